This is an optimization exercise on Yosys and OpenROAD, whose aim is small area, a short achievable clock period and few clock cycles, not a production implementation. At most, simulation tests tie the RTL to the original design; equivalence was not proved. Runs are listed by start time; runs that overlapped did not see each other's results, and the first one shown may already differ from the original design. Some runs may be left out. An edit can pass the tests and still lose a function that they never use. No functional check of the RTL was part of run 3. Power and IR drop assume default switching activity.

## run.sh

```bash
#!/bin/bash
# synth_recipe.tcl (not shown) runs the flow's synth.tcl, then flattens the netlist and writes it again
# the make line also repeats each setting of config.mk as NAME=value (left out here)
make -C /OpenROAD-flow-scripts/flow DESIGN_CONFIG=/design/flow/config.mk WORK_HOME=/design/flow/orfs CLKGATE_MAP_FILE= SYNTH_SCRIPT=/design/flow/synth_recipe.tcl finish
```

## config.mk

```make
export PLATFORM = sky130hd
export DESIGN_NAME = tgm_traj
export DESIGN_NICKNAME = tgm_traj
export VERILOG_FILES = /design/flow/design.v
export SDC_FILE = /design/flow/constraint.sdc
export NUM_CORES = 4
export LEC_CHECK = 0
export CAP_MARGIN = 20
export CORE_MARGIN = 2
export CORE_UTILIZATION = 40
export SLEW_MARGIN = 20
```

## constraint.sdc

```tcl
create_clock -name core_clock -period 8.0 [get_ports {clk}]
set_input_delay 1.6000 -clock core_clock [delete_from_list [all_inputs] [get_ports {clk}]]
set_output_delay 1.6000 -clock core_clock [all_outputs]
set_load 0.01 [all_outputs]
```

## design.v

```verilog
module tgm_div (
    input  wire        clk,
    input  wire        rst,
    input  wire        start,
    input  wire [47:0] dividend,
    input  wire [31:0] divisor,
    output reg  [47:0] quo,
    output reg  [31:0] rem,
    output reg         done
);
    reg  [31:0] d;
    reg  [5:0]  cnt;
    reg         busy;
    wire [32:0] rem_sh = {rem, quo[47]};
    wire        ge     = rem_sh >= {1'b0, d};
    wire [32:0] diff   = rem_sh - {1'b0, d};
    always @(posedge clk) begin
        if (rst) begin
            busy <= 1'b0;
            done <= 1'b0;
            cnt  <= 6'd0;
        end else begin
            done <= 1'b0;
            if (start) begin
                quo  <= dividend;
                rem  <= 32'd0;
                d    <= divisor;
                cnt  <= 6'd48;
                busy <= 1'b1;
            end else if (busy) begin
                rem <= ge ? diff[31:0] : rem_sh[31:0];
                quo <= {quo[46:0], ge};
                cnt <= cnt - 6'd1;
                if (cnt == 6'd1) begin
                    busy <= 1'b0;
                    done <= 1'b1;
                end
            end
        end
    end
endmodule
module tgm_traj (
    input  wire        clk,
    input  wire        rst,
    input  wire [31:0] period_us,
    input  wire        cmd_valid,
    output wire        cmd_ready,
    input  wire [2:0]  cmd_op,
    input  wire [15:0] cmd_start,
    input  wire [15:0] cmd_end,
    input  wire [31:0] cmd_duration,
    input  wire        cmd_shape,
    output reg         rsp_valid,
    output reg  [15:0] rsp_duty,
    output reg         rsp_active,
    output reg         rsp_ok
);
    localparam OP_TICK      = 3'd0;
    localparam OP_ENQ       = 3'd1;
    localparam OP_SET_DUTY  = 3'd2;
    localparam OP_START     = 3'd3;
    localparam OP_STOP      = 3'd4;
    localparam OP_STOP_OUT  = 3'd5;
    localparam SHAPE_STEP   = 1'b0;
    localparam S_IDLE    = 3'd0;
    localparam S_CHECK   = 3'd1;
    localparam S_START   = 3'd2;
    localparam S_TDIV    = 3'd3;
    localparam S_ADV     = 3'd4;
    localparam S_LDIV    = 3'd5;
    localparam S_STEPEND = 3'd6;
    localparam S_DONE    = 3'd7;
    localparam C_REQ   = 2'd0;
    localparam C_LOOP  = 2'd1;
    localparam C_CHAIN = 2'd2;
    reg [2:0]  state;
    reg [1:0]  ctx;
    reg [15:0] q_start [0:15];
    reg [15:0] q_end   [0:15];
    reg [31:0] q_dur   [0:15];
    reg        q_shape [0:15];
    reg [3:0]  q_head;
    reg [3:0]  q_tail;
    reg        auto_en;
    reg        start_pend;
    reg        duty_pend;
    reg        auto_active;
    reg [15:0] duty_cmd;
    reg [15:0] duty_out;
    reg [15:0] seg_start;
    reg [15:0] seg_end;
    reg        seg_shape;
    reg [31:0] seg_total;
    reg [31:0] seg_step;
    reg signed [48:0] seg_acc;
    reg [15:0] res;
    reg         div_start;
    reg  [47:0] div_a;
    reg  [31:0] div_b;
    wire [47:0] div_q;
    wire [31:0] div_r;
    wire        div_done;
    tgm_div u_div (
        .clk(clk), .rst(rst), .start(div_start),
        .dividend(div_a), .divisor(div_b),
        .quo(div_q), .rem(div_r), .done(div_done)
    );
    assign cmd_ready = (state == S_IDLE);
    wire              q_empty = (q_head == q_tail);
    wire              q_full  = ((q_head + 4'd1) == q_tail);
    wire signed [48:0] delta  = $signed({33'd0, seg_end}) - $signed({33'd0, seg_start});
    wire signed [48:0] acc_n  = seg_acc + delta;
    wire       [47:0] acc_mag = acc_n[48] ? -acc_n[47:0] : acc_n[47:0];
    reg               acc_neg;
    always @(posedge clk) begin
        if (q_full == 1'b0 && state == S_IDLE && cmd_valid && cmd_op == OP_ENQ) begin
            q_start[q_head] <= cmd_start;
            q_end[q_head]   <= cmd_end;
            q_dur[q_head]   <= cmd_duration;
            q_shape[q_head] <= cmd_shape;
        end
    end
    always @(posedge clk) begin
        if (rst) begin
            state       <= S_IDLE;
            ctx         <= C_REQ;
            q_head      <= 4'd0;
            q_tail      <= 4'd0;
            auto_en     <= 1'b0;
            start_pend  <= 1'b0;
            duty_pend   <= 1'b0;
            auto_active <= 1'b0;
            duty_cmd    <= 16'd0;
            duty_out    <= 16'd0;
            seg_start   <= 16'd0;
            seg_end     <= 16'd0;
            seg_shape   <= SHAPE_STEP;
            seg_total   <= 32'd0;
            seg_step    <= 32'd0;
            seg_acc     <= 49'sd0;
            acc_neg     <= 1'b0;
            res         <= 16'd0;
            div_start   <= 1'b0;
            div_a       <= 48'd0;
            div_b       <= 32'd0;
            rsp_valid   <= 1'b0;
            rsp_duty    <= 16'd0;
            rsp_active  <= 1'b0;
            rsp_ok      <= 1'b0;
        end else begin
            rsp_valid <= 1'b0;
            div_start <= 1'b0;
            case (state)
            S_IDLE: begin
                if (cmd_valid) begin
                    rsp_duty   <= duty_out;
                    rsp_active <= auto_active;
                    rsp_ok     <= 1'b1;
                    case (cmd_op)
                    OP_TICK: begin
                        if (!auto_en) begin
                            auto_active <= 1'b0;
                            start_pend  <= 1'b0;
                            state       <= S_CHECK;
                        end else if (start_pend) begin
                            start_pend <= 1'b0;
                            ctx        <= C_REQ;
                            state      <= S_START;
                        end else begin
                            state <= S_CHECK;
                        end
                    end
                    OP_ENQ: begin
                        rsp_valid <= 1'b1;
                        if (q_full) begin
                            rsp_ok <= 1'b0;
                        end else begin
                            q_head <= q_head + 4'd1;
                        end
                    end
                    OP_SET_DUTY: begin
                        rsp_valid <= 1'b1;
                        duty_cmd  <= cmd_start;
                        duty_pend <= 1'b1;
                    end
                    OP_START: begin
                        rsp_valid  <= 1'b1;
                        auto_en    <= 1'b1;
                        start_pend <= 1'b1;
                    end
                    OP_STOP: begin
                        rsp_valid <= 1'b1;
                        auto_en   <= 1'b0;
                    end
                    OP_STOP_OUT: begin
                        rsp_valid <= 1'b1;
                        auto_en   <= 1'b0;
                        duty_cmd  <= 16'd0;
                        duty_pend <= 1'b1;
                    end
                    default: begin
                        rsp_valid <= 1'b1;
                    end
                    endcase
                end
            end
            S_CHECK: begin
                if (auto_active) begin
                    state <= S_ADV;
                end else begin
                    if (duty_pend) begin
                        res       <= duty_cmd;
                        duty_pend <= 1'b0;
                    end else begin
                        res <= duty_out;
                    end
                    state <= S_DONE;
                end
            end
            S_START: begin
                if (q_empty) begin
                    auto_active <= 1'b0;
                    case (ctx)
                    C_REQ:   state <= S_CHECK;
                    C_LOOP: begin
                        res   <= seg_end;    
                        state <= S_DONE;
                    end
                    default: state <= S_DONE;
                    endcase
                end else begin
                    seg_start   <= q_start[q_tail];
                    seg_end     <= q_end[q_tail];
                    seg_shape   <= q_shape[q_tail];
                    seg_step    <= 32'd0;
                    seg_acc     <= 49'sd0;
                    auto_active <= 1'b1;
                    q_tail      <= q_tail + 4'd1;
                    div_a       <= {16'd0, q_dur[q_tail]};
                    div_b       <= period_us;
                    div_start   <= 1'b1;
                    state       <= S_TDIV;
                end
            end
            S_TDIV: begin
                if (div_done) begin
                    seg_total <= div_q[31:0];
                    case (ctx)
                    C_REQ:   state <= S_CHECK;
                    C_LOOP:  state <= S_ADV;
                    default: state <= S_DONE;
                    endcase
                end
            end
            S_ADV: begin
                if (seg_step >= seg_total) begin
                    ctx   <= C_LOOP;
                    state <= S_START;
                end else if (seg_shape == SHAPE_STEP) begin
                    res      <= seg_end;
                    seg_step <= seg_step + 32'd1;
                    state    <= S_STEPEND;
                end else begin
                    seg_acc   <= acc_n;
                    acc_neg   <= acc_n[48];
                    div_a     <= acc_mag;
                    div_b     <= seg_total;
                    div_start <= 1'b1;
                    state     <= S_LDIV;
                end
            end
            S_LDIV: begin
                if (div_done) begin
                    res      <= acc_neg ? (seg_start - div_q[15:0]) : (seg_start + div_q[15:0]);
                    seg_step <= seg_step + 32'd1;
                    state    <= S_STEPEND;
                end
            end
            S_STEPEND: begin
                if (seg_step == seg_total) begin
                    ctx   <= C_CHAIN;
                    state <= S_START;
                end else begin
                    state <= S_DONE;
                end
            end
            S_DONE: begin
                duty_out   <= res;
                rsp_valid  <= 1'b1;
                rsp_duty   <= res;
                rsp_active <= auto_active;
                rsp_ok     <= 1'b1;
                state      <= S_IDLE;
            end
            default: state <= S_IDLE;
            endcase
        end
    end
endmodule
```

==> results of run 1 <==
==> cells by family after synthesis <==
kind of cell,synth area share
adder cells (fa/ha/maj),0.0317
multiplexers,0.128
XOR/XNOR,0.0250
buffers and inverters,0.0225
flip-flops,0.636
AO/OA/AOI/OAI,0.0817
AND/OR/NAND/NOR,0.0753
==> flip-flops by register name (all words and copies together), names as in the netlist, 2 cells and up, named ones only <==
name	flops
duty_out	16
state	3
u_div.d	32
seg_acc	49
duty_cmd	16
rsp_duty	16
div_a	48
u_div.cnt	6
ctx	2
u_div.rem	32
q_head	4
div_b	32
q_shape	16
q_end	256
q_dur	512
res	16
q_start	256
seg_start	16
seg_step	32
seg_total	32
u_div.quo	48
seg_end	16
q_tail	4
==> power breakdown <==
part / switching [mW] / internal [mW] / total [mW] / leakage (nW)
logic: 1.51 / 0.886 / 2.40 / 8.50
registers: 0.0800 / 8.34 / 8.42 / 13.0
clock network: 3.02 / 4.26 / 7.28 / 2.51
total: 4.61 / 13.5 / 18.1 / 24.0
==> metrics by stage <==
stage	util	cell area (um2)	power, mW	worst slack [ns]	instances
after detailed placement	0.427	68600	10.9	0.908	6654
after global routing	0.460	73700	18.8	0.126	6944
after global placement	0.427	68600	10.9	1.04	6654
after floorplan	-	64600	10.2	0.572	4534
after CTS	0.460	73700	18.2	0.828	6942
final	0.460	73700	18.1	0.742	6948
==> synth_stat cells, drive strengths merged, types with 14 or more instances <==
cell type,count
xnor2,109
a311oi,51
o21ai,145
a21o,44
inv,148
or3,19
o21a,26
nand3,42
xor2,75
a21oi,257
edfxtp,1152
mux2i,26
nor4,14
ha,157
buf,40
nor2b,21
and3,18
nand4,29
clkbuf,196
mux4,325
nand2,445
nor2,385
a22oi,59
dfxtp,324
a31oi,26
nor3,67
mux2,58
nand2b,22
a211oi,47
a22o,16
==> how the worst max path moves through the flow <==
stage,from,cells after the start,to,slack [ns]
after CTS,seg_end[0],26,div_a[13],0.83
after detailed placement,seg_end[0],26,div_a[13],0.91
after global routing,seg_start[1],28,div_a[13],0.13
after floorplan,cmd_valid,6,q_dur[3][0],0.57
final,seg_end[0],26,div_a[13],0.74
after global placement,seg_end[0],26,div_a[13],1.04
==> metal layers <==
| layer | vias up | wire (um) | share of wire |
|---|---|---|---|
| met1 | 19662 | 71500 | 0.43 |
| met5 | - | 95 | 0.00058 |
| met2 | 958 | 79400 | 0.48 |
| met3 | 249 | 8800 | 0.053 |
| met4 | 14 | 4720 | 0.029 |
| li1 | 17658 | - | - |
==> layout make-up <==
type | count | area (um2) | share of cell area
antenna | 6 | 15.0 | 0.000204
clock buffer | 198 | 4180 | 0.0566
clock inverter | 90 | 978 | 0.0133
inverter | 149 | 559 | 0.00758
multi-input combinational | 2673 | 22200 | 0.301
sequential | 1476 | 41100 | 0.557
tap | 2160 | 2700 | 0.0367
timing repair buffer | 196 | 1980 | 0.0269
==> results.cfg, run 1 <==
[critical_path]
rr_endpoint = div_a[13]
crit_family = compound AO/OA/AOI/OAI gates
crit_fanout = 19
reg2reg_from = seg_end[0]
path_class = flop to flop
r2r_cells = 26
critPathMaxStageDelay_ns = 0.94
crit_buf_inv = 4
required_ns = 8.69
r2r_setup_slack_ns = 0.74
worstSetupEndpointType = flop
arrival_ns = 7.95
startpoint_type = flop
slowest_stage = xnor2_1

[timing]
rsz0062_at_grt = false
max_slew.worst_pin.slew_ns = 1.16
finClkSkew_ns = 0.0308
fin_crit_sh = 0.907
slew_violations = 0
slew_headroom = 0.224
setup_tns_ns = 0
min_period_ns = 7.26
hold_viol = 0
hold_slack_ns = 0.431
fmax_mhz = 138
setup_viol = 0

[floorplan]
ios = 123
chipHeight_um = 406
die_area_um2 = 165000
initial_core_util = 0.403
die_x_um = 406
coreArea_um2 = 160000
fp-row-count = 147

[clocking]
insertion_delay_ns = 0.81
h-tree-depth = 4
cts_tree = built
clkTransAtPathRegs_ns = 0.06
cts_made_buffers = 157
cts_root_buf = clkbuf_16
clock_path_buffers = 3
cts_sinks = 1476
cts_setup_buffers = 0
cts_hold_buffers = 0
post_cts_resized = 0

[logic_synthesis]
ys_types = 93
ys.warnings.count = 2
syn_inst = 4534
syn-cell-area_um2 = 64600
ys_ff_latch = 1476
syn-num-nets = 4798
yosys.area.top_type = edfxtp_1
synth-edff-count = 1152
synth_top_area_frac = 0.536
synthFlopType = edfxtp_1
synth.avg_cell_area_um2 = 14.2
netlist_top_cells_area = edfxtp_1 54%, mux4_2 11%, dfxtp_1 10%
postSynth.asyncResetShare = 0
ys_seq_area_frac = 0.636

[global_route]
met1_usage = 0.272
grt_use_met3 = 0.0341
grt_max_degree = 105
grt_overflow_total = 0
busiest_layer = met2
antenna_found_initial = 15
met2_usage = 0.326
grt_pass1_vias = 38087
track_usage = 0.200
grt_pass1_wl_um = 245000

[finish]
nets = 4917
layout_common_cells = 1152 x edfxtp_1, 445 x nand2_1, 369 x nor2_1, 325 x mux4_2, 315 x dfxtp_1
syn2layout_area_growth_pct = 14.2
drive_above_1_share = 0.159
layout_commonest_cell = edfxtp_1
fillers = 14195

[pwr]
power_density_nw_per_um2 = 245
ir_drop_v = 0.000225
p_leak_nw = 24.0

[routing]
drtIter0Drc = 3332
drc = 0
via_count = 38541
antenna_left = 0
wl_per_cell_um = 23.7
routed_wl_um = 164000
viasPerCell = 5.55
drtPass1Iterations = 8

[placement]
gp_congestion = 0.921
hpwl_um = 101000
port_buffers = 122

[run_status]
status = timing/DRC/antenna clean

[min_path]
whs_path_depth = 0
worstHoldEndpoint = u_div.d[20]
hold_start = div_b[20]
hp-class = flop to flop

[run]
drv_cap = 0
Testbench counts, summed over its fixed seeds: cycles 582,812.
==> inputs of run 2 (changes only) <==
==> design.v (replaced) <==
module tgm_div (
    input  wire [15:0] rem,      
    input  wire [1:0]  bits,     
    input  wire [15:0] d,        
    input  wire [17:0] d3,       
    output wire [15:0] rem_n,
    output wire [1:0]  q
);
    wire [17:0] r4 = {rem, bits};
    wire [18:0] c1 = {1'b0, r4} - {3'b0, d};
    wire [18:0] c2 = {1'b0, r4} - {2'b0, d, 1'b0};
    wire [18:0] c3 = {1'b0, r4} - {1'b0, d3};
    assign q     = !c3[18] ? 2'd3 : !c2[18] ? 2'd2 : !c1[18] ? 2'd1 : 2'd0;
    assign rem_n = !c3[18] ? c3[15:0] : !c2[18] ? c2[15:0] : !c1[18] ? c1[15:0] : r4[15:0];
endmodule
module tgm_traj (
    input  wire        clk,
    input  wire        rst,
    input  wire [31:0] period_us,
    input  wire        cmd_valid,
    output wire        cmd_ready,
    input  wire [2:0]  cmd_op,
    input  wire [15:0] cmd_start,
    input  wire [15:0] cmd_end,
    input  wire [31:0] cmd_duration,
    input  wire        cmd_shape,
    output reg         rsp_valid,
    output reg  [15:0] rsp_duty,
    output reg         rsp_active,
    output reg         rsp_ok
);
    localparam MEMSZ = 13;
    localparam OP_TICK      = 3'd0;
    localparam OP_ENQ       = 3'd1;
    localparam OP_SET_DUTY  = 3'd2;
    localparam OP_START     = 3'd3;
    localparam OP_STOP      = 3'd4;
    localparam OP_STOP_OUT  = 3'd5;
    reg         rdy;
    reg         busy;
    assign cmd_ready = rdy;
    wire acc     = cmd_valid & rdy;
    wire c_tick  = acc & (cmd_op == OP_TICK);
    wire c_enq   = acc & (cmd_op == OP_ENQ);
    reg [31:0] per;
    always @(posedge clk) per <= period_us;
    reg        auto_en;
    reg        start_pend;
    reg        duty_pend;
    reg        auto_active;
    reg [15:0] duty_cmd;
    reg [15:0] duty_out;
    reg [3:0]  cnt;       
    reg        ld_pend;   
    reg [15:0] m_start [0:MEMSZ-1];
    reg [15:0] m_end   [0:MEMSZ-1];
    reg [31:0] m_dur   [0:MEMSZ-1];
    reg        m_shape [0:MEMSZ-1];
    reg [3:0]  wptr;
    reg [3:0]  rptr;
    reg [3:0]  mcnt;
    wire mfull = (mcnt == MEMSZ);
    wire mwe   = rdy & !mfull;           
    wire enq_ok = c_enq & (cnt != 4'd15);
    always @(posedge clk) begin
        if (mwe) begin
            m_start[wptr] <= cmd_start;
            m_end[wptr]   <= cmd_end;
            m_dur[wptr]   <= cmd_duration;
            m_shape[wptr] <= cmd_shape;
        end
    end
    reg        tv, td, tset;
    reg [15:0] ts_a;           
    reg [15:0] ts_b;           
    reg        ts_lin, ts_sign, ts_z;
    reg [31:0] tq, tr;
    reg [5:0]  tcnt;
    reg        dv, dd, dset;
    reg [15:0] d_vl, d_A;
    reg [31:0] d_T;
    reg        d_sign, d_z, d_one;
    reg [15:0] d_R, d_Q;
    reg [17:0] d_3T;
    reg [3:0]  dcnt;
    reg        rv;
    reg [15:0] r_vl, r_dq, r_dr;
    reg [31:0] r_T;
    reg        r_sign, r_z, r_one;
    wire d_leave = dv & dd & !rv;
    wire t_leave = tv & td & (!dv | d_leave);
    wire t_load  = (!tv | t_leave) & (mcnt != 4'd0);
    wire        ts_neg = ts_b < ts_a;
    wire [15:0] ts_A   = ts_neg ? ts_a - ts_b : ts_b - ts_a;
    wire        t_zero = tq < per;
    wire        t_fast = {6'd0, tq[31:6]} < per;
    wire [32:0] t_rs   = {tr, tq[31]};
    wire [33:0] t_diff = {1'b0, t_rs} - {2'b0, per};
    wire        t_ge   = !t_diff[33];
    always @(posedge clk) begin
        if (rst) begin
            tv <= 1'b0;
        end else if (t_load) begin
            tv <= 1'b1;
            td <= 1'b0;
            tset <= 1'b1;
            ts_a <= m_start[rptr];
            ts_b <= m_end[rptr];
            ts_lin <= m_shape[rptr];
            tq <= m_dur[rptr];
        end else if (t_leave) begin
            tv <= 1'b0;
        end else if (tv && tset) begin
            tset <= 1'b0;
            ts_sign <= ts_neg;
            ts_b <= ts_A;
            ts_a <= (!ts_lin || t_zero) ? ts_b : ts_a;
            ts_z <= t_zero;
            if (t_zero) begin
                tq <= 32'd0;
                td <= 1'b1;
            end else if (t_fast) begin
                tr <= {6'd0, tq[31:6]};
                tq <= {tq[5:0], 26'd0};
                tcnt <= 6'd6;
            end else begin
                tr <= 32'd0;
                tcnt <= 6'd32;
            end
        end else if (tv && !td) begin
            tr <= t_ge ? t_diff[31:0] : t_rs[31:0];
            tq <= {tq[30:0], t_ge};
            tcnt <= tcnt - 6'd1;
            if (tcnt == 6'd1) td <= 1'b1;
        end
    end
    wire d_load = t_leave;
    wire d_big  = tq > {16'd0, ts_b};    
    function [3:0] msb16(input [15:0] x);
        integer i;
        begin
            msb16 = 4'd0;
            for (i = 0; i < 16; i = i + 1)
                if (x[i]) msb16 = i[3:0];
        end
    endfunction
    wire [3:0] d_msbA = msb16(d_A);
    wire [3:0] d_msbT = msb16(d_T[15:0]);
    wire [3:0] d_k    = d_msbA - d_msbT;
    wire [3:0] d_nd   = {1'b0, d_k[3:1]} + 4'd1;       
    wire [4:0] d_sh   = {d_nd, 1'b0};                  
    wire [31:0] d_As  = {d_A, 16'd0} >> d_sh;
    wire [15:0] d_Rn;
    wire [1:0]  d_qd;
    tgm_div u_div (
        .rem(d_R), .bits(d_Q[15:14]), .d(d_T[15:0]), .d3(d_3T),
        .rem_n(d_Rn), .q(d_qd)
    );
    always @(posedge clk) begin
        if (rst) begin
            dv <= 1'b0;
        end else if (d_load) begin
            dv <= 1'b1;
            dset <= 1'b0;
            d_vl <= ts_a;
            d_A <= ts_b;
            d_T <= tq;
            d_z <= ts_z;
            d_one <= (tq == 32'd1);
            if (!ts_lin || ts_z) begin
                dd <= 1'b1;
                d_sign <= 1'b0;
                d_Q <= 16'd0;
                d_R <= 16'd0;
            end else if (d_big) begin
                dd <= 1'b1;
                d_sign <= ts_sign;
                d_Q <= 16'd0;
                d_R <= ts_b;
            end else begin
                dd <= 1'b0;
                d_sign <= ts_sign;
                dset <= 1'b1;
            end
        end else if (d_leave) begin
            dv <= 1'b0;
        end else if (dv && dset) begin
            dset <= 1'b0;
            d_R <= d_As[31:16];
            d_Q <= d_As[15:0];
            d_3T <= {2'b0, d_T[15:0]} + {1'b0, d_T[15:0], 1'b0};
            dcnt <= d_nd;
        end else if (dv && !dd) begin
            d_R <= d_Rn;
            d_Q <= {d_Q[13:0], d_qd};
            dcnt <= dcnt - 4'd1;
            if (dcnt == 4'd1) dd <= 1'b1;
        end
    end
    wire r_take;
    always @(posedge clk) begin
        if (rst) begin
            rv <= 1'b0;
        end else if (d_leave) begin
            rv <= 1'b1;
            r_vl <= d_vl;
            r_T <= d_T;
            r_dq <= d_Q;
            r_dr <= d_R;
            r_sign <= d_sign;
            r_z <= d_z;
            r_one <= d_one;
        end else if (r_take) begin
            rv <= 1'b0;
        end
    end
    wire [15:0] r_X   = r_sign ? ~r_dq : r_dq;
    wire [32:0] r_e   = {17'd0, r_dr} - {1'b0, r_T};
    wire [15:0] r_v1  = r_vl + r_X + {15'd0, r_sign};
    wire [31:0] r_Tm1 = r_T - 32'd1;
    reg [15:0] a_v;       
    reg [31:0] a_n;       
    reg [31:0] a_r;       
    reg [32:0] a_e;       
    reg [15:0] a_dr;
    reg [15:0] a_X;       
    reg        a_sign;
    wire a_n0 = (a_n == 32'd0);
    wire a_n1 = (a_n == 32'd1);
    wire [32:0] adv_b = {1'b0, a_r} + a_e;
    wire        wrap  = !adv_b[32];
    wire [31:0] adv_r = wrap ? adv_b[31:0] : a_r + {16'd0, a_dr};
    wire [15:0] adv_v = a_v + a_X + {15'd0, wrap ^ a_sign};
    wire tick_eval = busy | c_tick;
    wire cnt0 = (cnt == 4'd0);
    wire cnt1 = (cnt == 4'd1);
    wire br_off   = !auto_en;
    wire br_start = auto_en & start_pend;
    wire br_adv   = auto_en & !start_pend & auto_active;
    wire br_man   = auto_en & !start_pend & !auto_active;
    wire want_pop = (br_start & !cnt0) | (br_adv & a_n0 & !cnt0);
    wire t_wait   = (want_pop & (!rv | ld_pend)) | (br_adv & ld_pend);
    wire pa       = tick_eval & want_pop & rv & !ld_pend;       
    wire na       = tick_eval & br_adv & !ld_pend & !a_n0;      
    wire zh       = br_adv & !ld_pend & a_n0 & cnt0;            
    wire partial  = pa & r_z & !cnt1;
    wire t_done   = tick_eval & !t_wait & !partial;
    wire chain     = na & a_n1;
    wire chain_ld  = chain & !cnt0 & rv;
    wire chain_def = chain & !cnt0 & !rv;
    wire pa_chain  = pa & !r_z & r_one & !cnt1;
    wire ldp_fill  = ld_pend & rv;
    assign r_take  = ldp_fill | pa | chain_ld;
    wire a_load  = ldp_fill | (pa & r_z) | chain_ld;
    wire a_first = pa & !r_z;
    wire a_adv   = na & !chain_ld;
    wire [15:0] man_d = duty_pend ? duty_cmd : duty_out;
    reg  [15:0] t_d;
    reg         t_act;
    always @(*) begin
        if (br_off) begin
            t_d = man_d; t_act = 1'b0;
        end else if (br_start && cnt0) begin
            t_d = man_d; t_act = 1'b0;
        end else if (want_pop) begin
            if (r_z) begin
                t_d = r_vl; t_act = 1'b0;        
            end else begin
                t_d = r_v1; t_act = !(r_one & cnt1);
            end
        end else if (br_adv) begin
            if (a_n0) begin
                t_d = a_v; t_act = 1'b0;         
            end else begin
                t_d = adv_v; t_act = !(a_n1 & cnt0);
            end
        end else begin
            t_d = man_d; t_act = 1'b0;
        end
    end
    wire t_man = br_off | (br_start & cnt0) | br_man;
    wire [3:0] cnt_dec = {3'd0, pa | chain_ld | chain_def} + {3'd0, pa_chain};
    wire [3:0] cnt_n   = cnt + {3'd0, enq_ok} - cnt_dec;
    wire [3:0] mcnt_n  = mcnt + {3'd0, enq_ok} - {3'd0, t_load};
    wire       busy_n  = tick_eval & !t_done;
    always @(posedge clk) begin
        if (rst) begin
            rdy         <= 1'b1;
            busy        <= 1'b0;
            cnt         <= 4'd0;
            mcnt        <= 4'd0;
            wptr        <= 4'd0;
            rptr        <= 4'd0;
            ld_pend     <= 1'b0;
            auto_en     <= 1'b0;
            start_pend  <= 1'b0;
            duty_pend   <= 1'b0;
            auto_active <= 1'b0;
            duty_cmd    <= 16'd0;
            duty_out    <= 16'd0;
            rsp_valid   <= 1'b0;
            rsp_duty    <= 16'd0;
            rsp_active  <= 1'b0;
            rsp_ok      <= 1'b0;
        end else begin
            busy <= busy_n;
            rdy  <= !busy_n & !((mcnt_n == MEMSZ) & (cnt_n != 4'd15));
            cnt  <= cnt_n;
            mcnt <= mcnt_n;
            if (enq_ok) wptr <= (wptr == MEMSZ - 1) ? 4'd0 : wptr + 4'd1;
            if (t_load) rptr <= (rptr == MEMSZ - 1) ? 4'd0 : rptr + 4'd1;
            if (ldp_fill) ld_pend <= 1'b0;
            else if (pa_chain | chain_def) ld_pend <= 1'b1;
            if (acc) begin
                case (cmd_op)
                OP_SET_DUTY: begin
                    duty_cmd  <= cmd_start;
                    duty_pend <= 1'b1;
                end
                OP_START: begin
                    auto_en    <= 1'b1;
                    start_pend <= 1'b1;
                end
                OP_STOP: begin
                    auto_en <= 1'b0;
                end
                OP_STOP_OUT: begin
                    auto_en   <= 1'b0;
                    duty_cmd  <= 16'd0;
                    duty_pend <= 1'b1;
                end
                default: ;
                endcase
            end
            if (tick_eval & !t_wait) begin
                start_pend <= 1'b0;
                if (partial) begin
                    auto_active <= 1'b1;
                end else begin
                    auto_active <= t_act;
                    duty_out    <= t_d;
                    if (t_man) duty_pend <= 1'b0;
                end
            end
            rsp_valid <= (acc & !c_tick) | t_done;
            if (t_done) begin
                rsp_duty   <= t_d;
                rsp_active <= t_act;
                rsp_ok     <= 1'b1;
            end else begin
                rsp_duty   <= duty_out;
                rsp_active <= auto_active;
                rsp_ok     <= !(c_enq & (cnt == 4'd15));
            end
        end
    end
    always @(posedge clk) begin
        if (a_load) begin
            a_v    <= r_vl;
            a_n    <= r_T;
            a_r    <= 32'd0;
            a_e    <= r_e;
            a_dr   <= r_dr;
            a_X    <= r_X;
            a_sign <= r_sign;
        end else if (a_first) begin
            a_v    <= r_v1;
            a_n    <= r_Tm1;
            a_r    <= {16'd0, r_dr};
            a_e    <= r_e;
            a_dr   <= r_dr;
            a_X    <= r_X;
            a_sign <= r_sign;
        end else if (a_adv) begin
            a_v    <= adv_v;
            a_n    <= a_n - 32'd1;
            a_r    <= adv_r;
        end
    end
endmodule
==> run 2 against run 1 <==
Effect of this change:
- fmax is 20% higher
- hold slack worse by 0.026 ns
- total power is 30% higher
- clock-buffer cell count is 15 lower
- clock skew is 0.0093 ns higher
- cell area is 5.7% higher
- still clean on timing, DRC and antenna
- synthesized cell count is 12% higher
- wire length is 7.1% higher
- utilization is 0.59 points lower
- die area is 7.0% higher
- sequential power is 16% higher
- clock power is 7.0% lower
==> results.cfg, run 2 <==
[run_status]
status = timing/DRC/antenna clean

[critical_path]
worstSetupEndpointType = flop
r2r_cells = 20
crit_fanout = 9
arrival_ns = 6.73
path_class = flop to flop
r2r_setup_slack_ns = 1.94
startpoint_type = flop
required_ns = 8.67

[global_route]
grt_overflow_total = 0
grt_pass1_vias = 43284
track_usage = 0.200
antenna_found_initial = 11
grt_max_degree = 81
grt_pass1_wl_um = 267000

[timing]
max_slew.worst_pin.slew_ns = 1.11
slew_headroom = 0.261
fmax_mhz = 165
setup_tns_ns = 0
rsz0062_at_grt = false
min_period_ns = 6.06
finClkSkew_ns = 0.0401
setup_viol = 0
hold_slack_ns = 0.405
slew_violations = 0
fin_crit_sh = 0.758
hold_viol = 0
fin_ws_ns = 1.94

[pwr]
p_leak_nw = 27.0
power_frac_seq = 0.414
netSwitchingFraction = 0.325
pwr-share-clk = 0.287
finalPower_mw = 23.6
comb_power_share = 0.299
power.internal_mw = 15.9
ir_drop_v = 0.000271
switchingPower_mw = 7.66
power_density_nw_per_um2 = 302

[clocking]
cts_tree = built
cts_setup_buffers = 0
h-tree-depth = 4
clkTransAtPathRegs_ns = 0.06
insertion_delay_ns = 0.81
clock_path_buffers = 3
post_cts_resized = 0
cts_sinks = 1417
cts_hold_buffers = 0
cts_root_buf = clkbuf_16
cts_made_buffers = 149

[placement]
dpl_cell_area_um2 = 73100
port_buffers = 122
gp_congestion = 0.913
place_inst = 7381
place_worst_setup_slack_ns = 1.83
hpwl_um = 116000

[logic_synthesis]
yosysMostFrequentCell = edfxtp_1
synth.avg_cell_area_um2 = 13.6
ys_ff_latch = 1417
ys_seq_area_frac = 0.594
syn-num-nets = 5533
synth-edff-count = 1272
ys.warnings.count = 1
synth_top_area_frac = 0.552
syn_inst = 5087
netlist_top_cells_area = edfxtp_1 55%, mux4_2 8.4%, ha_1 5.9%
yosys.area.top_type = edfxtp_1
synthFlopType = edfxtp_1
postSynth.asyncResetShare = 0
ys_types = 100
syn-cell-area_um2 = 69100
synthTopCellsByCount = 1272 x edfxtp_1, 326 x ha_1, 324 x nand2_1, 318 x a21oi_1, 298 x nor2_1

[routing]
routed_wl_um = 176000
wl_per_cell_um = 23.0
drtPass1Iterations = 6
via_count = 43240
viasPerCell = 5.64
drtIter0Drc = 3561
antenna_left = 0
drc = 0

[finish]
fillers = 15084
top_register = m_dur
nets = 5669
largest_reg_flops = 416
layout_commonest_cell = edfxtp_1
drive_above_1_share = 0.122
layoutNonFillerInstCount = 7660
biggestRegsByFlops = m_dur: 416 flops, m_end: 208 flops, m_start: 208 flops
layout_common_cells = 1272 x edfxtp_1, 326 x ha_1, 323 x nand2_1, 315 x a21oi_1, 294 x nor2_1
fin_util = 0.454
stdcell_area_um2 = 78000
syn2layout_area_growth_pct = 12.7

[floorplan]
die_x_um = 420
ios = 123
chipHeight_um = 420
fp-row-count = 152
die_area_um2 = 176000
initial_core_util = 0.403
coreArea_um2 = 172000

[min_path]
hp-class = flop to flop
whs_path_depth = 0

[run]
drv_cap = 0
-- run 2: cell count changes after synthesis, moves of 61 or more --
cell      change
mux4_2       -68
nand2_1     -121
mux2i_1      +70
nand3_1      +72
dfxtp_1     -179
inv_1        +66
edfxtp_1    +120
a21oi_1      +61
nor2_1       -87
o21ai_0     +100
ha_1        +169
-- run 2: worst paths after layout --
path,from,end
worst max register to register,a_e[0],duty_out[10]
worst max-delay path,a_e[0],duty_out[10]
worst min register to register,d_T[21],r_T[21]
worst min-delay path,d_T[21],r_T[21]
-- run 2: logic make-up (layout without fill, tap and decap cells) --
family,Yosys count,count (layout),share of synthesized area
flip-flops,1417,1417,0.594
multiplexers,369,369,0.100
XOR/XNOR,233,233,0.0295
other,0,2,0
buffers and inverters,421,682,0.0234
AO/OA/AOI/OAI,1140,1140,0.107
AND/OR/NAND/NOR,1164,1164,0.0813
adder cells (fa/ha/maj),343,343,0.0639
-- run 2: power groups by stage --
stage	clock network (mW)	logic, mW	registers, mW
floorplan	0	5.28	9.41
global placement	0	6.95	9.91
detailed placement	0	7.02	9.92
CTS	6.92	7.06	9.76
global route	7.19	7.78	9.82
finish	6.77	7.04	9.76
-- run 2: worst max-delay path, cell delays in order (launching register included) --
cell and delay, ns:
edfxtp_1 0.37, ha_1 0.23, fa_1 0.44, a211oi_1 0.31, o211a_1 0.24, o211ai_1 0.19, a21oi_1 0.46, o2111ai_1 0.27
nor2_2 0.51, xnor2_1 0.23, fa_1 0.46, fa_1 0.42, nor2b_1 0.17, o31a_1 0.20, o211ai_1 0.11, a21oi_1 0.25
nor2_1 0.10, xnor2_1 0.19, nand2_1 0.08, a311o_1 0.37, a311oi_1 0.34
-- run 2: layout make-up --
type | instances | area, um2 | share of cell area
repair buffers | 191 | 1770 | 0.0227
multi-input cells | 3249 | 26600 | 0.341
well taps | 2310 | 2890 | 0.0371
flip-flops and latches | 1417 | 41100 | 0.527
inverters | 215 | 810 | 0.0104
diodes | 2 | 5.00 | 0.0000642
clock inverters | 93 | 838 | 0.0108
clock buffers | 183 | 3930 | 0.0504
-- run 2: layer usage --
layer | GRT usage | wire (um) | vias up
li1 | - | - | 20067
met5 | 0 | 130 | -
met4 | 0.0609 | 4630 | 18
met2 | 0.331 | 85300 | 1192
met3 | 0.0292 | 9390 | 287
met1 | 0.271 | 76800 | 21676
Testbench counts for the RTL of run 2, summed over its fixed seeds: cycles 21,467.
==> inputs of run 3 (changes only) <==
--- a/design.v
+++ b/design.v
@@ -1,3 +1,39 @@
+module tgm_add #(
+    parameter W = 32
+) (
+    input  wire [W-1:0] a,
+    input  wire [W-1:0] b,
+    input  wire         ci,
+    output wire [W-1:0] s,
+    output wire         co
+);
+    localparam L = $clog2(W + 1);
+    reg [W:0] g, p;
+    integer l, k, m;
+    always @(*) begin
+        g = {a & b, ci};
+        p = {a ^ b, 1'b0};
+        for (l = 0; l < L; l = l + 1)
+            for (k = W; k >= 0; k = k - 1)
+                if (((k >> l) & 1) == 1) begin
+                    m = ((k >> l) << l) - 1;
+                    g[k] = g[k] | (p[k] & g[m]);
+                    p[k] = p[k] & p[m];
+                end
+    end
+    assign s  = a ^ b ^ g[W-1:0];
+    assign co = g[W];
+endmodule
+module tgm_ge #(
+    parameter W = 32
+) (
+    input  wire [W-1:0] a,
+    input  wire [W-1:0] b,
+    output wire         ge
+);
+    wire [W-1:0] s;
+    tgm_add #(.W(W)) u_add (.a(a), .b(~b), .ci(1'b1), .s(s), .co(ge));
+endmodule
 module tgm_div (
     input  wire [15:0] rem,      
     input  wire [1:0]  bits,     
@@ -7,11 +43,13 @@
     output wire [1:0]  q
 );
     wire [17:0] r4 = {rem, bits};
-    wire [18:0] c1 = {1'b0, r4} - {3'b0, d};
-    wire [18:0] c2 = {1'b0, r4} - {2'b0, d, 1'b0};
-    wire [18:0] c3 = {1'b0, r4} - {1'b0, d3};
-    assign q     = !c3[18] ? 2'd3 : !c2[18] ? 2'd2 : !c1[18] ? 2'd1 : 2'd0;
-    assign rem_n = !c3[18] ? c3[15:0] : !c2[18] ? c2[15:0] : !c1[18] ? c1[15:0] : r4[15:0];
+    wire [17:0] c1, c2, c3;
+    wire        g1, g2, g3;
+    tgm_add #(.W(18)) u_c1 (.a(r4), .b(~{2'b0, d}),       .ci(1'b1), .s(c1), .co(g1));
+    tgm_add #(.W(18)) u_c2 (.a(r4), .b(~{1'b0, d, 1'b0}), .ci(1'b1), .s(c2), .co(g2));
+    tgm_add #(.W(18)) u_c3 (.a(r4), .b(~d3),              .ci(1'b1), .s(c3), .co(g3));
+    assign q     = g3 ? 2'd3 : g2 ? 2'd2 : g1 ? 2'd1 : 2'd0;
+    assign rem_n = g3 ? c3[15:0] : g2 ? c2[15:0] : g1 ? c1[15:0] : r4[15:0];
 endmodule
 module tgm_traj (
     input  wire        clk,
@@ -25,8 +63,8 @@
     input  wire [31:0] cmd_duration,
     input  wire        cmd_shape,
     output reg         rsp_valid,
-    output reg  [15:0] rsp_duty,
-    output reg         rsp_active,
+    output wire [15:0] rsp_duty,
+    output wire        rsp_active,
     output reg         rsp_ok
 );
     localparam MEMSZ = 13;
@@ -39,6 +77,10 @@
     reg         rdy;
     reg         busy;
     assign cmd_ready = rdy;
+    reg [15:0] duty_out;
+    reg        auto_active;
+    assign rsp_duty   = duty_out;
+    assign rsp_active = auto_active;
     wire acc     = cmd_valid & rdy;
     wire c_tick  = acc & (cmd_op == OP_TICK);
     wire c_enq   = acc & (cmd_op == OP_ENQ);
@@ -47,9 +89,7 @@
     reg        auto_en;
     reg        start_pend;
     reg        duty_pend;
-    reg        auto_active;
     reg [15:0] duty_cmd;
-    reg [15:0] duty_out;
     reg [3:0]  cnt;       
     reg        ld_pend;   
     reg [15:0] m_start [0:MEMSZ-1];
@@ -76,8 +116,8 @@
     reg        ts_lin, ts_sign, ts_z;
     reg [31:0] tq, tr;
     reg [5:0]  tcnt;
-    reg        dv, dd, dset;
-    reg [15:0] d_vl, d_A;
+    reg        dv, dd;
+    reg [15:0] d_vl;
     reg [31:0] d_T;
     reg        d_sign, d_z, d_one;
     reg [15:0] d_R, d_Q;
@@ -92,42 +132,52 @@
     wire t_load  = (!tv | t_leave) & (mcnt != 4'd0);
     wire        ts_neg = ts_b < ts_a;
     wire [15:0] ts_A   = ts_neg ? ts_a - ts_b : ts_b - ts_a;
-    wire        t_zero = tq < per;
-    wire        t_fast = {6'd0, tq[31:6]} < per;
+    wire [31:0] h_dur  = m_dur[rptr];
+    wire        h_nz, h_n3, h_n6;
+    tgm_ge #(.W(32)) u_hz (.a(h_dur),                 .b(per), .ge(h_nz));
+    tgm_ge #(.W(32)) u_h3 (.a({3'd0, h_dur[31:3]}),  .b(per), .ge(h_n3));
+    tgm_ge #(.W(32)) u_h6 (.a({6'd0, h_dur[31:6]}),  .b(per), .ge(h_n6));
+    wire        h_zero = !h_nz;
+    wire        h_f3   = !h_n3;
+    wire        h_f6   = !h_n6;
     wire [32:0] t_rs   = {tr, tq[31]};
-    wire [33:0] t_diff = {1'b0, t_rs} - {2'b0, per};
-    wire        t_ge   = !t_diff[33];
+    wire [32:0] t_diff;
+    wire        t_ge;
+    tgm_add #(.W(33)) u_tsub (.a(t_rs), .b(~{1'b0, per}), .ci(1'b1), .s(t_diff), .co(t_ge));
     always @(posedge clk) begin
         if (rst) begin
             tv <= 1'b0;
         end else if (t_load) begin
             tv <= 1'b1;
-            td <= 1'b0;
-            tset <= 1'b1;
-            ts_a <= m_start[rptr];
+            ts_a <= (h_zero || !m_shape[rptr]) ? m_end[rptr] : m_start[rptr];
             ts_b <= m_end[rptr];
             ts_lin <= m_shape[rptr];
-            tq <= m_dur[rptr];
-        end else if (t_leave) begin
-            tv <= 1'b0;
-        end else if (tv && tset) begin
-            tset <= 1'b0;
-            ts_sign <= ts_neg;
-            ts_b <= ts_A;
-            ts_a <= (!ts_lin || t_zero) ? ts_b : ts_a;
-            ts_z <= t_zero;
-            if (t_zero) begin
+            ts_z <= h_zero;
+            tset <= !h_zero;
+            td <= h_zero;
+            if (h_zero) begin
                 tq <= 32'd0;
-                td <= 1'b1;
-            end else if (t_fast) begin
-                tr <= {6'd0, tq[31:6]};
-                tq <= {tq[5:0], 26'd0};
+            end else if (h_f3) begin
+                tr <= {3'd0, h_dur[31:3]};
+                tq <= {h_dur[2:0], 29'd0};
+                tcnt <= 6'd3;
+            end else if (h_f6) begin
+                tr <= {6'd0, h_dur[31:6]};
+                tq <= {h_dur[5:0], 26'd0};
                 tcnt <= 6'd6;
             end else begin
                 tr <= 32'd0;
+                tq <= h_dur;
                 tcnt <= 6'd32;
             end
+        end else if (t_leave) begin
+            tv <= 1'b0;
         end else if (tv && !td) begin
+            if (tset) begin
+                tset <= 1'b0;
+                ts_sign <= ts_neg;
+                ts_b <= ts_A;
+            end
             tr <= t_ge ? t_diff[31:0] : t_rs[31:0];
             tq <= {tq[30:0], t_ge};
             tcnt <= tcnt - 6'd1;
@@ -135,7 +185,9 @@
         end
     end
     wire d_load = t_leave;
-    wire d_big  = tq > {16'd0, ts_b};    
+    wire d_small;                          
+    tgm_ge #(.W(32)) u_big (.a({16'd0, ts_b}), .b(tq), .ge(d_small));
+    wire d_big  = !d_small;                
     function [3:0] msb16(input [15:0] x);
         integer i;
         begin
@@ -144,12 +196,12 @@
                 if (x[i]) msb16 = i[3:0];
         end
     endfunction
-    wire [3:0] d_msbA = msb16(d_A);
-    wire [3:0] d_msbT = msb16(d_T[15:0]);
+    wire [3:0] d_msbA = msb16(ts_b);
+    wire [3:0] d_msbT = msb16(tq[15:0]);
     wire [3:0] d_k    = d_msbA - d_msbT;
     wire [3:0] d_nd   = {1'b0, d_k[3:1]} + 4'd1;       
     wire [4:0] d_sh   = {d_nd, 1'b0};                  
-    wire [31:0] d_As  = {d_A, 16'd0} >> d_sh;
+    wire [31:0] d_As  = {ts_b, 16'd0} >> d_sh;
     wire [15:0] d_Rn;
     wire [1:0]  d_qd;
     tgm_div u_div (
@@ -161,9 +213,7 @@
             dv <= 1'b0;
         end else if (d_load) begin
             dv <= 1'b1;
-            dset <= 1'b0;
             d_vl <= ts_a;
-            d_A <= ts_b;
             d_T <= tq;
             d_z <= ts_z;
             d_one <= (tq == 32'd1);
@@ -180,16 +230,13 @@
             end else begin
                 dd <= 1'b0;
                 d_sign <= ts_sign;
-                dset <= 1'b1;
+                d_R <= d_As[31:16];
+                d_Q <= d_As[15:0];
+                d_3T <= {2'b0, tq[15:0]} + {1'b0, tq[15:0], 1'b0};
+                dcnt <= d_nd;
             end
         end else if (d_leave) begin
             dv <= 1'b0;
-        end else if (dv && dset) begin
-            dset <= 1'b0;
-            d_R <= d_As[31:16];
-            d_Q <= d_As[15:0];
-            d_3T <= {2'b0, d_T[15:0]} + {1'b0, d_T[15:0], 1'b0};
-            dcnt <= d_nd;
         end else if (dv && !dd) begin
             d_R <= d_Rn;
             d_Q <= {d_Q[13:0], d_qd};
@@ -215,8 +262,11 @@
         end
     end
     wire [15:0] r_X   = r_sign ? ~r_dq : r_dq;
-    wire [32:0] r_e   = {17'd0, r_dr} - {1'b0, r_T};
-    wire [15:0] r_v1  = r_vl + r_X + {15'd0, r_sign};
+    wire [32:0] r_e;
+    wire [15:0] r_v1;
+    wire        r_e_co, r_v1_co;
+    tgm_add #(.W(33)) u_re  (.a({17'd0, r_dr}), .b(~{1'b0, r_T}), .ci(1'b1), .s(r_e), .co(r_e_co));
+    tgm_add #(.W(16)) u_rv1 (.a(r_vl), .b(r_X), .ci(r_sign), .s(r_v1), .co(r_v1_co));
     wire [31:0] r_Tm1 = r_T - 32'd1;
     reg [15:0] a_v;       
     reg [31:0] a_n;       
@@ -227,10 +277,17 @@
     reg        a_sign;
     wire a_n0 = (a_n == 32'd0);
     wire a_n1 = (a_n == 32'd1);
-    wire [32:0] adv_b = {1'b0, a_r} + a_e;
+    wire [32:0] adv_b;
+    wire [31:0] adv_a;
+    wire [15:0] adv_v0, adv_v1;
+    wire        adv_b_co, adv_a_co, adv_v0_co, adv_v1_co;
+    tgm_add #(.W(33)) u_advb (.a({1'b0, a_r}), .b(a_e), .ci(1'b0), .s(adv_b), .co(adv_b_co));
+    tgm_add #(.W(32)) u_adva (.a(a_r), .b({16'd0, a_dr}), .ci(1'b0), .s(adv_a), .co(adv_a_co));
+    tgm_add #(.W(16)) u_adv0 (.a(a_v), .b(a_X), .ci(1'b0), .s(adv_v0), .co(adv_v0_co));
+    tgm_add #(.W(16)) u_adv1 (.a(a_v), .b(a_X), .ci(1'b1), .s(adv_v1), .co(adv_v1_co));
     wire        wrap  = !adv_b[32];
-    wire [31:0] adv_r = wrap ? adv_b[31:0] : a_r + {16'd0, a_dr};
-    wire [15:0] adv_v = a_v + a_X + {15'd0, wrap ^ a_sign};
+    wire [31:0] adv_r = wrap ? adv_b[31:0] : adv_a;
+    wire [15:0] adv_v = (wrap ^ a_sign) ? adv_v1 : adv_v0;
     wire tick_eval = busy | c_tick;
     wire cnt0 = (cnt == 4'd0);
     wire cnt1 = (cnt == 4'd1);
@@ -299,8 +356,6 @@
             duty_cmd    <= 16'd0;
             duty_out    <= 16'd0;
             rsp_valid   <= 1'b0;
-            rsp_duty    <= 16'd0;
-            rsp_active  <= 1'b0;
             rsp_ok      <= 1'b0;
         end else begin
             busy <= busy_n;
@@ -343,15 +398,7 @@
                 end
             end
             rsp_valid <= (acc & !c_tick) | t_done;
-            if (t_done) begin
-                rsp_duty   <= t_d;
-                rsp_active <= t_act;
-                rsp_ok     <= 1'b1;
-            end else begin
-                rsp_duty   <= duty_out;
-                rsp_active <= auto_active;
-                rsp_ok     <= !(c_enq & (cnt == 4'd15));
-            end
+            rsp_ok    <= t_done | !(c_enq & (cnt == 4'd15));
         end
     end
     always @(posedge clk) begin
--- a/config.mk
+++ b/config.mk
@@ -5,7 +5,10 @@
 export SDC_FILE = /design/flow/constraint.sdc
 export NUM_CORES = 4
 export LEC_CHECK = 0
+export ABC_CLOCK_PERIOD_IN_PS = 2500
 export CAP_MARGIN = 20
 export CORE_MARGIN = 2
 export CORE_UTILIZATION = 40
+export SETUP_SLACK_MARGIN = 5
 export SLEW_MARGIN = 20
+export TNS_END_PERCENT = 100
==> run 3 against run 2 <==
Effect of this change:
- cell area up 12%
- first-iteration DRC count up 20%
- largest power group is now combinational cells
- clock power up 0.9%
- total power up 30%
- sequential cell count down 34
- clock skew up 0.015 ns
- sequential power down 3.7%
- register-to-register slack better by 1.4 ns
- global-route usage up 2.3 points
==> results.cfg, run 3 <==
[logic_synthesis]
netlist_top_cells_area = edfxtp_1 56%, mux4_2 7.4%, ha_1 6.7%
yosysMostFrequentCell = edfxtp_1
synth-edff-count = 1255
syn_inst = 4867
synthTopCellsByCount = 1255 x edfxtp_1, 361 x ha_1, 305 x a21oi_1, 271 x nor2_1, 236 x nand2_1
syn-cell-area_um2 = 67600
syn-num-nets = 5372
yosys.area.top_type = edfxtp_1
ys.warnings.count = 5
synthFlopType = edfxtp_1
ys_ff_latch = 1383
synth_top_area_frac = 0.557
ys_seq_area_frac = 0.595
postSynth.asyncResetShare = 0
synth.avg_cell_area_um2 = 13.9
ys_types = 96

[floorplan]
fp-row-count = 150
die_area_um2 = 172000
chipHeight_um = 415
initial_core_util = 0.404
die_x_um = 415
coreArea_um2 = 168000
ios = 123

[routing]
drtPass1Iterations = 6
drc = 0
routed_wl_um = 203000
met1_length_um = 82800
top_layer_used = met5
route.met3.wl_um = 12000
drtIter0Drc = 4285
viasPerCell = 5.80
via_count = 46043
antenna_left = 0
route.met2.wl_um = 98300
wl_per_cell_um = 25.5

[pwr]
comb_power_share = 0.471
p_leak_nw = 31.3
finalPower_mw = 30.6
netSwitchingFraction = 0.359
switchingPower_mw = 11.0
power.internal_mw = 19.7
power_frac_seq = 0.307
pwr-share-clk = 0.223
ir_drop_v = 0.000317
power_density_nw_per_um2 = 352

[critical_path]
path_class = flop to flop
crit_chain = ha_4 > and4_4 > a221oi_2 > o21ai_2 > o211ai_1 > buf_4 > a31oi_4 > a41oi_2 > o31ai_2 > a21o_1 > fa_2 > xnor3_2 > buf_12 > a311oi_4 > o211ai_1 > a31oi_2 > buf_4 > nor2_4 > xor2_1 > a21oi_1
crit_fanout = 4
critPathMaxStageDelay_ns = 0.44
worstSetupEndpointType = flop
startpoint_type = flop
required_ns = 8.52
slowest_stage = edfxtp_1
arrival_ns = 5.21

[placement]
hpwl_um = 115000
dpl_cell_area_um2 = 72200
gp_congestion = 0.882
port_buffers = 122

[clocking]
clkTransAtPathRegs_ns = 0.06
cts_sinks = 1383
cts_tree = built
cts_made_buffers = 147
insertion_delay_ns = 0.80
cts_root_buf = clkbuf_16
clock_path_buffers = 3
h-tree-depth = 4
cts_hold_buffers = 0

[timing]
fin_crit_sh = 0.586
max_slew.worst_pin.slew_ns = 1.11
finClkSkew_ns = 0.0546
fmax_mhz = 213
setup_tns_ns = 0
hold_slack_ns = 0.416
min_period_ns = 4.69
slew_violations = 0
setup_viol = 0
hold_viol = 0
slew_headroom = 0.262
rsz0062_at_grt = true

[finish]
drive_above_1_share = 0.311
seq_area_um2 = 40300
multi_input_area_um2 = 29700
largest_reg_flops = 416
nets = 6112
stdcell_area_um2 = 87200
fillers = 13639
top_register = m_dur
syn2layout_area_growth_pct = 28.9
fin_util = 0.520
layout_commonest_cell = edfxtp_1
layout_common_cells = 1255 x edfxtp_1, 368 x buf_4, 300 x ha_1, 224 x a21oi_1, 223 x nor2_1
biggestRegsByFlops = m_dur: 416 flops, m_end: 208 flops, m_start: 208 flops

[run_status]
status = timing/DRC/antenna clean

[global_route]
antenna_found_initial = 9
grt_pass1_wl_um = 291000
track_usage = 0.223
grt_pass1_vias = 45171
grt_max_degree = 66
grt_overflow_total = 0

[min_path]
hp-class = flop to flop

[run]
drv_cap = 0
[run 3: cells by family (layout without fill, tap and decap cells)]
group / count (synthesis) / after routing / synth area share
simple gates: 962 / 974 / 0.0684
flops: 1383 / 1383 / 0.595
compound gates: 1106 / 1113 / 0.108
fa+ha+maj: 402 / 402 / 0.0789
xor+xnor: 216 / 217 / 0.0282
mux: 358 / 358 / 0.0948
other cells: 0 / 2 / 0
buf+inv: 440 / 1279 / 0.0263
[run 3: final timing paths]
kind                 from       to  slack (ns)  cells past startpoint
setup / recovery   a_e[8]  a_v[14]        3.31                     20
hold / removal    d_T[19]  r_T[19]        0.42                      0
setup reg to reg   a_e[8]  a_v[14]        3.31                     20
hold reg to reg   d_T[19]  r_T[19]        0.42                      0
[run 3: metrics by stage]
| step | setup slack [ns] | cells |
|---|---|---|
| 2_1_floorplan | 3.59 | 4867 |
| 3_3_place_gp | 2.23 | 7061 |
| 3_5_place_dp | 2.22 | 7061 |
| 4_1_cts | 3.20 | 7737 |
| 5_1_grt | 3.11 | 7931 |
| 6_report | 3.31 | 7932 |
[run 3: area by class of cell]
cell class,count,share of cell area
clock buffer,184,0.0449
inverter,237,0.0107
antenna,2,0.0000574
clock inverter,84,0.0102
timing repair inverter,6,0.000962
sequential,1383,0.462
timing repair buffer,768,0.0979
tap,2204,0.0316
multi-input combinational,3064,0.341
[run 3: power by group through the flow]
stage               combinational, mW  clock [mW]  sequential [mW]
floorplan                        7.26           0             9.29
global placement                 9.16           0             9.78
detailed placement               9.26           0             9.79
CTS                              12.8        6.94             9.38
global route                     15.3        7.20             9.43
finish                           14.4        6.83             9.40
[run 3: timing repair]
action / in CTS / in global routing
gates cloned: 57 / 25
setup buffers: 351 / 168
pin swaps: 226 / 206
endpoints found under the setup margin: 557 / 652
gates resized for setup: 718 / 367
[run 3: critical path: cells and delay by family (launching register included)]
family,cells,cell delay (ns)
AO/OA/AOI/OAI,11,2.03
adder cells (fa/ha/maj),2,0.70
buffers and inverters,3,0.52
XOR/XNOR,2,0.51
flip-flops,1,0.44
AND/OR/NAND/NOR,2,0.23
[run 3: layer usage]
layer / vias to the layer above / track usage
li1: 20427 / -
met1: 23390 / 0.292
met2: 1708 / 0.371
met3: 508 / 0.0333
met4: 10 / 0.0947
met5: - / 0
==> inputs of run 4 (changes only) <==
--- a/design.v
+++ b/design.v
@@ -7,7 +7,7 @@
     output wire [W-1:0] s,
     output wire         co
 );
-    localparam L = $clog2(W + 1);
+    localparam L = 6;     
     reg [W:0] g, p;
     integer l, k, m;
     always @(*) begin
@@ -96,50 +96,77 @@
     reg [15:0] m_end   [0:MEMSZ-1];
     reg [31:0] m_dur   [0:MEMSZ-1];
     reg        m_shape [0:MEMSZ-1];
-    reg [3:0]  wptr;
-    reg [3:0]  rptr;
+    reg [1:0]  m_cls   [0:MEMSZ-1];
+    reg [MEMSZ-1:0] wsel;     
+    reg [MEMSZ-1:0] rsel;     
     reg [3:0]  mcnt;
-    wire mfull = (mcnt == MEMSZ);
-    wire mwe   = rdy & !mfull;           
+    wire mfull  = (mcnt == MEMSZ);
+    wire mwe    = rdy & !mfull;           
     wire enq_ok = c_enq & (cnt != 4'd15);
+    wire c_nz, c_n3, c_n6;
+    tgm_ge #(.W(32)) u_cz (.a(cmd_duration),               .b(per), .ge(c_nz));
+    tgm_ge #(.W(32)) u_c3 (.a({3'd0, cmd_duration[31:3]}), .b(per), .ge(c_n3));
+    tgm_ge #(.W(32)) u_c6 (.a({6'd0, cmd_duration[31:6]}), .b(per), .ge(c_n6));
+    wire [1:0] c_cls = !c_nz ? 2'd0 : !c_n3 ? 2'd1 : !c_n6 ? 2'd2 : 2'd3;
+    integer mi;
     always @(posedge clk) begin
-        if (mwe) begin
-            m_start[wptr] <= cmd_start;
-            m_end[wptr]   <= cmd_end;
-            m_dur[wptr]   <= cmd_duration;
-            m_shape[wptr] <= cmd_shape;
+        for (mi = 0; mi < MEMSZ; mi = mi + 1)
+            if (mwe && wsel[mi]) begin
+                m_start[mi] <= cmd_start;
+                m_end[mi]   <= cmd_end;
+                m_dur[mi]   <= cmd_duration;
+                m_shape[mi] <= cmd_shape;
+                m_cls[mi]   <= c_cls;
+            end
+    end
+    reg [15:0] h_start, h_end;
+    reg [31:0] h_dur;
+    reg        h_shape;
+    reg [1:0]  h_cls;
+    always @(*) begin
+        h_start = 16'd0; h_end = 16'd0; h_dur = 32'd0; h_shape = 1'b0; h_cls = 2'd0;
+        for (mi = 0; mi < MEMSZ; mi = mi + 1) begin
+            h_start = h_start | ({16{rsel[mi]}} & m_start[mi]);
+            h_end   = h_end   | ({16{rsel[mi]}} & m_end[mi]);
+            h_dur   = h_dur   | ({32{rsel[mi]}} & m_dur[mi]);
+            h_shape = h_shape | (rsel[mi] & m_shape[mi]);
+            h_cls   = h_cls   | ({2{rsel[mi]}} & m_cls[mi]);
         end
     end
     reg        tv, td, tset;
     reg [15:0] ts_a;           
     reg [15:0] ts_b;           
     reg        ts_lin, ts_sign, ts_z;
+    reg [3:0]  ts_msbA;        
     reg [31:0] tq, tr;
     reg [5:0]  tcnt;
+    reg [4:0]  t_msb;          
+    reg        t_seen;         
     reg        dv, dd;
     reg [15:0] d_vl;
     reg [31:0] d_T;
-    reg        d_sign, d_z, d_one;
+    reg        d_sign, d_z, d_one, d_two;
     reg [15:0] d_R, d_Q;
     reg [17:0] d_3T;
     reg [3:0]  dcnt;
     reg        rv;
     reg [15:0] r_vl, r_dq, r_dr;
     reg [31:0] r_T;
-    reg        r_sign, r_z, r_one;
-    wire d_leave = dv & dd & !rv;
+    reg        r_sign, r_z, r_one, r_two;
+    wire d_last  = !dd & (dcnt == 4'd1);        
+    wire d_leave = dv & (dd | d_last) & !rv;
     wire t_leave = tv & td & (!dv | d_leave);
     wire t_load  = (!tv | t_leave) & (mcnt != 4'd0);
     wire        ts_neg = ts_b < ts_a;
     wire [15:0] ts_A   = ts_neg ? ts_a - ts_b : ts_b - ts_a;
-    wire [31:0] h_dur  = m_dur[rptr];
-    wire        h_nz, h_n3, h_n6;
-    tgm_ge #(.W(32)) u_hz (.a(h_dur),                 .b(per), .ge(h_nz));
-    tgm_ge #(.W(32)) u_h3 (.a({3'd0, h_dur[31:3]}),  .b(per), .ge(h_n3));
-    tgm_ge #(.W(32)) u_h6 (.a({6'd0, h_dur[31:6]}),  .b(per), .ge(h_n6));
-    wire        h_zero = !h_nz;
-    wire        h_f3   = !h_n3;
-    wire        h_f6   = !h_n6;
+    function [3:0] msb16(input [15:0] x);
+        integer i;
+        begin
+            msb16 = 4'd0;
+            for (i = 0; i < 16; i = i + 1)
+                if (x[i]) msb16 = i[3:0];
+        end
+    endfunction
     wire [32:0] t_rs   = {tr, tq[31]};
     wire [32:0] t_diff;
     wire        t_ge;
@@ -149,27 +176,34 @@
             tv <= 1'b0;
         end else if (t_load) begin
             tv <= 1'b1;
-            ts_a <= (h_zero || !m_shape[rptr]) ? m_end[rptr] : m_start[rptr];
-            ts_b <= m_end[rptr];
-            ts_lin <= m_shape[rptr];
-            ts_z <= h_zero;
-            tset <= !h_zero;
-            td <= h_zero;
-            if (h_zero) begin
+            ts_a <= (h_cls == 2'd0 || !h_shape) ? h_end : h_start;
+            ts_b <= h_end;
+            ts_lin <= h_shape;
+            ts_z <= (h_cls == 2'd0);
+            tset <= 1'b1;
+            td <= (h_cls == 2'd0);
+            t_seen <= 1'b0;
+            t_msb <= 5'd0;
+            case (h_cls)
+            2'd0: begin
                 tq <= 32'd0;
-            end else if (h_f3) begin
+            end
+            2'd1: begin
                 tr <= {3'd0, h_dur[31:3]};
                 tq <= {h_dur[2:0], 29'd0};
                 tcnt <= 6'd3;
-            end else if (h_f6) begin
+            end
+            2'd2: begin
                 tr <= {6'd0, h_dur[31:6]};
                 tq <= {h_dur[5:0], 26'd0};
                 tcnt <= 6'd6;
-            end else begin
+            end
+            default: begin
                 tr <= 32'd0;
                 tq <= h_dur;
                 tcnt <= 6'd32;
             end
+            endcase
         end else if (t_leave) begin
             tv <= 1'b0;
         end else if (tv && !td) begin
@@ -178,27 +212,21 @@
                 ts_sign <= ts_neg;
                 ts_b <= ts_A;
             end
+            if (!tset) ts_msbA <= msb16(ts_b);
             tr <= t_ge ? t_diff[31:0] : t_rs[31:0];
             tq <= {tq[30:0], t_ge};
             tcnt <= tcnt - 6'd1;
+            if (t_ge && !t_seen) begin
+                t_seen <= 1'b1;
+                t_msb <= tcnt[4:0] - 5'd1;
+            end
             if (tcnt == 6'd1) td <= 1'b1;
         end
     end
     wire d_load = t_leave;
-    wire d_small;                          
-    tgm_ge #(.W(32)) u_big (.a({16'd0, ts_b}), .b(tq), .ge(d_small));
-    wire d_big  = !d_small;                
-    function [3:0] msb16(input [15:0] x);
-        integer i;
-        begin
-            msb16 = 4'd0;
-            for (i = 0; i < 16; i = i + 1)
-                if (x[i]) msb16 = i[3:0];
-        end
-    endfunction
-    wire [3:0] d_msbA = msb16(ts_b);
-    wire [3:0] d_msbT = msb16(tq[15:0]);
-    wire [3:0] d_k    = d_msbA - d_msbT;
+    wire d_small;                           
+    tgm_ge #(.W(32)) u_small (.a({16'd0, ts_b}), .b(tq), .ge(d_small));
+    wire [3:0] d_k    = ts_msbA - t_msb[3:0];
     wire [3:0] d_nd   = {1'b0, d_k[3:1]} + 4'd1;       
     wire [4:0] d_sh   = {d_nd, 1'b0};                  
     wire [31:0] d_As  = {ts_b, 16'd0} >> d_sh;
@@ -217,12 +245,13 @@
             d_T <= tq;
             d_z <= ts_z;
             d_one <= (tq == 32'd1);
+            d_two <= (tq == 32'd2);
             if (!ts_lin || ts_z) begin
                 dd <= 1'b1;
                 d_sign <= 1'b0;
                 d_Q <= 16'd0;
                 d_R <= 16'd0;
-            end else if (d_big) begin
+            end else if (!d_small) begin
                 dd <= 1'b1;
                 d_sign <= ts_sign;
                 d_Q <= 16'd0;
@@ -252,42 +281,56 @@
             rv <= 1'b1;
             r_vl <= d_vl;
             r_T <= d_T;
-            r_dq <= d_Q;
-            r_dr <= d_R;
+            r_dq <= dd ? d_Q : {d_Q[13:0], d_qd};
+            r_dr <= dd ? d_R : d_Rn;
             r_sign <= d_sign;
             r_z <= d_z;
             r_one <= d_one;
+            r_two <= d_two;
         end else if (r_take) begin
             rv <= 1'b0;
         end
     end
     wire [15:0] r_X   = r_sign ? ~r_dq : r_dq;
-    wire [32:0] r_e;
-    wire [15:0] r_v1;
-    wire        r_e_co, r_v1_co;
-    tgm_add #(.W(33)) u_re  (.a({17'd0, r_dr}), .b(~{1'b0, r_T}), .ci(1'b1), .s(r_e), .co(r_e_co));
-    tgm_add #(.W(16)) u_rv1 (.a(r_vl), .b(r_X), .ci(r_sign), .s(r_v1), .co(r_v1_co));
-    wire [31:0] r_Tm1 = r_T - 32'd1;
+    wire [32:0] r_TmD;                      
+    wire [33:0] r_K1;                       
+    wire [15:0] r_v1;                       
+    wire        r_c0, r_c1, r_c2;
+    tgm_add #(.W(33)) u_rtmd (.a({1'b0, r_T}), .b(~{17'd0, r_dr}), .ci(1'b1), .s(r_TmD), .co(r_c0));
+    tgm_add #(.W(34)) u_rk1  (.a({2'b0, r_T}), .b(~{17'd0, r_dr, 1'b0}), .ci(1'b1), .s(r_K1), .co(r_c1));
+    tgm_add #(.W(16)) u_rv1  (.a(r_vl), .b(r_X), .ci(r_sign), .s(r_v1), .co(r_c2));
+    wire [31:0] r_Tm1;
+    wire        r_c3, r_w1;
+    tgm_add #(.W(32)) u_rtm1 (.a(r_T), .b(32'hffffffff), .ci(1'b0), .s(r_Tm1), .co(r_c3));
+    tgm_ge  #(.W(33)) u_rw1  (.a({r_dr, 1'b0}), .b({1'b0, r_T}), .ge(r_w1));   
     reg [15:0] a_v;       
     reg [31:0] a_n;       
+    reg        a_n0, a_n1;
     reg [31:0] a_r;       
-    reg [32:0] a_e;       
+    reg [32:0] a_TmD;     
+    reg [33:0] a_K1;      
     reg [15:0] a_dr;
     reg [15:0] a_X;       
     reg        a_sign;
-    wire a_n0 = (a_n == 32'd0);
-    wire a_n1 = (a_n == 32'd1);
-    wire [32:0] adv_b;
-    wire [31:0] adv_a;
+    reg        a_w;       
+    wire [31:0] adv_ra, adv_rb;
     wire [15:0] adv_v0, adv_v1;
-    wire        adv_b_co, adv_a_co, adv_v0_co, adv_v1_co;
-    tgm_add #(.W(33)) u_advb (.a({1'b0, a_r}), .b(a_e), .ci(1'b0), .s(adv_b), .co(adv_b_co));
-    tgm_add #(.W(32)) u_adva (.a(a_r), .b({16'd0, a_dr}), .ci(1'b0), .s(adv_a), .co(adv_a_co));
-    tgm_add #(.W(16)) u_adv0 (.a(a_v), .b(a_X), .ci(1'b0), .s(adv_v0), .co(adv_v0_co));
-    tgm_add #(.W(16)) u_adv1 (.a(a_v), .b(a_X), .ci(1'b1), .s(adv_v1), .co(adv_v1_co));
-    wire        wrap  = !adv_b[32];
-    wire [31:0] adv_r = wrap ? adv_b[31:0] : adv_a;
-    wire [15:0] adv_v = (wrap ^ a_sign) ? adv_v1 : adv_v0;
+    wire [33:0] adv_c1, adv_c2;
+    wire        adv_ra_co, adv_rb_co, adv_ge1, adv_ge2;
+    tgm_add #(.W(32)) u_ra (.a(a_r), .b({16'd0, a_dr}),   .ci(1'b0), .s(adv_ra), .co(adv_ra_co));
+    tgm_add #(.W(32)) u_rb (.a(a_r), .b(~a_TmD[31:0]),    .ci(1'b1), .s(adv_rb), .co(adv_rb_co));
+    wire        adv_v0_co, adv_v1_co;
+    tgm_add #(.W(16)) u_v0 (.a(a_v), .b(a_X), .ci(1'b0), .s(adv_v0), .co(adv_v0_co));
+    tgm_add #(.W(16)) u_v1 (.a(a_v), .b(a_X), .ci(1'b1), .s(adv_v1), .co(adv_v1_co));
+    wire [15:0] adv_v = (a_w ^ a_sign) ? adv_v1 : adv_v0;
+    tgm_add #(.W(34)) u_g1 (.a({2'b0, a_r}), .b(~a_K1),           .ci(1'b1), .s(adv_c1), .co(adv_ge1));
+    tgm_add #(.W(34)) u_g2 (.a({2'b0, a_r}), .b(~{a_TmD, 1'b0}),  .ci(1'b1), .s(adv_c2), .co(adv_ge2));
+    wire adv_r1  = !adv_c1[33];              
+    wire [31:0] adv_n;
+    wire        adv_n_co;
+    tgm_add #(.W(32)) u_n (.a(a_n), .b(32'hffffffff), .ci(1'b0), .s(adv_n), .co(adv_n_co));
+    wire [31:0] adv_r = a_w ? adv_rb : adv_ra;
+    wire        adv_w = a_w ? adv_ge2 : adv_r1;
     wire tick_eval = busy | c_tick;
     wire cnt0 = (cnt == 4'd0);
     wire cnt1 = (cnt == 4'd1);
@@ -295,20 +338,23 @@
     wire br_start = auto_en & start_pend;
     wire br_adv   = auto_en & !start_pend & auto_active;
     wire br_man   = auto_en & !start_pend & !auto_active;
-    wire want_pop = (br_start & !cnt0) | (br_adv & a_n0 & !cnt0);
-    wire t_wait   = (want_pop & (!rv | ld_pend)) | (br_adv & ld_pend);
-    wire pa       = tick_eval & want_pop & rv & !ld_pend;       
-    wire na       = tick_eval & br_adv & !ld_pend & !a_n0;      
-    wire zh       = br_adv & !ld_pend & a_n0 & cnt0;            
-    wire partial  = pa & r_z & !cnt1;
+    wire want_pop = (br_start & !cnt0) | (br_adv & !ld_pend & a_n0 & !cnt0);
+    wire use_rld  = br_adv & ld_pend;       
+    wire t_wait   = (want_pop & (!rv | ld_pend)) | (use_rld & !rv);
+    wire pa_new   = tick_eval & want_pop & rv & !ld_pend;   
+    wire pa_ld    = tick_eval & use_rld & rv;               
+    wire pa       = pa_new | pa_ld;
+    wire na       = tick_eval & br_adv & !ld_pend & !a_n0;  
+    wire rest0    = pa_ld ? cnt0 : cnt1;                    
+    wire partial  = pa & r_z & !rest0;
     wire t_done   = tick_eval & !t_wait & !partial;
     wire chain     = na & a_n1;
     wire chain_ld  = chain & !cnt0 & rv;
     wire chain_def = chain & !cnt0 & !rv;
-    wire pa_chain  = pa & !r_z & r_one & !cnt1;
+    wire pa_chain  = pa & !r_z & r_one & !rest0;
     wire ldp_fill  = ld_pend & rv;
     assign r_take  = ldp_fill | pa | chain_ld;
-    wire a_load  = ldp_fill | (pa & r_z) | chain_ld;
+    wire a_load  = (ldp_fill & !pa_ld) | (pa & r_z) | chain_ld;
     wire a_first = pa & !r_z;
     wire a_adv   = na & !chain_ld;
     wire [15:0] man_d = duty_pend ? duty_cmd : duty_out;
@@ -319,11 +365,11 @@
             t_d = man_d; t_act = 1'b0;
         end else if (br_start && cnt0) begin
             t_d = man_d; t_act = 1'b0;
-        end else if (want_pop) begin
+        end else if (want_pop | use_rld) begin
             if (r_z) begin
                 t_d = r_vl; t_act = 1'b0;        
             end else begin
-                t_d = r_v1; t_act = !(r_one & cnt1);
+                t_d = r_v1; t_act = !(r_one & rest0);
             end
         end else if (br_adv) begin
             if (a_n0) begin
@@ -336,18 +382,20 @@
         end
     end
     wire t_man = br_off | (br_start & cnt0) | br_man;
-    wire [3:0] cnt_dec = {3'd0, pa | chain_ld | chain_def} + {3'd0, pa_chain};
+    wire [3:0] cnt_dec = {3'd0, pa_new | chain_ld | chain_def} + {3'd0, pa_chain};
     wire [3:0] cnt_n   = cnt + {3'd0, enq_ok} - cnt_dec;
     wire [3:0] mcnt_n  = mcnt + {3'd0, enq_ok} - {3'd0, t_load};
     wire       busy_n  = tick_eval & !t_done;
+    wire       mfull_n = !t_load & ((mcnt == MEMSZ) | ((mcnt == MEMSZ - 1) & enq_ok));
+    wire       cfull_n = ((cnt == 4'd15) & (cnt_dec == 4'd0)) | ((cnt == 4'd14) & enq_ok);
     always @(posedge clk) begin
         if (rst) begin
             rdy         <= 1'b1;
             busy        <= 1'b0;
             cnt         <= 4'd0;
             mcnt        <= 4'd0;
-            wptr        <= 4'd0;
-            rptr        <= 4'd0;
+            wsel        <= {{(MEMSZ-1){1'b0}}, 1'b1};
+            rsel        <= {{(MEMSZ-1){1'b0}}, 1'b1};
             ld_pend     <= 1'b0;
             auto_en     <= 1'b0;
             start_pend  <= 1'b0;
@@ -359,13 +407,13 @@
             rsp_ok      <= 1'b0;
         end else begin
             busy <= busy_n;
-            rdy  <= !busy_n & !((mcnt_n == MEMSZ) & (cnt_n != 4'd15));
+            rdy  <= !busy_n & !(mfull_n & !cfull_n);
             cnt  <= cnt_n;
             mcnt <= mcnt_n;
-            if (enq_ok) wptr <= (wptr == MEMSZ - 1) ? 4'd0 : wptr + 4'd1;
-            if (t_load) rptr <= (rptr == MEMSZ - 1) ? 4'd0 : rptr + 4'd1;
-            if (ldp_fill) ld_pend <= 1'b0;
-            else if (pa_chain | chain_def) ld_pend <= 1'b1;
+            if (enq_ok) wsel <= {wsel[MEMSZ-2:0], wsel[MEMSZ-1]};
+            if (t_load) rsel <= {rsel[MEMSZ-2:0], rsel[MEMSZ-1]};
+            if (pa_chain | chain_def) ld_pend <= 1'b1;
+            else if (ldp_fill) ld_pend <= 1'b0;
             if (acc) begin
                 case (cmd_op)
                 OP_SET_DUTY: begin
@@ -405,23 +453,34 @@
         if (a_load) begin
             a_v    <= r_vl;
             a_n    <= r_T;
+            a_n0   <= r_z;
+            a_n1   <= r_one;
             a_r    <= 32'd0;
-            a_e    <= r_e;
+            a_w    <= 1'b0;
+            a_TmD  <= r_TmD;
+            a_K1   <= r_K1;
             a_dr   <= r_dr;
             a_X    <= r_X;
             a_sign <= r_sign;
         end else if (a_first) begin
             a_v    <= r_v1;
             a_n    <= r_Tm1;
+            a_n0   <= r_one;
+            a_n1   <= r_two;
             a_r    <= {16'd0, r_dr};
-            a_e    <= r_e;
+            a_w    <= r_w1;
+            a_TmD  <= r_TmD;
+            a_K1   <= r_K1;
             a_dr   <= r_dr;
             a_X    <= r_X;
             a_sign <= r_sign;
         end else if (a_adv) begin
             a_v    <= adv_v;
-            a_n    <= a_n - 32'd1;
+            a_n    <= adv_n;
+            a_n0   <= a_n1;
+            a_n1   <= (a_n == 32'd2);
             a_r    <= adv_r;
+            a_w    <= adv_w;
         end
     end
 endmodule
--- a/config.mk
+++ b/config.mk
@@ -5,10 +5,10 @@
 export SDC_FILE = /design/flow/constraint.sdc
 export NUM_CORES = 4
 export LEC_CHECK = 0
-export ABC_CLOCK_PERIOD_IN_PS = 2500
 export CAP_MARGIN = 20
 export CORE_MARGIN = 2
-export CORE_UTILIZATION = 40
+export CORE_UTILIZATION = 65
+export PLACE_DENSITY = 0.75
 export SETUP_SLACK_MARGIN = 5
 export SLEW_MARGIN = 20
 export TNS_END_PERCENT = 100
==> run 4 against run 3 <==
Effect of this change:
- sequential cell count rose by 87
- critical path depth fell by 6
- setup slack better by 1.2 ns
- critical endpoint is now a_v[0]
- utilization increased by 28 points
- highest routed layer unchanged
- still clean on timing, DRC and antenna
- cell area hardly changed
- register-to-register slack improved by 1.3 ns
==> results.cfg, run 4 <==
[run_status]
status = timing/DRC/antenna clean

[critical_path]
path_class = input pin to flop
arrival_ns = 4.00
r2r_cells = 13
startpoint_type = input pin
required_ns = 8.50
worstSetupEndpointType = flop
crit_fanout = 6

[min_path]
hp-class = flop to flop
whs_path_depth = 0

[logic_synthesis]
synthFlopType = edfxtp_1
synth.avg_cell_area_um2 = 12.4
syn-cell-area_um2 = 71700
syn-num-nets = 6387
synthTopCellsByCount = 1327 x edfxtp_1, 463 x ha_1, 347 x a22oi_1, 344 x nor2_1, 335 x inv_1
yosys.area.top_type = edfxtp_1
syn_inst = 5778
synth_top_area_frac = 0.556
postSynth.asyncResetShare = 0
synth-edff-count = 1327
ys_ff_latch = 1470
ys_seq_area_frac = 0.595
ys_types = 99
yosysMostFrequentCell = edfxtp_1
ys.warnings.count = 12
netlist_top_cells_area = edfxtp_1 56%, ha_1 8.1%, dfxtp_1 4.0%

[pwr]
ir_drop_v = 0.000253
power_density_nw_per_um2 = 307
p_leak_nw = 32.3
finalPower_mw = 26.8

[placement]
gp_congestion = 0.978
hpwl_um = 123000
place_worst_setup_slack_ns = 2.40
port_buffers = 122

[floorplan]
coreArea_um2 = 109000
die_x_um = 336
fp-row-count = 121
chipHeight_um = 336
initial_core_util = 0.657
die_area_um2 = 113000
ios = 123

[finish]
layout_commonest_cell = edfxtp_1
top_register = m_dur
layout_common_cells = 1327 x edfxtp_1, 390 x ha_1, 343 x a22oi_1, 308 x nor2_1, 304 x inv_1
drive_above_1_share = 0.209
nets = 6866
syn2layout_area_growth_pct = 21.6
largest_reg_flops = 416
fillers = 6084
biggestRegsByFlops = m_dur: 416 flops, m_end: 208 flops, m_start: 208 flops

[routing]
drc = 0
viasPerCell = 6.89
routed_wl_um = 225000
antenna_left = 0
drtPass1Iterations = 9
via_count = 54153
wl_per_cell_um = 28.7
drtIter0Drc = 7236

[timing]
setup_viol = 0
slew_violations = 0
fin_ws_ns = 4.49
fin_crit_sh = 0.438
finClkSkew_ns = 0.0546
rsz0062_at_grt = true
min_period_ns = 3.51
slew_headroom = 0.247
fmax_mhz = 285
max_slew.worst_pin.slew_ns = 1.13
hold_viol = 0
setup_tns_ns = 0

[clocking]
cts_made_buffers = 149
clock_path_buffers = 3
cts_hold_buffers = 0
insertion_delay_ns = 0.79
cts_root_buf = clkbuf_16
cts_tree = built
clkTransAtPathRegs_ns = 0.06
cts_sinks = 1470
h-tree-depth = 4

[global_route]
grt_max_degree = 98
grt_pass1_vias = 51227
track_usage = 0.366
grt_pass1_wl_um = 310000
grt_overflow_total = 0
antenna_found_initial = 7

[run]
drv_cap = 0
[run 4: cell count changes after synthesis, sizes merged, moves of 31 or more]
cell / previous run / this run
a211oi: 70 / 36
a222oi: 10 / 75
a22o: 45 / 14
a22oi: 67 / 347
clkbuf: 123 / 181
edfxtp: 1255 / 1327
ha: 361 / 463
inv: 235 / 338
mux2i: 114 / 82
mux4: 221 / 0
nand2: 238 / 308
nand3: 62 / 207
nor2: 272 / 346
o21ai: 197 / 260
[run 4: timing repair]
action                                  CTS  global route
setup buffers                           168           174
gates resized for setup                 680           478
endpoints found under the setup margin  604           452
pin swaps                               127           244
gates cloned                             24            38
[run 4: cell type report]
cell class | instances | area, um2 | share of cell area
clock buffer | 200 | 4020 | 0.0461
sequential | 1470 | 42800 | 0.491
antenna | 4 | 10.0 | 0.000115
tap | 1476 | 1850 | 0.0212
multi-input combinational | 3733 | 30600 | 0.350
timing repair buffer | 560 | 5940 | 0.0681
clock inverter | 73 | 704 | 0.00807
timing repair inverter | 4 | 35.0 | 0.000402
inverter | 339 | 1330 | 0.0152
[run 4: per-layer routing]
| metal | up-vias | wire length [um] | GRT usage |
|---|---|---|---|
| met5 | - | 23 | 0 |
| met4 | 4 | 16000 | 0.190 |
| met3 | 1009 | 26400 | 0.0731 |
| met2 | 3838 | 104000 | 0.584 |
| met1 | 26116 | 79100 | 0.480 |
| li1 | 23186 | - | - |
[run 4: kinds of logic after synthesis]
logic type,count (synthesis),synth area share
simple gates,1297,0.0867
fa+ha+maj,506,0.0928
flops,1470,0.595
compound gates,1577,0.150
mux,115,0.0166
buf+inv,596,0.0318
xor+xnor,217,0.0267
[run 4: where the power goes]
group          switching, mW  leakage [nW]  total (mW)  internal, mW
logic                   5.78          16.7        10.1          4.30
registers              0.622          13.3        9.94          9.31
clock network           3.02          2.28        6.73          3.71
total                   9.42          32.3        26.8          17.3
[run 4: critical path, stage by stage]
cell and delay (ns):
buf_8 0.10, nor3_4 0.21, buf_4 0.14, buf_6 0.09
a21oi_4 0.07, nor4b_4 0.32, buf_4 0.17, buf_6 0.09
o21ai_4 0.07, and2_4 0.28, buf_6 0.16, buf_12 0.15
a22oi_2 0.34, o41ai_2 0.19
[run 4: path summary, 6_finish.rpt]
check	startpoint	slack [ns]	endpoint
max	cmd_op[0]	4.49	a_v[0]
min	d_sign	0.39	r_sign
max reg2reg	r_sign	4.58	duty_out[15]
min reg2reg	d_sign	0.39	r_sign
[run 4: metrics by stage]
stage / cells / utilization / hold WS [ns] / area (um2)
6_report: 7859 / 0.799 / 0.388 / 87200
3_3_place_gp: 7178 / 0.684 / 0.402 / 74700
5_1_grt: 7858 / 0.799 / 0.397 / 87200
2_1_floorplan: 5778 / - / 0.400 / 72300
4_1_cts: 7643 / 0.760 / 0.391 / 82900
3_5_place_dp: 7178 / 0.684 / 0.405 / 74700
Testbench counts for the RTL of run 4, summed over its fixed seeds: cycles 20,653.
==> inputs of run 5 (changes only) <==
--- a/design.v
+++ b/design.v
@@ -149,12 +149,14 @@
     reg [15:0] d_R, d_Q;
     reg [17:0] d_3T;
     reg [3:0]  dcnt;
+    reg        d_l1;      
     reg        rv;
-    reg [15:0] r_vl, r_dq, r_dr;
+    reg [15:0] r_vl, r_v1, r_X, r_dr;
     reg [31:0] r_T;
-    reg        r_sign, r_z, r_one, r_two;
-    wire d_last  = !dd & (dcnt == 4'd1);        
-    wire d_leave = dv & (dd | d_last) & !rv;
+    reg [32:0] r_TmD;     
+    reg [33:0] r_K1;      
+    reg        r_sign, r_z, r_one, r_two, r_w1;
+    wire d_leave = dv & dd & !rv;
     wire t_leave = tv & td & (!dv | d_leave);
     wire t_load  = (!tv | t_leave) & (mcnt != 4'd0);
     wire        ts_neg = ts_b < ts_a;
@@ -263,6 +265,7 @@
                 d_Q <= d_As[15:0];
                 d_3T <= {2'b0, tq[15:0]} + {1'b0, tq[15:0], 1'b0};
                 dcnt <= d_nd;
+                d_l1 <= (d_nd == 4'd1);
             end
         end else if (d_leave) begin
             dv <= 1'b0;
@@ -270,9 +273,19 @@
             d_R <= d_Rn;
             d_Q <= {d_Q[13:0], d_qd};
             dcnt <= dcnt - 4'd1;
-            if (dcnt == 4'd1) dd <= 1'b1;
+            d_l1 <= (dcnt == 4'd2);
+            if (d_l1) dd <= 1'b1;    
         end
     end
+    wire [15:0] d_X   = d_sign ? ~d_Q : d_Q;   
+    wire [32:0] d_TmD;                        
+    wire [33:0] d_K1;                         
+    wire [15:0] d_v1;                         
+    wire        d_c0, d_c1, d_c2, d_w1;
+    tgm_add #(.W(33)) u_dtmd (.a({1'b0, d_T}), .b(~{17'd0, d_R}), .ci(1'b1), .s(d_TmD), .co(d_c0));
+    tgm_add #(.W(34)) u_dk1  (.a({2'b0, d_T}), .b(~{17'd0, d_R, 1'b0}), .ci(1'b1), .s(d_K1), .co(d_c1));
+    tgm_add #(.W(16)) u_dv1  (.a(d_vl), .b(d_X), .ci(d_sign), .s(d_v1), .co(d_c2));
+    tgm_ge  #(.W(33)) u_dw1  (.a({d_R, 1'b0}), .b({1'b0, d_T}), .ge(d_w1));   
     wire r_take;
     always @(posedge clk) begin
         if (rst) begin
@@ -280,9 +293,13 @@
         end else if (d_leave) begin
             rv <= 1'b1;
             r_vl <= d_vl;
+            r_v1 <= d_v1;
             r_T <= d_T;
-            r_dq <= dd ? d_Q : {d_Q[13:0], d_qd};
-            r_dr <= dd ? d_R : d_Rn;
+            r_TmD <= d_TmD;
+            r_K1 <= d_K1;
+            r_w1 <= d_w1;
+            r_X <= d_X;
+            r_dr <= d_R;
             r_sign <= d_sign;
             r_z <= d_z;
             r_one <= d_one;
@@ -291,20 +308,9 @@
             rv <= 1'b0;
         end
     end
-    wire [15:0] r_X   = r_sign ? ~r_dq : r_dq;
-    wire [32:0] r_TmD;                      
-    wire [33:0] r_K1;                       
-    wire [15:0] r_v1;                       
-    wire        r_c0, r_c1, r_c2;
-    tgm_add #(.W(33)) u_rtmd (.a({1'b0, r_T}), .b(~{17'd0, r_dr}), .ci(1'b1), .s(r_TmD), .co(r_c0));
-    tgm_add #(.W(34)) u_rk1  (.a({2'b0, r_T}), .b(~{17'd0, r_dr, 1'b0}), .ci(1'b1), .s(r_K1), .co(r_c1));
-    tgm_add #(.W(16)) u_rv1  (.a(r_vl), .b(r_X), .ci(r_sign), .s(r_v1), .co(r_c2));
-    wire [31:0] r_Tm1;
-    wire        r_c3, r_w1;
-    tgm_add #(.W(32)) u_rtm1 (.a(r_T), .b(32'hffffffff), .ci(1'b0), .s(r_Tm1), .co(r_c3));
-    tgm_ge  #(.W(33)) u_rw1  (.a({r_dr, 1'b0}), .b({1'b0, r_T}), .ge(r_w1));   
     reg [15:0] a_v;       
     reg [31:0] a_n;       
+    reg        a_sub;     
     reg        a_n0, a_n1;
     reg [31:0] a_r;       
     reg [32:0] a_TmD;     
@@ -313,24 +319,16 @@
     reg [15:0] a_X;       
     reg        a_sign;
     reg        a_w;       
-    wire [31:0] adv_ra, adv_rb;
-    wire [15:0] adv_v0, adv_v1;
-    wire [33:0] adv_c1, adv_c2;
-    wire        adv_ra_co, adv_rb_co, adv_ge1, adv_ge2;
-    tgm_add #(.W(32)) u_ra (.a(a_r), .b({16'd0, a_dr}),   .ci(1'b0), .s(adv_ra), .co(adv_ra_co));
-    tgm_add #(.W(32)) u_rb (.a(a_r), .b(~a_TmD[31:0]),    .ci(1'b1), .s(adv_rb), .co(adv_rb_co));
-    wire        adv_v0_co, adv_v1_co;
-    tgm_add #(.W(16)) u_v0 (.a(a_v), .b(a_X), .ci(1'b0), .s(adv_v0), .co(adv_v0_co));
-    tgm_add #(.W(16)) u_v1 (.a(a_v), .b(a_X), .ci(1'b1), .s(adv_v1), .co(adv_v1_co));
-    wire [15:0] adv_v = (a_w ^ a_sign) ? adv_v1 : adv_v0;
-    tgm_add #(.W(34)) u_g1 (.a({2'b0, a_r}), .b(~a_K1),           .ci(1'b1), .s(adv_c1), .co(adv_ge1));
-    tgm_add #(.W(34)) u_g2 (.a({2'b0, a_r}), .b(~{a_TmD, 1'b0}),  .ci(1'b1), .s(adv_c2), .co(adv_ge2));
-    wire adv_r1  = !adv_c1[33];              
+    wire [31:0] adv_r;
+    wire [15:0] adv_v;
+    wire [33:0] adv_thr = a_w ? {a_TmD, 1'b0} : a_K1;
     wire [31:0] adv_n;
-    wire        adv_n_co;
-    tgm_add #(.W(32)) u_n (.a(a_n), .b(32'hffffffff), .ci(1'b0), .s(adv_n), .co(adv_n_co));
-    wire [31:0] adv_r = a_w ? adv_rb : adv_ra;
-    wire        adv_w = a_w ? adv_ge2 : adv_r1;
+    wire        adv_r_co, adv_v_co, adv_n_co, adv_ge;
+    tgm_add #(.W(32)) u_r (.a(a_r), .b(a_w ? ~a_TmD[31:0] : {16'd0, a_dr}), .ci(a_w), .s(adv_r), .co(adv_r_co));
+    tgm_add #(.W(16)) u_v (.a(a_v), .b(a_X), .ci(a_w ^ a_sign), .s(adv_v), .co(adv_v_co));
+    tgm_ge #(.W(33)) u_c (.a({1'b0, a_r}), .b(adv_thr[32:0]), .ge(adv_ge));
+    wire        adv_w = adv_thr[33] | adv_ge;    
+    tgm_add #(.W(32)) u_n (.a(a_n), .b({30'h3fffffff, !a_sub, a_sub}), .ci(1'b1), .s(adv_n), .co(adv_n_co));
     wire tick_eval = busy | c_tick;
     wire cnt0 = (cnt == 4'd0);
     wire cnt1 = (cnt == 4'd1);
@@ -382,12 +380,15 @@
         end
     end
     wire t_man = br_off | (br_start & cnt0) | br_man;
-    wire [3:0] cnt_dec = {3'd0, pa_new | chain_ld | chain_def} + {3'd0, pa_chain};
-    wire [3:0] cnt_n   = cnt + {3'd0, enq_ok} - cnt_dec;
+    wire       dec1    = pa_new | chain_ld | chain_def;
+    wire [3:0] cnt_p1  = cnt + 4'd1;
+    wire [3:0] cnt_m1  = cnt - 4'd1;
+    wire [3:0] cnt_m2  = cnt - 4'd2;
+    wire [3:0] cnt_n   = enq_ok ? cnt_p1 : (dec1 & pa_chain) ? cnt_m2 : (dec1 | pa_chain) ? cnt_m1 : cnt;
     wire [3:0] mcnt_n  = mcnt + {3'd0, enq_ok} - {3'd0, t_load};
     wire       busy_n  = tick_eval & !t_done;
     wire       mfull_n = !t_load & ((mcnt == MEMSZ) | ((mcnt == MEMSZ - 1) & enq_ok));
-    wire       cfull_n = ((cnt == 4'd15) & (cnt_dec == 4'd0)) | ((cnt == 4'd14) & enq_ok);
+    wire       cfull_n = ((cnt == 4'd15) & !dec1 & !pa_chain) | ((cnt == 4'd14) & enq_ok);
     always @(posedge clk) begin
         if (rst) begin
             rdy         <= 1'b1;
@@ -453,6 +454,7 @@
         if (a_load) begin
             a_v    <= r_vl;
             a_n    <= r_T;
+            a_sub  <= 1'b0;
             a_n0   <= r_z;
             a_n1   <= r_one;
             a_r    <= 32'd0;
@@ -464,7 +466,8 @@
             a_sign <= r_sign;
         end else if (a_first) begin
             a_v    <= r_v1;
-            a_n    <= r_Tm1;
+            a_n    <= r_T;
+            a_sub  <= 1'b1;
             a_n0   <= r_one;
             a_n1   <= r_two;
             a_r    <= {16'd0, r_dr};
@@ -477,8 +480,9 @@
         end else if (a_adv) begin
             a_v    <= adv_v;
             a_n    <= adv_n;
+            a_sub  <= 1'b0;
             a_n0   <= a_n1;
-            a_n1   <= (a_n == 32'd2);
+            a_n1   <= a_sub ? (a_n == 32'd3) : (a_n == 32'd2);
             a_r    <= adv_r;
             a_w    <= adv_w;
         end
==> run 5 against run 4 <==
Effect of this change:
- largest power group is now registers
- total power rose by 3.4%
- cell area rose by 0.15%
- synthesized cell count fell by 5.9%
- non-clock buffer count fell by 8
- critical endpoint is now r_K1[23]
- combinational power fell by 5%
- first-iteration DRC count rose by 0.64%
- via count fell by 5.0%
- clock power rose by 13%
==> results.cfg, run 5 <==
[floorplan]
coreArea_um2 = 109000
fp-row-count = 121
initial_core_util = 0.656
die_x_um = 335
ios = 123
chipHeight_um = 335
die_area_um2 = 113000

[routing]
drtIter0Drc = 7282
via_count = 51419
drc = 0
viasPerCell = 6.89
antenna_left = 0
routed_wl_um = 217000
wl_per_cell_um = 29.1
drtPass1Iterations = 8

[critical_path]
crit_chain = buf_6 > inv_4 > ha_4 > o21a_1 > o21a_1 > o21a_1 > o21a_1 > o21a_2 > o22a_4 > a41o_1 > or4_4 > buf_6 > buf_6 > buf_6 > xnor2_1
critPathMaxStageDelay_ns = 0.51
crit_buf_inv = 5
crit_fanout = 4
crit_family = compound AO/OA/AOI/OAI gates
path_class = flop to flop
startpoint_type = flop
worstSetupEndpointType = flop
arrival_ns = 4.17
required_ns = 8.51
slowest_stage = or4_4

[pwr]
finalPower_mw = 27.7
ir_drop_v = 0.000267
p_leak_nw = 32.0
power_density_nw_per_um2 = 317

[finish]
drive_above_1_share = 0.214
seq_area_um2 = 45300
fillers = 5773
layout_commonest_cell = edfxtp_1
layout_common_cells = 1410 x edfxtp_1, 353 x ha_1, 340 x a22oi_1, 279 x nor2_1, 257 x nand2_1
nets = 6450
multi_input_area_um2 = 27600
largest_reg_flops = 416
top_register = m_dur
syn2layout_area_growth_pct = 22.4
biggestRegsByFlops = m_dur: 416 flops, m_end: 208 flops, m_start: 208 flops

[logic_synthesis]
synth.avg_cell_area_um2 = 13.1
ys.warnings.count = 12
ys_seq_area_frac = 0.633
netlist_top_cells_area = edfxtp_1 59%, ha_1 6.9%, dfxtp_1 4.0%
ys_types = 91
ys_ff_latch = 1554
synth_top_area_frac = 0.593
synth-edff-count = 1410
postSynth.asyncResetShare = 0
syn-cell-area_um2 = 71400
yosysMostFrequentCell = edfxtp_1
synthFlopType = edfxtp_1
syn_inst = 5437
yosys.area.top_type = edfxtp_1
synthTopCellsByCount = 1410 x edfxtp_1, 395 x ha_1, 341 x a22oi_1, 312 x nor2_1, 298 x nand2_1
syn-num-nets = 5972

[global_route]
grt_max_degree = 168
track_usage = 0.361
grt_overflow_total = 0
antenna_found_initial = 7
grt_pass1_wl_um = 302000
grt_pass1_vias = 49216

[timing]
fin_crit_sh = 0.459
finClkSkew_ns = 0.0633
hold_viol = 0
slew_violations = 0
rsz0062_at_grt = true
fmax_mhz = 273
setup_viol = 0
setup_tns_ns = 0
max_slew.worst_pin.slew_ns = 1.16
min_period_ns = 3.67
slew_headroom = 0.222
hold_slack_ns = 0.409

[clocking]
cts_tree = built
clock_path_buffers = 3
cts_root_buf = clkbuf_16
insertion_delay_ns = 0.80
cts_sinks = 1554
cts_made_buffers = 158
h-tree-depth = 4
clkTransAtPathRegs_ns = 0.06

[placement]
hpwl_um = 117000
port_buffers = 122
gp_congestion = 0.935

[run_status]
status = timing/DRC/antenna clean

[min_path]
hp-class = flop to flop

[run]
drv_cap = 0
-- run 5: changes by cell type in the layout (fill, tap and decap cells not counted), moves of 18 or more --
cell / delta
a21oi_1: -25
buf_4: -40
edfxtp_1: +83
ha_1: -37
ha_4: -34
inv_1: -81
mux2_2: -18
mux2i_1: +43
nand2_1: -31
nand2b_1: -22
nand3_1: -24
nor2_1: -29
o21ai_0: -28
o21ai_1: -22
-- run 5: through the flow --
| step | area [um2] | worst slack, ns | util | cells |
|---|---|---|---|---|
| floorplan | 71800 | 0.498 | - | 5437 |
| global placement | 74200 | 2.22 | 0.682 | 6771 |
| detailed placement | 74200 | 2.12 | 0.682 | 6771 |
| CTS | 84000 | 4.39 | 0.772 | 7301 |
| global route | 87400 | 4.24 | 0.803 | 7460 |
| finish | 87400 | 4.33 | 0.803 | 7461 |
-- run 5: area by class of cell --
type                    count  share of cell area
well taps                1414              0.0203
diodes                      1           0.0000286
clock buffers             207              0.0491
clock inverters            84              0.0125
flip-flops and latches   1554               0.519
repair buffers            552              0.0694
multi-input cells        3381               0.316
inverters                 253              0.0115
repair inverters           15             0.00276
-- run 5: timing repair --
action                                  4_1_cts  5_1_grt
gates cloned                                 31       35
gates resized for setup                     649      448
pin swaps                                   175      161
setup buffers                               208      124
hold endpoints to repair                      0        0
endpoints found under the setup margin      558      560
hold buffers                                  0        0
-- run 5: logic make-up after synthesis --
group | synth area share
flops | 0.633
compound gates | 0.136
simple gates | 0.0779
buf+inv | 0.0273
fa+ha+maj | 0.0796
xor+xnor | 0.0263
mux | 0.0190
-- run 5: metal layers --
| layer | vias to the layer above | part of all wire | GRT usage |
|---|---|---|---|
| li1 | 21911 | - | - |
| met4 | 12 | 0.057 | 0.161 |
| met5 | - | 0.00040 | 0 |
| met3 | 784 | 0.11 | 0.0714 |
| met2 | 3477 | 0.47 | 0.574 |
| met1 | 25235 | 0.36 | 0.485 |
-- run 5: final timing paths --
| check | start | end | slack [ns] | depth (start not counted) |
|---|---|---|---|---|
| setup / recovery | d_R[0] | r_K1[23] | 4.33 | 15 |
| hold / removal | r_X[4] | a_X[4] | 0.41 | 0 |
| setup reg to reg | d_R[0] | r_K1[23] | 4.33 | 15 |
| hold reg to reg | r_X[4] | a_X[4] | 0.41 | 0 |
-- run 5: report_power, final --
part | total [mW] | leakage, nW | internal (mW) | switching [mW]
Sequential | 10.5 | 14.0 | 9.84 | 0.651
Combinational | 9.55 | 15.3 | 3.97 | 5.58
Clock | 7.62 | 2.59 | 4.41 | 3.20
Testbench counts for the RTL of run 5, summed over its fixed seeds: cycles 20,798.
==> inputs of run 6 (changes only) <==
--- a/design.v
+++ b/design.v
@@ -151,12 +151,11 @@
     reg [3:0]  dcnt;
     reg        d_l1;      
     reg        rv;
-    reg [15:0] r_vl, r_v1, r_X, r_dr;
+    reg [15:0] r_vl, r_dq, r_dr;
     reg [31:0] r_T;
-    reg [32:0] r_TmD;     
-    reg [33:0] r_K1;      
-    reg        r_sign, r_z, r_one, r_two, r_w1;
-    wire d_leave = dv & dd & !rv;
+    reg        r_sign, r_z, r_one, r_two;
+    wire d_last  = !dd & d_l1;                  
+    wire d_leave = dv & (dd | d_last) & !rv;
     wire t_leave = tv & td & (!dv | d_leave);
     wire t_load  = (!tv | t_leave) & (mcnt != 4'd0);
     wire        ts_neg = ts_b < ts_a;
@@ -274,18 +273,9 @@
             d_Q <= {d_Q[13:0], d_qd};
             dcnt <= dcnt - 4'd1;
             d_l1 <= (dcnt == 4'd2);
-            if (d_l1) dd <= 1'b1;    
+            if (d_l1) dd <= 1'b1;
         end
     end
-    wire [15:0] d_X   = d_sign ? ~d_Q : d_Q;   
-    wire [32:0] d_TmD;                        
-    wire [33:0] d_K1;                         
-    wire [15:0] d_v1;                         
-    wire        d_c0, d_c1, d_c2, d_w1;
-    tgm_add #(.W(33)) u_dtmd (.a({1'b0, d_T}), .b(~{17'd0, d_R}), .ci(1'b1), .s(d_TmD), .co(d_c0));
-    tgm_add #(.W(34)) u_dk1  (.a({2'b0, d_T}), .b(~{17'd0, d_R, 1'b0}), .ci(1'b1), .s(d_K1), .co(d_c1));
-    tgm_add #(.W(16)) u_dv1  (.a(d_vl), .b(d_X), .ci(d_sign), .s(d_v1), .co(d_c2));
-    tgm_ge  #(.W(33)) u_dw1  (.a({d_R, 1'b0}), .b({1'b0, d_T}), .ge(d_w1));   
     wire r_take;
     always @(posedge clk) begin
         if (rst) begin
@@ -293,13 +283,9 @@
         end else if (d_leave) begin
             rv <= 1'b1;
             r_vl <= d_vl;
-            r_v1 <= d_v1;
             r_T <= d_T;
-            r_TmD <= d_TmD;
-            r_K1 <= d_K1;
-            r_w1 <= d_w1;
-            r_X <= d_X;
-            r_dr <= d_R;
+            r_dq <= dd ? d_Q : {d_Q[13:0], d_qd};
+            r_dr <= dd ? d_R : d_Rn;
             r_sign <= d_sign;
             r_z <= d_z;
             r_one <= d_one;
@@ -308,6 +294,16 @@
             rv <= 1'b0;
         end
     end
+    wire [15:0] r_X   = r_sign ? ~r_dq : r_dq;
+    wire [32:0] r_TmD;                      
+    wire [33:0] r_K1;                       
+    wire [15:0] r_v1;                       
+    wire        r_c0, r_c1, r_c2;
+    tgm_add #(.W(33)) u_rtmd (.a({1'b0, r_T}), .b(~{17'd0, r_dr}), .ci(1'b1), .s(r_TmD), .co(r_c0));
+    tgm_add #(.W(34)) u_rk1  (.a({2'b0, r_T}), .b(~{17'd0, r_dr, 1'b0}), .ci(1'b1), .s(r_K1), .co(r_c1));
+    tgm_add #(.W(16)) u_rv1  (.a(r_vl), .b(r_X), .ci(r_sign), .s(r_v1), .co(r_c2));
+    wire        r_w1;
+    tgm_ge  #(.W(33)) u_rw1  (.a({r_dr, 1'b0}), .b({1'b0, r_T}), .ge(r_w1));   
     reg [15:0] a_v;       
     reg [31:0] a_n;       
     reg        a_sub;     
@@ -321,13 +317,13 @@
     reg        a_w;       
     wire [31:0] adv_r;
     wire [15:0] adv_v;
-    wire [33:0] adv_thr = a_w ? {a_TmD, 1'b0} : a_K1;
+    wire [33:0] adv_c;
     wire [31:0] adv_n;
-    wire        adv_r_co, adv_v_co, adv_n_co, adv_ge;
+    wire        adv_r_co, adv_v_co, adv_c_co, adv_n_co;
     tgm_add #(.W(32)) u_r (.a(a_r), .b(a_w ? ~a_TmD[31:0] : {16'd0, a_dr}), .ci(a_w), .s(adv_r), .co(adv_r_co));
     tgm_add #(.W(16)) u_v (.a(a_v), .b(a_X), .ci(a_w ^ a_sign), .s(adv_v), .co(adv_v_co));
-    tgm_ge #(.W(33)) u_c (.a({1'b0, a_r}), .b(adv_thr[32:0]), .ge(adv_ge));
-    wire        adv_w = adv_thr[33] | adv_ge;    
+    tgm_add #(.W(34)) u_c (.a({2'b0, a_r}), .b(~(a_w ? {a_TmD, 1'b0} : a_K1)), .ci(1'b1), .s(adv_c), .co(adv_c_co));
+    wire        adv_w = !adv_c[33];          
     tgm_add #(.W(32)) u_n (.a(a_n), .b({30'h3fffffff, !a_sub, a_sub}), .ci(1'b1), .s(adv_n), .co(adv_n_co));
     wire tick_eval = busy | c_tick;
     wire cnt0 = (cnt == 4'd0);
==> run 6 against run 5 <==
Effect of this change:
- still clean on timing, DRC and antenna
- cell area fell by 3.5%
- register-to-register slack better by 0.20 ns
- utilization decreased by 0.40 points
- die area decreased by 2.9%
- via count is 1.2% lower
- cell count decreased by 0.76%
- clock skew decreased by 0.019 ns
- largest cell class unchanged
- highest routed layer unchanged
==> results.cfg, run 6 <==
[run_status]
status = timing/DRC/antenna clean

[routing]
drc = 0
drtIter0Drc = 6986
routed_wl_um = 210000
via_count = 50813
antenna_left = 0
viasPerCell = 6.86
wl_per_cell_um = 28.4
drtPass1Iterations = 9

[floorplan]
die_area_um2 = 109000
chipHeight_um = 330
die_x_um = 330
coreArea_um2 = 106000
ios = 123
initial_core_util = 0.656
fp-row-count = 119

[timing]
fmax_mhz = 289
slew_headroom = 0.264
finClkSkew_ns = 0.0445
fin_crit_sh = 0.433
fin_ws_ns = 4.53
setup_viol = 0
slew_violations = 0
max_slew.worst_pin.slew_ns = 1.10
rsz0062_at_grt = true
setup_tns_ns = 0
hold_viol = 0
min_period_ns = 3.47

[finish]
largest_reg_flops = 416
stdcell_area_um2 = 84300
drive_above_1_share = 0.214
fin_util = 0.799
nets = 6438
layout_commonest_cell = edfxtp_1
top_register = m_dur
biggestRegsByFlops = m_dur: 416 flops, m_end: 208 flops, m_start: 208 flops
layoutNonFillerInstCount = 7404
syn2layout_area_growth_pct = 21.7
layout_common_cells = 1328 x edfxtp_1, 349 x a22oi_1, 339 x ha_1, 301 x nor2_1, 296 x buf_4

[clocking]
clock_path_buffers = 3
insertion_delay_ns = 0.79
clkTransAtPathRegs_ns = 0.06
cts_tree = built
cts_root_buf = clkbuf_16
cts_hold_buffers = 0
cts_sinks = 1472
h-tree-depth = 4
cts_made_buffers = 148

[logic_synthesis]
ys_types = 95
synthFlopType = edfxtp_1
postSynth.asyncResetShare = 0
syn-cell-area_um2 = 69300
synth-edff-count = 1328
syn_inst = 5414
ys.warnings.count = 12
synthTopCellsByCount = 1328 x edfxtp_1, 408 x ha_1, 355 x a22oi_1, 343 x nor2_1, 310 x a21oi_1
synth_top_area_frac = 0.576
ys_seq_area_frac = 0.617
synth.avg_cell_area_um2 = 12.8
syn-num-nets = 5963
yosys.area.top_type = edfxtp_1
ys_ff_latch = 1472
yosysMostFrequentCell = edfxtp_1
netlist_top_cells_area = edfxtp_1 58%, ha_1 7.4%, dfxtp_1 4.2%

[placement]
place_worst_setup_slack_ns = 1.82
gp_congestion = 0.943
hpwl_um = 116000
port_buffers = 122
place_inst = 6741
dpl_cell_area_um2 = 72400

[global_route]
grt_pass1_vias = 49084
grt_pass1_wl_um = 300000
grt_max_degree = 82
antenna_found_initial = 2
track_usage = 0.369
grt_overflow_total = 0

[critical_path]
arrival_ns = 4.11
crit_fanout = 4
path_class = flop to flop
critPathMaxStageDelay_ns = 0.46
startpoint_type = flop
crit_family = compound AO/OA/AOI/OAI gates
required_ns = 8.65
crit_buf_inv = 4
crit_chain = buf_6 > buf_16 > buf_8 > buf_6 > mux2_4 > a221oi_4 > nand2b_1 > a21oi_2 > o21bai_1 > a21o_1 > fa_2 > xor2_1 > mux2_2 > a221oi_2 > nor2_1 > a21oi_1 > nor2_1
worstSetupEndpointType = flop
slowest_stage = edfxtp_1

[pwr]
ir_drop_v = 0.000266
p_leak_nw = 30.7
power_density_nw_per_um2 = 308

[min_path]
hp-class = flop to flop

[run]
drv_cap = 0
==> run 6: changes by cell type after synthesis, moves of 21 or more <==
cell,before,now
mux2i_1,122,90
a221o_1,2,23
nor2_1,312,343
edfxtp_1,1410,1328
a21oi_1,285,310
nor3_1,106,85
==> run 6: path summary, 6_finish.rpt <==
kind	startpoint	to	slack [ns]	cells past startpoint
hold / removal	d_T[19]	r_T[19]	0.41	0
setup / recovery	r_sign	duty_out[8]	4.53	17
hold reg to reg	d_T[19]	r_T[19]	0.41	0
setup reg to reg	r_sign	duty_out[8]	4.53	17
==> run 6: through the flow <==
| stage | hold slack (ns) | power, mW |
|---|---|---|
| 6_report | 0.414 | 26.0 |
| 5_1_grt | 0.429 | 26.8 |
| 4_1_cts | 0.417 | 24.7 |
| 3_5_place_dp | 0.405 | 16.5 |
| 3_3_place_gp | 0.402 | 16.4 |
| 2_1_floorplan | 0.400 | 14.5 |
==> run 6: metal layers <==
layer  wire, um  global-route usage  up-vias
li1           -                   -    21773
met1      75300               0.487    24875
met2      99700               0.599     3370
met3      22500              0.0677      793
met4      12500               0.176        2
met5         13                   0        -
==> run 6: final cells by class <==
class,instances,area (um2)
diodes,3,7.51
clock buffers,190,3950
clock inverters,81,860
fillers,5803,21300
inverters,273,1080
multi-input cells,3431,28100
flip-flops and latches,1472,42800
well taps,1391,1740
repair buffers,558,5640
repair inverters,5,43.8
==> run 6: logic make-up after synthesis <==
family,after synthesis,synth area share
fa+ha+maj,446,0.0847
xor+xnor,217,0.0274
mux,115,0.0171
compound gates,1455,0.144
flops,1472,0.617
simple gates,1190,0.0807
buf+inv,519,0.0286
==> run 6: power breakdown <==
group          switching (mW)  total [mW]  internal [mW]
clock network            3.02        6.91           3.89
logic                    5.43        9.25           3.82
registers               0.551        9.81           9.26
total                    9.00        26.0           17.0
==> run 6: worst register-to-register path, stage by stage, from the launching register on <==
cell      delay (ns)
edfxtp_1        0.46
buf_6           0.18
buf_16          0.14
buf_8           0.12
buf_6           0.11
mux2_4          0.29
a221oi_4        0.26
nand2b_1        0.10
a21oi_2         0.16
o21bai_1        0.10
a21o_1          0.18
fa_2            0.33
xor2_1          0.16
mux2_2          0.29
a221oi_2        0.22
nor2_1          0.07
a21oi_1         0.12
nor2_1          0.05
==> run 6: what timing repair did <==
action                                  CTS  global route
endpoints found under the hold margin     0             0
resized for setup                       762           346
cloned                                   28             6
endpoints found under the setup margin  716           465
pin swaps                               218           155
setup buffers                           256            99
Testbench counts for the RTL of run 6, summed over its fixed seeds: cycles 20,653.
==> inputs of run 7 (changes only) <==
--- a/config.mk
+++ b/config.mk
@@ -8,6 +8,8 @@
 export CAP_MARGIN = 20
 export CORE_MARGIN = 2
 export CORE_UTILIZATION = 65
+export CTS_CLUSTER_DIAMETER = 60
+export CTS_CLUSTER_SIZE = 24
 export PLACE_DENSITY = 0.75
 export SETUP_SLACK_MARGIN = 5
 export SLEW_MARGIN = 20
==> run 7 against run 6 <==
Effect of this change:
- sequential share of layout area up 0.37 points
- sequential power about the same
- wire length down 0.11%
- clock power down 16%
==> results.cfg, run 7 <==
[run_status]
status = timing/DRC/antenna clean

[placement]
gp_congestion = 0.943
hpwl_um = 116000
port_buffers = 122

[finish]
nets = 6411
biggestRegsByFlops = m_dur: 416 flops, m_end: 208 flops, m_start: 208 flops
syn2layout_area_growth_pct = 20.8
antenna_cells = 0
seq_area_um2 = 42800
top_register = m_dur
layout_commonest_cell = edfxtp_1
fillers = 5870
drive_above_1_share = 0.214
fin_util = 0.793
largest_reg_flops = 416
multi_input_area_um2 = 28200
layout_common_cells = 1328 x edfxtp_1, 349 x a22oi_1, 340 x ha_1, 315 x buf_4, 304 x nor2_1

[min_path]
hp-class = flop to flop

[critical_path]
required_ns = 8.61
arrival_ns = 4.13
crit_chain = buf_12 > buf_4 > xor2_4 > ha_4 > or3_4 > a21oi_4 > a2111oi_4 > o31a_1 > buf_4 > o21ai_1 > nand2b_1 > xor2_2 > a221oi_2 > o41ai_1
crit_buf_inv = 3
crit_fanout = 5
worstSetupEndpointType = flop
crit_family = compound AO/OA/AOI/OAI gates
critPathMaxStageDelay_ns = 0.46
startpoint_type = flop
path_class = flop to flop
cp_common_cell = buf_4
slowest_stage = edfxtp_1

[pwr]
p_leak_nw = 30.4
ir_drop_v = 0.000229
power_density_nw_per_um2 = 298
finalPower_mw = 24.9

[routing]
drtIter0Drc = 7131
via_count = 50460
routed_wl_um = 210000
antenna_left = 0
viasPerCell = 6.87
drc = 0
wl_per_cell_um = 28.6
drtPass1Iterations = 6

[clocking]
cts_sinks = 1472
clock_path_buffers = 3
cts_hold_buffers = 0
cts_tree = built
clkTransAtPathRegs_ns = 0.08
cts_root_buf = clkbuf_16
insertion_delay_ns = 0.76
cts_made_buffers = 103
h-tree-depth = 3

[global_route]
met2_usage = 0.589
met1_usage = 0.477
grt_max_degree = 72
busiest_layer = met2
track_usage = 0.363
antenna_found_initial = 4
grt_pass1_wl_um = 296000
grt_overflow_total = 0
grt_use_met3 = 0.0710
grt_pass1_vias = 48187

[timing]
finClkSkew_ns = 0.0479
hold_viol = 0
fin_crit_sh = 0.440
fmax_mhz = 284
setup_tns_ns = 0
slew_violations = 0
hold_slack_ns = 0.405
max_slew.worst_pin.slew_ns = 1.06
rsz0062_at_grt = true
slew_headroom = 0.287
setup_viol = 0
min_period_ns = 3.52

[floorplan]
die_area_um2 = 109000
ios = 123
initial_core_util = 0.656
fp-row-count = 119
die_x_um = 330
coreArea_um2 = 106000
chipHeight_um = 330

[logic_synthesis]
ys_types = 95
synthFlopType = edfxtp_1
synth_top_area_frac = 0.576
synthTopCellsByCount = 1328 x edfxtp_1, 408 x ha_1, 355 x a22oi_1, 343 x nor2_1, 310 x a21oi_1
syn-num-nets = 5963
ys_ff_latch = 1472
netlist_top_cells_area = edfxtp_1 58%, ha_1 7.4%, dfxtp_1 4.2%
syn-cell-area_um2 = 69300
yosysMostFrequentCell = edfxtp_1
ys.warnings.count = 12
postSynth.asyncResetShare = 0
ys_seq_area_frac = 0.617
synth-edff-count = 1328
synth.avg_cell_area_um2 = 12.8
yosys.area.top_type = edfxtp_1
syn_inst = 5414

[run]
drv_cap = 0
## run 7: cell types whose count changed in the layout (fill, tap and decap cells not counted), sizes merged, moves of 3 or more
cell / change
clkinv: -22
buf: +10
diode: -3
clkbuf: -73
inv: +25
bufinv: -4
dlygate4sd2: +7
## run 7: metal layers
layer	routed length, um	vias to the layer above	part of all wire
met1	74700	24583	0.36
met4	13200	2	0.063
met3	23200	814	0.11
met2	98700	3367	0.47
li1	-	21694	-
met5	12	-	0.000057
## run 7: cell type report
cell class                      count  share of cell area
Inverter                          273              0.0129
Timing Repair inverter              4            0.000613
Multi-Input combinational cell   3428               0.337
Sequential cell                  1472               0.512
Clock buffer                      114              0.0320
Timing Repair Buffer              580              0.0721
Tap cell                         1391              0.0208
Clock inverter                     79              0.0128
## run 7: worst paths after layout
| check | startpoint | to | slack, ns | cells past startpoint |
|---|---|---|---|---|
| setup / recovery | r_sign | duty_out[14] | 4.48 | 14 |
| setup reg to reg | r_sign | duty_out[14] | 4.48 | 14 |
| hold reg to reg | d_T[21] | r_T[21] | 0.41 | 0 |
| hold / removal | d_T[21] | r_T[21] | 0.41 | 0 |
## run 7: repair_timing
item / 4_1_cts / 5_1_grt
gates cloned: 26 / 10
setup buffers: 242 / 128
gates resized for setup: 754 / 337
setup endpoints to repair: 716 / 529
pin swaps: 201 / 173
## run 7: through the flow
| stage | cell area [um2] | cells | setup WS (ns) |
|---|---|---|---|
| floorplan | 70100 | 5414 | 3.66 |
| CTS | 81000 | 7202 | 4.57 |
| detailed placement | 72400 | 6741 | 1.82 |
| global placement | 72400 | 6741 | 1.98 |
| global route | 83700 | 7341 | 4.39 |
| finish | 83700 | 7341 | 4.48 |
## run 7: power breakdown
group	total [mW]	internal [mW]	switching, mW
clock network	5.81	2.83	2.98
logic	9.31	3.88	5.43
registers	9.80	9.25	0.556
## run 7: cell families after synthesis
logic type / synth area share
mux: 0.0171
compound gates: 0.144
xor+xnor: 0.0274
fa+ha+maj: 0.0847
simple gates: 0.0807
flops: 0.617
buf+inv: 0.0286
==> inputs of run 8 (changes only) <==
--- a/config.mk
+++ b/config.mk
@@ -11,6 +11,6 @@
 export CTS_CLUSTER_DIAMETER = 60
 export CTS_CLUSTER_SIZE = 24
 export PLACE_DENSITY = 0.75
-export SETUP_SLACK_MARGIN = 5
+export SETUP_SLACK_MARGIN = 4.5
 export SLEW_MARGIN = 20
 export TNS_END_PERCENT = 100
==> run 8 against run 7 <==
Effect of this change:
- setup slack got worse by 0.073 ns
- via count decreased by 6.3%
- synthesized cell count unchanged
- non-clock buffer count fell by 265
- highest routed layer unchanged
- synthesized area stayed put
- combinational power down about 20%
- cell area shrank 6.9%
- die area is the same
- largest power group unchanged
- sequential share of layout area up 3.8 points
- first-iteration DRC count shrank 12%
==> results.cfg, run 8 <==
[global_route]
grt_max_degree = 80
grt_pass1_vias = 45693
grt_overflow_total = 0
track_usage = 0.332
antenna_found_initial = 4
grt_pass1_wl_um = 273000

[logic_synthesis]
synth_fa_ha_area_frac = 0.0847
synth_comb_area_leader = compound AO/OA/AOI/OAI gates
ys_types = 95
synth_mux_area_frac = 0.0171
yosysMostFrequentCell = edfxtp_1
synthFlopType = edfxtp_1
synth.avg_cell_area_um2 = 12.8
synthTopCellsByCount = 1328 x edfxtp_1, 408 x ha_1, 355 x a22oi_1, 343 x nor2_1, 310 x a21oi_1
syn-num-nets = 5963
syn-cell-area_um2 = 69300
netlist_top_cells_area = edfxtp_1 58%, ha_1 7.4%, dfxtp_1 4.2%
synth-simple-area-share = 0.0807
synth_compound_area_frac = 0.144
ys_ff_latch = 1472
ys.warnings.count = 12
ys_seq_area_frac = 0.617
synth-edff-count = 1328
synth_xor_area_frac = 0.0274
syn_inst = 5414
yosys.area.top_type = edfxtp_1
postSynth.asyncResetShare = 0
synth_top_area_frac = 0.576

[clocking]
clock_path_buffers = 3
cts_tree = built
clkTransAtPathRegs_ns = 0.09
insertion_delay_ns = 0.75
cts_root_buf = clkbuf_16
h-tree-depth = 3
cts_sinks = 1472
cts_made_buffers = 100

[timing]
max_slew.worst_pin.slew_ns = 1.19
setup_viol = 0
hold_viol = 0
slew_headroom = 0.202
fin_crit_sh = 0.449
fin_ws_ns = 4.41
min_period_ns = 3.59
rsz0062_at_grt = true
slew_violations = 0
finClkSkew_ns = 0.0568
fmax_mhz = 278
setup_tns_ns = 0

[critical_path]
required_ns = 8.60
arrival_ns = 4.19
worstSetupEndpoint = duty_out[8]
worstSetupEndpointType = flop
path_class = flop to flop
startpoint = r_sign
reg2reg_from = r_sign
r2r_setup_slack_ns = 4.41
startpoint_type = flop
rr_endpoint = duty_out[8]
r2r_cells = 16
crit_fanout = 3

[floorplan]
ios = 123
fp-row-count = 119
chipHeight_um = 330
die_area_um2 = 109000
die_x_um = 330
initial_core_util = 0.656
coreArea_um2 = 106000

[finish]
biggestRegsByFlops = m_dur: 416 flops, m_end: 208 flops, m_start: 208 flops
syn2layout_area_growth_pct = 12.5
largest_reg_flops = 416
layout_commonest_cell = edfxtp_1
top_register = m_dur
drive_above_1_share = 0.118
nets = 6139
layout_common_cells = 1328 x edfxtp_1, 381 x ha_1, 354 x a22oi_1, 330 x nor2_1, 290 x a21oi_1

[routing]
viasPerCell = 6.69
drtPass1Iterations = 12
antenna_left = 0
drc = 0
routed_wl_um = 185000
drtIter0Drc = 6273
wl_per_cell_um = 26.2
via_count = 47270

[pwr]
netSwitchingFraction = 0.352
p_leak_nw = 28.2
switchingPower_mw = 8.02
pwr-share-clk = 0.242
power_density_nw_per_um2 = 292
power.internal_mw = 14.7
comb_power_share = 0.327
ir_drop_v = 0.000261
power_frac_seq = 0.431

[placement]
gp_congestion = 0.929
port_buffers = 122
place_worst_setup_slack_ns = 2.68
hpwl_um = 114000

[run_status]
status = timing/DRC/antenna clean

[min_path]
hp-class = flop to flop

[run]
drv_cap = 0
-- run 8: changes by cell type in the layout (fill, tap and decap cells not counted), sizes merged, moves of 2 or more --
cell           previous run  this run
clkdlybuf4s50            65        85
buf                     475       197
clkdlybuf4s15            13         5
bufinv                    7         3
dlygate4sd2               8        11
clkbuf                  128       126
bufbuf                    5         1
a21oi                   315       317
-- run 8: what timing repair did --
action / 4_1_cts / 5_1_grt
hold buffers: 0 / 0
setup buffers: 64 / 62
gates resized for setup: 175 / 163
pin swaps: 27 / 55
cloned: 5 / 7
endpoints found under the setup margin: 471 / 214
-- run 8: power groups by stage --
stage | logic [mW] | registers, mW | clock network [mW]
floorplan | 4.79 | 9.69 | 0
global placement | 6.30 | 10.0 | 0
detailed placement | 6.44 | 10.1 | 0
CTS | 6.84 | 9.79 | 5.56
global route | 8.05 | 9.84 | 5.83
finish | 7.44 | 9.80 | 5.52
-- run 8: cells by family (layout without fill, tap and decap cells) --
family,after synthesis,in the layout
other,0,1
AOI/OAI and AO/OA,1455,1458
buffers and inverters,519,779
muxes,115,115
xor gates and xnor gates,217,217
DFF,1472,1472
and+or+nand+nor,1190,1190
adders and majority gates,446,446
-- run 8: stage by stage --
stage	hold WS (ns)	util	cells	total power, mW	cell area (um2)
after CTS	0.421	0.728	6998	22.2	76800
after floorplan	0.400	-	5414	14.5	69600
final	0.414	0.738	7069	22.8	77900
after detailed placement	0.405	0.683	6740	16.5	72100
after global routing	0.409	0.738	7068	23.7	77900
after global placement	0.404	0.683	6740	16.3	72100
-- run 8: critical path: stages, from the launching register on --
cell and delay [ns]:
edfxtp_1 0.48, buf_6 0.17, xor2_4 0.21, ha_4 0.24, and3_4 0.19, a221oi_4 0.24, nand2b_1 0.11, a21oi_2 0.19
o21bai_1 0.11, a21o_1 0.20, fa_2 0.35, xor2_1 0.16, mux2_4 0.30, a221oi_2 0.27, nor2_1 0.07, a21oi_1 0.13
nor2_1 0.07
-- run 8: metal layers --
metal / vias up / global-route usage / part of all wire
li1: 21126 / - / -
met1: 22963 / 0.457 / 0.38
met2: 2684 / 0.539 / 0.47
met3: 491 / 0.0509 / 0.10
met4: 6 / 0.125 / 0.040
met5: - / 0 / 0.00025
-- run 8: cell type report --
type	instances	area, um2
clock inverters	79	952
diodes	1	2.50
repair buffers	315	2910
clock buffers	110	2580
fillers	6854	27600
multi-input cells	3426	25900
well taps	1391	1740
inverters	273	1060
flip-flops and latches	1472	42800
repair inverters	2	16.3
-- run 8: worst min path at each step --
| stage | cells after the start | endpoint | slack (ns) | from |
|---|---|---|---|---|
| 2_1_floorplan | 0 | r_T[16] | 0.40 | d_T[16] |
| 3_3_place_gp | 0 | r_z | 0.40 | d_z |
| 3_5_place_dp | 0 | r_T[18] | 0.40 | d_T[18] |
| 4_1_cts | 0 | r_T[16] | 0.42 | d_T[16] |
| 5_1_grt | 0 | r_T[16] | 0.41 | d_T[16] |
| 6_report | 0 | r_T[16] | 0.41 | d_T[16] |
==> inputs of run 9 (changes only) <==
--- a/config.mk
+++ b/config.mk
@@ -7,10 +7,10 @@
 export LEC_CHECK = 0
 export CAP_MARGIN = 20
 export CORE_MARGIN = 2
-export CORE_UTILIZATION = 65
+export CORE_UTILIZATION = 70
 export CTS_CLUSTER_DIAMETER = 60
 export CTS_CLUSTER_SIZE = 24
-export PLACE_DENSITY = 0.75
+export PLACE_DENSITY = 0.8
 export SETUP_SLACK_MARGIN = 4.5
 export SLEW_MARGIN = 20
 export TNS_END_PERCENT = 100
==> run 9 against run 8 <==
Effect of this change:
- sequential power increased by 0.6%
- largest power group unchanged
- register-to-register slack got worse by 0.05 ns
- total power is 0.54% higher
- non-clock buffer count increased by 7
- critical endpoint unchanged
- setup slack got worse by 0.055 ns
- sequential cell count unchanged
- still clean on timing, DRC and antenna
==> results.cfg, run 9 <==
[pwr]
ir_drop_v = 0.000291
power_density_nw_per_um2 = 294
p_leak_nw = 28.2
finalPower_mw = 22.9

[floorplan]
chipHeight_um = 319
die_area_um2 = 102000
die_x_um = 319
ios = 123
initial_core_util = 0.705
coreArea_um2 = 98300
fp-row-count = 115

[routing]
drtPass1Iterations = 9
wl_per_cell_um = 26.5
via_count = 47820
drtIter0Drc = 6782
drc = 0
routed_wl_um = 185000
viasPerCell = 6.86
antenna_left = 0

[placement]
place_inst = 6633
gp_congestion = 0.954
dpl_cell_area_um2 = 72000
hpwl_um = 113000
port_buffers = 122
place_worst_setup_slack_ns = 2.70

[logic_synthesis]
synth.avg_cell_area_um2 = 12.8
netlist_top_cells_area = edfxtp_1 58%, ha_1 7.4%, dfxtp_1 4.2%
synth-edff-count = 1328
synthFlopType = edfxtp_1
yosysMostFrequentCell = edfxtp_1
postSynth.asyncResetShare = 0
ys_ff_latch = 1472
syn_inst = 5414
ys_types = 95
ys_seq_area_frac = 0.617
synthTopCellsByCount = 1328 x edfxtp_1, 408 x ha_1, 355 x a22oi_1, 343 x nor2_1, 310 x a21oi_1
synth_top_area_frac = 0.576
syn-num-nets = 5963
syn-cell-area_um2 = 69300
ys.warnings.count = 12
yosys.area.top_type = edfxtp_1

[run]
drv_cap = 0

[clocking]
cts_made_buffers = 100
cts_sinks = 1472
insertion_delay_ns = 0.75
clkTransAtPathRegs_ns = 0.09
clock_path_buffers = 3
cts_tree = built
h-tree-depth = 3
cts_root_buf = clkbuf_16
cts_hold_buffers = 0

[finish]
fillers = 5601
drive_above_1_share = 0.119
fin_util = 0.792
largest_reg_flops = 416
layout_common_cells = 1328 x edfxtp_1, 381 x ha_1, 354 x a22oi_1, 330 x nor2_1, 286 x a21oi_1
biggestRegsByFlops = m_dur: 416 flops, m_end: 208 flops, m_start: 208 flops
syn2layout_area_growth_pct = 12.3
layout_commonest_cell = edfxtp_1
seq_area_um2 = 42800
top_register = m_dur
nets = 6148
layoutNonFillerInstCount = 6972
stdcell_area_um2 = 77800
multi_input_area_um2 = 25900

[timing]
hold_viol = 0
fin_ws_ns = 4.35
rsz0062_at_grt = true
setup_viol = 0
finClkSkew_ns = 0.0447
fmax_mhz = 274
max_slew.worst_pin.slew_ns = 1.16
hold_slack_ns = 0.421
setup_tns_ns = 0
slew_violations = 0
fin_crit_sh = 0.456
min_period_ns = 3.65
slew_headroom = 0.227

[critical_path]
critPathMaxStageDelay_ns = 0.50
slowest_stage = edfxtp_1
crit_fanout = 3
worstSetupEndpointType = flop
path_class = flop to flop
arrival_ns = 4.22
r2r_setup_slack_ns = 4.35
startpoint_type = flop
cp_common_cell = nor2_1
required_ns = 8.57
crit_chain = buf_6 > xor2_4 > ha_4 > and3_4 > a221oi_4 > nand2b_1 > a21oi_2 > o21bai_1 > a21o_1 > fa_1 > xor2_1 > mux2_2 > a221oi_2 > nor2_1 > a21oi_1 > nor2_1

[global_route]
grt_max_degree = 83
antenna_found_initial = 3
grt_overflow_total = 0
grt_pass1_vias = 46325
track_usage = 0.354
grt_pass1_wl_um = 274000

[run_status]
status = timing/DRC/antenna clean

[min_path]
hp-class = flop to flop
==> run 9: final timing paths <==
kind	start	end	cells after the start
setup / recovery	r_sign	duty_out[8]	16
hold / removal	d_T[17]	r_T[17]	0
setup reg to reg	r_sign	duty_out[8]	16
hold reg to reg	d_T[17]	r_T[17]	0
==> run 9: critical path, delay by kind of cell (launching register included) <==
family	cells	cell delay, ns
AO/OA/AOI/OAI	6	1.10
adder cells (fa/ha/maj)	2	0.64
flip-flops	1	0.50
AND/OR/NAND/NOR	4	0.42
XOR/XNOR	2	0.39
multiplexers	1	0.29
buffers and inverters	1	0.18
==> run 9: cells by family after synthesis <==
logic type                 share of synthesized area
and+or+nand+nor                               0.0807
adders and majority gates                     0.0847
buffers and inverters                         0.0286
DFF                                            0.617
AOI/OAI and AO/OA                              0.144
xor gates and xnor gates                      0.0274
muxes                                         0.0171
==> run 9: final cells by class <==
cell class | count | share of cell area
multi-input cells | 3428 | 0.333
flip-flops and latches | 1472 | 0.550
clock buffers | 118 | 0.0337
diodes | 2 | 0.0000643
repair inverters | 2 | 0.000209
inverters | 273 | 0.0137
well taps | 1287 | 0.0207
clock inverters | 68 | 0.0112
repair buffers | 322 | 0.0372
==> run 9: where the power goes <==
group / leakage (nW) / internal (mW) / switching, mW / total, mW
Sequential: 13.3 / 9.25 / 0.609 / 9.86
Combinational: 13.2 / 2.96 / 4.60 / 7.56
Clock: 1.67 / 2.57 / 2.90 / 5.47
==> run 9: timing repair <==
action                                  in CTS  in global routing
endpoints found under the setup margin     451                293
gates cloned                                 6                  6
pin swaps                                   25                 40
resized for setup                          166                196
setup buffers                               65                 73
==> run 9: metal layers <==
| layer | vias up | GRT usage | part of all wire |
|---|---|---|---|
| li1 | 21131 | - | - |
| met1 | 23117 | 0.483 | 0.37 |
| met2 | 2954 | 0.569 | 0.47 |
| met3 | 614 | 0.0714 | 0.12 |
| met4 | 4 | 0.134 | 0.043 |
| met5 | - | 0 | 0.00011 |
==> inputs of run 10 (changes only) <==
--- a/config.mk
+++ b/config.mk
@@ -7,10 +7,10 @@
 export LEC_CHECK = 0
 export CAP_MARGIN = 20
 export CORE_MARGIN = 2
-export CORE_UTILIZATION = 70
+export CORE_UTILIZATION = 65
 export CTS_CLUSTER_DIAMETER = 60
 export CTS_CLUSTER_SIZE = 24
-export PLACE_DENSITY = 0.8
-export SETUP_SLACK_MARGIN = 4.5
+export PLACE_DENSITY = 0.75
+export SETUP_SLACK_MARGIN = 4.7
 export SLEW_MARGIN = 20
 export TNS_END_PERCENT = 100
==> run 10 against run 9 <==
Effect of this change:
- wire length grew 3.5%
- critical path type unchanged
- largest power group unchanged
- total power rose by 4.8%
- combinational power is 9.8% higher
- setup slack better by 0.042 ns
- synthesized cell count unchanged
==> results.cfg, run 10 <==
[critical_path]
rr_endpoint = duty_out[15]
reg2reg_from = r_sign
crit_fanout = 4
path_class = flop to flop
required_ns = 8.64
r2r_setup_slack_ns = 4.39
startpoint_type = flop
r2r_cells = 14
arrival_ns = 4.25
worstSetupEndpointType = flop

[finish]
drive_above_1_share = 0.158
biggestRegsByFlops = m_dur: 416 flops, m_end: 208 flops, m_start: 208 flops
top_register = m_dur
syn2layout_area_growth_pct = 15.8
nets = 6246
layout_common_cells = 1328 x edfxtp_1, 365 x ha_1, 354 x a22oi_1, 322 x nor2_1, 277 x nand2_1
largest_reg_flops = 416
layout_commonest_cell = edfxtp_1
stdcell_area_um2 = 80300

[timing]
slew_violations = 0
fmax_mhz = 277
slew_headroom = 0.239
setup_viol = 0
fin_crit_sh = 0.451
min_period_ns = 3.61
max_slew.worst_pin.slew_ns = 1.14
hold_viol = 0
hold_slack_ns = 0.424
finClkSkew_ns = 0.0444
setup_tns_ns = 0
rsz0062_at_grt = true

[min_path]
whs_path_depth = 0
hold_start = d_T[20]
worstHoldEndpoint = r_T[20]
hp-class = flop to flop

[run]
drv_cap = 0

[floorplan]
die_area_um2 = 109000
coreArea_um2 = 106000
initial_core_util = 0.656
fp-row-count = 119
ios = 123
die_x_um = 330
chipHeight_um = 330

[placement]
gp_congestion = 0.928
port_buffers = 122
hpwl_um = 114000
dpl_cell_area_um2 = 72200

[pwr]
pwr-share-clk = 0.247
power_frac_seq = 0.407
p_leak_nw = 29.1
power_density_nw_per_um2 = 299
comb_power_share = 0.346
switchingPower_mw = 8.53
netSwitchingFraction = 0.355
ir_drop_v = 0.000267
finalPower_mw = 24.0
power.internal_mw = 15.5

[logic_synthesis]
ys_ff_latch = 1472
yosys.area.top_type = edfxtp_1
synth_fa_ha_area_frac = 0.0847
postSynth.asyncResetShare = 0
netlist_top_cells_area = edfxtp_1 58%, ha_1 7.4%, dfxtp_1 4.2%
synth_mux_area_frac = 0.0171
syn-cell-area_um2 = 69300
synthTopCellsByCount = 1328 x edfxtp_1, 408 x ha_1, 355 x a22oi_1, 343 x nor2_1, 310 x a21oi_1
synth-simple-area-share = 0.0807
synth_top_area_frac = 0.576
synth.avg_cell_area_um2 = 12.8
synth-edff-count = 1328
synth_compound_area_frac = 0.144
ys_types = 95
yosysMostFrequentCell = edfxtp_1
syn_inst = 5414
synth_xor_area_frac = 0.0274
ys.warnings.count = 12
syn-num-nets = 5963
synthFlopType = edfxtp_1
synth_comb_area_leader = compound AO/OA/AOI/OAI gates
ys_seq_area_frac = 0.617

[routing]
antenna_left = 0
wl_per_cell_um = 26.6
drtPass1Iterations = 7
via_count = 48222
drc = 0
routed_wl_um = 191000
drtIter0Drc = 5997
viasPerCell = 6.71

[global_route]
track_usage = 0.341
antenna_found_initial = 3
grt_overflow_total = 0
grt_max_degree = 80
grt_pass1_vias = 46557
grt_pass1_wl_um = 280000

[clocking]
clkTransAtPathRegs_ns = 0.08
cts_root_buf = clkbuf_16
cts_tree = built
cts_made_buffers = 107
insertion_delay_ns = 0.75
cts_sinks = 1472
clock_path_buffers = 3
h-tree-depth = 3

[run_status]
status = timing/DRC/antenna clean
[run 10: power groups by stage]
| stage | logic (mW) | clock network [mW] | registers [mW] |
|---|---|---|---|
| after global routing | 8.91 | 6.23 | 9.80 |
| after CTS | 7.30 | 5.95 | 9.74 |
| after floorplan | 4.80 | 0 | 9.69 |
| after detailed placement | 6.45 | 0 | 10.1 |
| after global placement | 6.31 | 0 | 10.0 |
| final | 8.30 | 5.93 | 9.76 |
[run 10: worst max-delay path by stage]
stage                     cells after the start  startpoint      endpoint  slack (ns)
final                                        14      r_sign  duty_out[15]        4.39
after global routing                         16      r_sign   duty_out[8]        4.29
after CTS                                    16      r_sign   duty_out[8]        4.45
after detailed placement                     12   cmd_op[2]       a_v[15]        2.44
after global placement                       12   cmd_op[2]        a_v[8]        2.55
after floorplan                               2         rst        r_T[0]        3.66
[run 10: metrics by stage]
| stage | setup WS [ns] | util | cells |
|---|---|---|---|
| after CTS | 4.45 | 0.740 | 7062 |
| after global placement | 2.55 | 0.684 | 6738 |
| after global routing | 4.29 | 0.760 | 7180 |
| after detailed placement | 2.44 | 0.684 | 6738 |
| final | 4.39 | 0.760 | 7182 |
| after floorplan | 3.66 | - | 5414 |
[run 10: area by class of cell]
cell class,instances,area (um2)
sequential,1472,42800
multi-input combinational,3429,26700
fill,6449,25300
timing repair buffer,411,3980
clock buffer,112,2700
tap,1391,1740
clock inverter,89,1170
inverter,273,1080
timing repair inverter,3,22.5
antenna,2,5.00
[run 10: kinds of logic (layout without fill, tap and decap cells)]
logic type                 count (synthesis)  in the layout
DFF                                     1472           1472
other                                      0              2
muxes                                    115            115
adders and majority gates                446            446
buffers and inverters                    519            888
xor gates and xnor gates                 217            217
and+or+nand+nor                         1190           1191
AOI/OAI and AO/OA                       1455           1460
[run 10: worst max-delay path, stage by stage (launching register included)]
cell	delay, ns
edfxtp_1	0.46
buf_6	0.16
clkbuf_16	0.15
buf_8	0.12
xor2_4	0.19
ha_4	0.18
or3_4	0.39
a21oi_4	0.20
a2111oi_4	0.06
o31a_1	0.34
o41ai_2	0.31
xor2_1	0.15
or3_1	0.38
a21oi_2	0.21
o221a_2	0.21
[run 10: layer usage]
| layer | share of wire | global-route usage | up-vias |
|---|---|---|---|
| met2 | 0.47 | 0.555 | 2665 |
| met4 | 0.045 | 0.132 | 2 |
| li1 | - | - | 21361 |
| met3 | 0.10 | 0.0638 | 542 |
| met1 | 0.38 | 0.460 | 23652 |
| met5 | 0.000068 | 0 | - |
[run 10: repair_timing]
action | CTS | global route
hold buffers | 0 | 0
resized for setup | 314 | 305
setup endpoints to repair | 544 | 314
cloned | 17 | 6
setup buffers | 106 | 111
pin swaps | 79 | 160

[static timing again, ports no longer ideal]
Ports are ideal in the flow. The routed layouts listed here were re-timed in OpenROAD.
Step 1, drivers: a clkbuf_16 drives clk and a buf_2 each remaining input, both assumed.
Step 2 times the ports against the registers' clock, not the clock port: input delays grow and output delays shrink by t, the midpoint of the rising clock arrivals with the driver on.
Slacks: no drivers / after step 1 / after step 2; pairs: no drivers / after step 1.
| run | shift t [ns] | setup slack, ns | latest minus earliest clock arrival (ns) | slew at the worst register clock pin (ns) |
|---|---|---|---|---|
| run 1 | 0.866 | 0.742 / 0.742 / 0.742 | 0.037 / 0.038 | 0.06 / 0.06 |
| run 2 | 0.866 | 1.939 / 1.939 / 1.939 | 0.040 / 0.040 | 0.07 / 0.07 |
| run 3 | 0.857 | 3.312 / 3.312 / 3.312 | 0.056 / 0.056 | 0.07 / 0.07 |
| run 4 | 0.843 | 4.495 / 4.536 / 3.693 | 0.059 / 0.060 | 0.07 / 0.07 |
| run 5 | 0.850 | 4.331 / 4.331 / 3.726 | 0.064 / 0.064 | 0.07 / 0.07 |
| run 6 | 0.845 | 4.534 / 4.534 / 4.042 | 0.045 / 0.045 | 0.07 / 0.07 |
| run 7 | 0.803 | 4.480 / 4.480 / 3.938 | 0.049 / 0.049 | 0.09 / 0.09 |
| run 8 | 0.797 | 4.407 / 4.407 / 3.843 | 0.058 / 0.058 | 0.09 / 0.09 |
| run 9 | 0.794 | 4.352 / 4.352 / 3.805 | 0.056 / 0.056 | 0.10 / 0.10 |
| run 10 | 0.799 | 4.394 / 4.394 / 3.976 | 0.054 / 0.054 | 0.09 / 0.09 |
After both steps setup and hold are still met in every run listed. The setup slack of run 4, which loses most, moves by +0.041 ns with the drivers and by -0.802 ns with both steps.
